Background: an optimization exercise with open tools, aiming at small area, a short achievable clock period and few clock cycles per item. Do not read the settings as production practice.
Function was checked by simulation only, so behaviour that the tests miss may differ from the original.
The runs stand in the order in which they began. Some may have run side by side, so a run need not build on the results above it, and the first need not be the original design.
Not every run is shown, and edits may drop behaviour that the tests do not exercise.
No activity file was given, so power comes from the tool's default toggle rates.

$ cat design/flow/design.v
module fsb_conv (
    input  wire        clk,
    input  wire        rst,
    input  wire        cmd_valid,
    output wire        cmd_ready,
    input  wire [2:0]  cmd_from,
    input  wire [2:0]  cmd_to,
    input  wire [31:0] cmd_len,
    input  wire        cmd_query,
    input  wire        cmd_pad_sign,
    input  wire        in_valid,
    output wire        in_ready,
    input  wire [7:0]  in_data,
    output wire        out_valid,
    input  wire        out_ready,
    output wire [7:0]  out_data,
    output wire        out_last,
    output wire        rsp_valid,
    input  wire        rsp_ready,
    output wire [3:0]  rsp_status,
    output wire [31:0] rsp_len
);
    localparam [3:0] ST_OK          = 4'd0;
    localparam [3:0] ST_UNSUPPORTED = 4'd4;
    localparam [3:0] ST_BAD_LENGTH  = 4'd5;
    localparam [1:0] CORE_COPY = 2'd0;
    localparam [1:0] CORE_EXP  = 2'd1;
    localparam [1:0] CORE_CON  = 2'd2;
    localparam [1:0] S_IDLE = 2'd0;
    localparam [1:0] S_FILL = 2'd1;
    localparam [1:0] S_EMIT = 2'd2;
    localparam [1:0] S_RESP = 2'd3;
    reg       d_sup, d_pre, d_post;
    reg [1:0] d_core;
    reg [4:0] d_gsz;
    always @* begin
        d_sup  = 1'b1;
        d_pre  = 1'b0;
        d_post = 1'b0;
        d_core = CORE_COPY;
        d_gsz  = 5'd1;
        case ({cmd_from, cmd_to})
            {3'd0, 3'd0}, {3'd1, 3'd1}, {3'd2, 3'd2}, {3'd3, 3'd3},
            {3'd4, 3'd4}, {3'd0, 3'd1}, {3'd1, 3'd0}: begin
                d_gsz = 5'd1;
            end
            {3'd0, 3'd2}, {3'd2, 3'd0}, {3'd1, 3'd2}, {3'd2, 3'd1}: begin
                d_post = 1'b1;
                d_gsz  = 5'd2;
            end
            {3'd0, 3'd3}: begin                        
                d_core = CORE_EXP;
                d_gsz  = 5'd7;
            end
            {3'd0, 3'd4}: begin                        
                d_core = CORE_EXP;
                d_post = 1'b1;
                d_gsz  = 5'd7;
            end
            {3'd3, 3'd0}: begin                        
                d_core = CORE_CON;
                d_gsz  = 5'd8;
            end
            {3'd4, 3'd0}: begin                        
                d_core = CORE_CON;
                d_pre  = 1'b1;
                d_gsz  = 5'd8;
            end
            {3'd2, 3'd3}: begin                        
                d_core = CORE_EXP;
                d_pre  = 1'b1;
                d_gsz  = 5'd14;
            end
            {3'd2, 3'd4}: begin                        
                d_core = CORE_EXP;
                d_pre  = 1'b1;
                d_post = 1'b1;
                d_gsz  = 5'd14;
            end
            {3'd3, 3'd2}: begin                        
                d_core = CORE_CON;
                d_post = 1'b1;
                d_gsz  = 5'd16;
            end
            {3'd4, 3'd2}: begin                        
                d_core = CORE_CON;
                d_pre  = 1'b1;
                d_post = 1'b1;
                d_gsz  = 5'd16;
            end
            default: d_sup = 1'b0;
        endcase
    end
    wire d_contractive = (cmd_from == 3'd3 || cmd_from == 3'd4) && (cmd_to != cmd_from);
    wire [3:0] d_status = !d_sup                          ? ST_UNSUPPORTED :
                          (d_contractive && cmd_len[0])   ? ST_BAD_LENGTH  :
                                                            ST_OK;
    reg [33:0] ol_a, ol_c, ol_d;
    reg [33:0] ol_con_tail;
    always @* begin
        ol_a = {2'b00, cmd_len};
        if (d_pre)
            ol_a = ol_a + {33'd0, ol_a[0]};
        case (ol_a[2:1])
            2'd0: ol_con_tail = 34'd0;
            2'd1: ol_con_tail = 34'd1;
            2'd2: ol_con_tail = 34'd3;
            default: ol_con_tail = 34'd5;
        endcase
        case (d_core)
            CORE_CON: ol_c = (ol_a >> 3) * 34'd7 + ol_con_tail;
            default:  ol_c = ol_a;
        endcase
        ol_d = ol_c;
        if (d_post)
            ol_d = ol_d + {33'd0, ol_d[0]};
    end
    reg [33:0] div_q;
    reg [2:0]  div_rem;
    reg [5:0]  div_cnt;
    reg        r_exp_len;
    wire [3:0] div_t    = {div_rem, div_q[33]};
    wire       div_ge   = (div_t >= 4'd7);
    wire       div_done = (div_cnt == 6'd0);
    reg [1:0]  state;
    reg        r_pre, r_post, r_pad;
    reg [1:0]  r_core;
    reg [4:0]  r_gsz;
    reg [31:0] remaining;
    reg [3:0]  r_status;
    reg [31:0] r_len;
    reg [7:0]  ib [0:15];
    reg [4:0]  cnt;
    reg [7:0]  ob [0:15];
    reg [4:0]  olen;
    reg [4:0]  oidx;
    reg [7:0]  x_a [0:15];
    reg [7:0]  x_b [0:15];
    reg [7:0]  x_c [0:15];
    reg [7:0]  x_d [0:15];
    reg [4:0]  x_blen, x_clen, x_dlen;
    reg [55:0] x_grp;
    reg [13:0] x_v;
    reg [15:0] x_w;
    integer    i, g;
    always @* begin
        for (i = 0; i < 16; i = i + 1)
            x_a[i] = (i < cnt) ? ib[i] : 8'h00;
        if (r_pre) begin
            for (i = 0; i < 8; i = i + 1) begin
                x_b[2*i]   = x_a[2*i+1];
                x_b[2*i+1] = x_a[2*i];
            end
            x_blen = cnt + {4'd0, cnt[0]};
        end else begin
            for (i = 0; i < 16; i = i + 1)
                x_b[i] = x_a[i];
            x_blen = cnt;
        end
        for (i = 0; i < 16; i = i + 1)
            x_c[i] = 8'h00;
        x_grp = 56'd0;
        x_v   = 14'd0;
        x_w   = 16'd0;
        case (r_core)
            CORE_EXP: begin
                for (g = 0; g < 2; g = g + 1) begin
                    x_grp = {x_b[7*g], x_b[7*g+1], x_b[7*g+2], x_b[7*g+3],
                             x_b[7*g+4], x_b[7*g+5], x_b[7*g+6]};
                    for (i = 0; i < 4; i = i + 1) begin
                        x_v = x_grp[55-14*i -: 14];
                        x_w = {(r_pad & x_v[13]), (r_pad & x_v[13]), x_v};
                        x_c[8*g+2*i]   = x_w[15:8];
                        x_c[8*g+2*i+1] = x_w[7:0];
                    end
                end
                if (x_blen == 5'd0)
                    x_clen = 5'd0;
                else if (x_blen <= 5'd7)
                    x_clen = 5'd8;
                else
                    x_clen = 5'd16;
            end
            CORE_CON: begin
                for (g = 0; g < 2; g = g + 1) begin
                    x_grp = {x_b[8*g][5:0],   x_b[8*g+1],
                             x_b[8*g+2][5:0], x_b[8*g+3],
                             x_b[8*g+4][5:0], x_b[8*g+5],
                             x_b[8*g+6][5:0], x_b[8*g+7]};
                    for (i = 0; i < 7; i = i + 1)
                        x_c[7*g+i] = x_grp[55-8*i -: 8];
                end
                case (x_blen[2:1])
                    2'd0: x_clen = {x_blen[4:3], 3'd0} - {2'd0, x_blen[4:3]};
                    2'd1: x_clen = {x_blen[4:3], 3'd0} - {2'd0, x_blen[4:3]} + 5'd1;
                    2'd2: x_clen = {x_blen[4:3], 3'd0} - {2'd0, x_blen[4:3]} + 5'd3;
                    default: x_clen = {x_blen[4:3], 3'd0} - {2'd0, x_blen[4:3]} + 5'd5;
                endcase
            end
            default: begin
                for (i = 0; i < 16; i = i + 1)
                    x_c[i] = x_b[i];
                x_clen = x_blen;
            end
        endcase
        for (i = 0; i < 16; i = i + 1)
            if (i >= x_clen)
                x_c[i] = 8'h00;
        if (r_post) begin
            for (i = 0; i < 8; i = i + 1) begin
                x_d[2*i]   = x_c[2*i+1];
                x_d[2*i+1] = x_c[2*i];
            end
            x_dlen = x_clen + {4'd0, x_clen[0]};
        end else begin
            for (i = 0; i < 16; i = i + 1)
                x_d[i] = x_c[i];
            x_dlen = x_clen;
        end
    end
    wire group_full = (cnt == r_gsz) || (remaining == 32'd0);
    assign cmd_ready  = (state == S_IDLE);
    assign in_ready   = (state == S_FILL) && !group_full;
    assign out_valid  = (state == S_EMIT);
    assign out_data   = ob[oidx[3:0]];
    assign out_last   = (state == S_EMIT) && (oidx == olen - 5'd1) && (remaining == 32'd0);
    assign rsp_valid  = (state == S_RESP) && div_done;
    assign rsp_status = r_status;
    assign rsp_len    = r_exp_len ? {div_q[28:0], 3'b000} : r_len;
    integer k;
    always @(posedge clk) begin
        if (rst) begin
            state     <= S_IDLE;
            remaining <= 32'd0;
            cnt       <= 5'd0;
            olen      <= 5'd0;
            oidx      <= 5'd0;
            r_status  <= ST_OK;
            r_len     <= 32'd0;
            r_exp_len <= 1'b0;
            div_q     <= 34'd0;
            div_rem   <= 3'd0;
            div_cnt   <= 6'd0;
            r_pre     <= 1'b0;
            r_post    <= 1'b0;
            r_pad     <= 1'b0;
            r_core    <= CORE_COPY;
            r_gsz     <= 5'd1;
        end else begin
            if (!div_done) begin
                div_q   <= {div_q[32:0], div_ge};
                div_rem <= div_ge ? (div_t - 4'd7) : div_t[2:0];
                div_cnt <= div_cnt - 6'd1;
            end
            case (state)
                S_IDLE: begin
                    if (cmd_valid) begin
                        r_pre     <= d_pre;
                        r_post    <= d_post;
                        r_core    <= d_core;
                        r_gsz     <= d_gsz;
                        r_pad     <= cmd_pad_sign;
                        r_status  <= d_status;
                        r_len     <= (d_status == ST_OK) ? ol_d[31:0] : 32'd0;
                        r_exp_len <= (d_status == ST_OK) && (d_core == CORE_EXP);
                        div_q     <= ol_a + 34'd6;
                        div_rem   <= 3'd0;
                        div_cnt   <= (d_status == ST_OK && d_core == CORE_EXP) ? 6'd34 : 6'd0;
                        remaining <= cmd_len;
                        cnt       <= 5'd0;
                        if (d_status != ST_OK || cmd_query || cmd_len == 32'd0)
                            state <= S_RESP;
                        else
                            state <= S_FILL;
                    end
                end
                S_FILL: begin
                    if (group_full) begin
                        for (k = 0; k < 16; k = k + 1)
                            ob[k] <= x_d[k];
                        olen  <= x_dlen;
                        oidx  <= 5'd0;
                        state <= S_EMIT;
                    end else if (in_valid) begin
                        ib[cnt[3:0]] <= in_data;
                        cnt          <= cnt + 5'd1;
                        remaining    <= remaining - 32'd1;
                    end
                end
                S_EMIT: begin
                    if (out_ready) begin
                        if (oidx == olen - 5'd1) begin
                            cnt   <= 5'd0;
                            state <= (remaining == 32'd0) ? S_RESP : S_FILL;
                        end else begin
                            oidx <= oidx + 5'd1;
                        end
                    end
                end
                default: begin
                    if (rsp_ready && div_done)
                        state <= S_IDLE;
                end
            endcase
        end
    end
endmodule
$ cat design/flow/run.sh
#!/bin/bash
# synth_recipe.tcl (not shown) runs the flow's synth.tcl, then flattens the netlist and writes it again
# the make line also repeats each setting of config.mk as NAME=value (left out here)
make -C /OpenROAD-flow-scripts/flow DESIGN_CONFIG=/design/flow/config.mk WORK_HOME=/design/flow/orfs CLKGATE_MAP_FILE= SYNTH_SCRIPT=/design/flow/synth_recipe.tcl finish
$ cat design/flow/config.mk
export PLATFORM = sky130hd
export DESIGN_NAME = fsb_conv
export DESIGN_NICKNAME = fsb_conv
export VERILOG_FILES = /design/flow/design.v
export SDC_FILE = /design/flow/constraint.sdc
export NUM_CORES = 4
export LEC_CHECK = 0
export CAP_MARGIN = 20
export CORE_MARGIN = 2
export CORE_UTILIZATION = 40
export PLACE_DENSITY = 0.6
export SLEW_MARGIN = 20
$ cat design/flow/constraint.sdc
create_clock -name core_clock -period 10.0 [get_ports {clk}]
set_input_delay 2.0000 -clock core_clock [delete_from_list [all_inputs] [get_ports {clk}]]
set_output_delay 2.0000 -clock core_clock [all_outputs]
set_load 0.01 [all_outputs]
==> results of run 1 <==
-- Yosys cell counts, drive strengths merged, types with 35 or more instances --
master	instances	share of area
a211oi	40	0.011
a21oi	159	0.029
a221o	80	0.029
a221oi	36	0.011
a22oi	39	0.011
buf	35	0.0054
clkbuf	212	0.029
dfxtp	136	0.099
edfxtp	256	0.28
ha	110	0.050
inv	76	0.010
mux2	41	0.017
nand2	325	0.044
nand3	181	0.033
nor2	229	0.031
nor3	48	0.0089
o21ai	336	0.061
o22ai	112	0.025
xnor2	100	0.032
xor2	52	0.017
-- critical path, stage by stage --
cell and delay (ps):
clkdlybuf4s50_1 700, ha_1 420, nand4_1 280, nor2_1 370
o211a_1 310, nand2_1 100, xor2_1 420, inv_1 210
ha_1 240, or2_2 290, ha_1 280, ha_1 400
and2_1 220, a221oi_1 530, nand3_1 160, a2111oi_0 490
buf_4 200, a22oi_2 80, or4_1 680, or2_0 280
or4_1 510, a32o_1 250
-- path summary, 6_finish.rpt --
kind                    startpoint                     end  slack, ps  cells past startpoint
max                     cmd_len[0]  r_len[29]$_SDFFE_PP0P_       1100                     22
min          r_len[1]$_SDFFE_PP0P_   r_len[1]$_SDFFE_PP0P_        460                      2
max reg2reg    cnt[0]$_SDFFE_PP0P_     ob[11][6]$_DFFE_PP_       3910                     15
min reg2reg  r_len[1]$_SDFFE_PP0P_   r_len[1]$_SDFFE_PP0P_        460                      2
-- stage by stage --
step                      hold slack (ps)  cell area, um2  cells  utilization  power [uW]
after floorplan                       417           27600   3165            -        2970
after global placement                435           29300   3974        0.429        3440
after detailed placement              445           29300   3974        0.429        3470
after CTS                             459           30800   4057        0.451        5170
after global routing                  477           30800   4057        0.451        5420
final                                 457           30800   4058        0.451        5170
-- flip-flops by register name (all words and copies together), names as in the netlist --
name and count:
cnt 5, div_cnt 6, div_q 34, div_rem 3
ib 128, ob 128, oidx 5, olen 5
r_core 1, r_exp_len 1, r_gsz 5, r_len 32
r_pad 1, r_post 1, r_pre 1, r_status 2
remaining 32, state 2
-- power breakdown --
group / total [uW] / switching (uW) / internal (uW)
logic: 1550 / 1010 / 538
clock network: 1710 / 724 / 983
registers: 1920 / 94.0 / 1820
total: 5170 / 1830 / 3350
-- cells by family after synthesis --
logic type / Yosys count / share of synthesized area
AOI/OAI and AO/OA: 1062 / 0.257
xor gates and xnor gates: 152 / 0.0495
adders and majority gates: 128 / 0.0608
buffers and inverters: 324 / 0.0448
DFF: 392 / 0.378
muxes: 76 / 0.0304
other: 1 / 0.000136
and+or+nand+nor: 1029 / 0.179
-- metal layers --
layer,up-vias,share of wire,track usage,routed length [um]
met3,132,0.10,0.0542,10200
met4,0,0.022,0.0638,2130
li1,11956,-,-,-
met1,12541,0.46,0.407,44800
met5,-,0,0,0
met2,1295,0.42,0.390,41200
-- final cells by class --
type	count	area, um2	area share
Antenna cell	1	2.50	0.0000812
Clock buffer	57	1190	0.0386
Clock inverter	26	310	0.0101
Inverter	77	289	0.00937
Multi-Input combinational cell	2449	16000	0.518
Sequential cell	392	10400	0.338
Tap cell	882	1100	0.0358
Timing Repair Buffer	174	1550	0.0504
==> impl_metrics.csv, run 1 <==
group,metric,value,unit
worst_setup_path,required,10500,ps
detailed_routing,drtAntennaViolNets,0,
global_routing,grt_usage,0.269,
worst_setup_path,startpoint_type,"primary input",
die,die_y,266,um
die,die_w,266,um
clocking,ctsResizeCount,0,
detailed_routing,drt_iter0_drc,3405,
placement,place_hpwl,73400,um
logic_synthesis,synth_seq_cells,392,
global_routing,grt_pass1_vias,23542,
detailed_routing,drcViolationCount,0,
die,core_area,68300,um2
worst_hold_path,hold_class,"reg2reg",
logic_synthesis,async_flop_share,0,
logic_synthesis,synthCells,3164,
detailed_routing,vias_per_cell,6.39,
pwr,powerDensity,168,nW/um2
timing,worst_slack,1100,ps
die,io_pins,103,
timing,slew_viol_final,0,
logic_synthesis,syn_area,27600,um2
detailed_routing,drt-total-wl,98300,um
logic_synthesis,synth-seq-area-share,0.378,
placement,io_buffers,100,
timing,worstMarginPinSlew,1150,ps
pwr,p_leak,0.0105,uW
layout,syn2layout_area_growth,11.9,%
clocking,hold_buffers,0,
outcome,outcome,"timing/DRC/antenna clean",
clocking,cts_root_buf,"clkbuf_16",
clocking,htreeDepth,2,
die,placementRows,96,
global_routing,grt_first_pass_wirelength,147000,um
detailed_routing,wl_per_cell,24.2,um
logic_synthesis,syn_area_per_cell,8.71,um2
clocking,clk_pin_slew,60,ps
die,start_util,0.403,
logic_synthesis,synth_flop_cell,"edfxtp_1",
job,cap_violations,0,
worst_setup_path,critical_path_class,"in2reg",
timing,hold_violations,0,
logic_synthesis,synth_cell_types,105,
clocking,worstSkewPairLatency,620,ps
detailed_routing,num_vias,25924,
layout,final_cell_mix,"nand2_1 (324), o21ai_0 (324), edfxtp_1 (256)",
global_routing,grt_max_degree,109,
global_routing,grt_overflow,0,
worst_setup_path,crit_path_end_kind,"register",
timing,setup-violations-final,0,
clocking,cts_inserted_buffers,45,
clocking,cts_sinks,392,
placement,pre_cts_ws,605,ps
logic_synthesis,yosysWarnings,6,
worst_setup_path,path_max_fanout,9,
detailed_routing,firstDrtPassIters,8,
clocking,postCtsSetupRepairBufs,0,
pwr,ir_drop,0.000160,V
layout,nFillCells,6518,
timing,fmax,0.112,GHz
die,dieArea,71000,um2
timing,post-route-period-util,0.890,
placement,gp_congestion,0.922,
clocking,cts_tree,"done",
layout,nNetsFinal,3315,
timing,maxSlewHeadroom,0.230,
layout,drive_gt1_frac,0.0791,
global_routing,antenna_found_initial,2,
timing,skew,28.1,ps
timing,period_minus_slack,8900,ps
clocking,cts_buffer_depth,3,
worst_setup_path,critPathArrivalTime,9400,ps
timing,fin_tns_setup,0,ps
logic_synthesis,synth_edf_count,256,
timing,grt_setup_unrepaired,"no",
Testbench counts, summed over its fixed seeds: cycles 111,029, bytes 43,714.
==> inputs of run 2 (changes only) <==
==> design/flow/design.v (replaced) <==
module fsb_conv (
    input  wire        clk,
    input  wire        rst,
    input  wire        cmd_valid,
    output wire        cmd_ready,
    input  wire [2:0]  cmd_from,
    input  wire [2:0]  cmd_to,
    input  wire [31:0] cmd_len,
    input  wire        cmd_query,
    input  wire        cmd_pad_sign,
    input  wire        in_valid,
    output wire        in_ready,
    input  wire [7:0]  in_data,
    output wire        out_valid,
    input  wire        out_ready,
    output wire [7:0]  out_data,
    output wire        out_last,
    output wire        rsp_valid,
    input  wire        rsp_ready,
    output wire [3:0]  rsp_status,
    output wire [31:0] rsp_len
);
    reg d_sup, d_exp, d_con, d_pre, d_post;
    always @* begin
        d_sup  = 1'b1;
        d_exp  = 1'b0;
        d_con  = 1'b0;
        d_pre  = 1'b0;
        d_post = 1'b0;
        case ({cmd_from, cmd_to})
            {3'd0, 3'd0}, {3'd1, 3'd1}, {3'd2, 3'd2}, {3'd3, 3'd3},
            {3'd4, 3'd4}, {3'd0, 3'd1}, {3'd1, 3'd0}: ;
            {3'd0, 3'd2}, {3'd2, 3'd0}, {3'd1, 3'd2}, {3'd2, 3'd1}:
                d_pre = 1'b1;                           
            {3'd0, 3'd3}: d_exp = 1'b1;
            {3'd0, 3'd4}: begin d_exp = 1'b1; d_post = 1'b1; end
            {3'd2, 3'd3}: begin d_exp = 1'b1; d_pre = 1'b1; end
            {3'd2, 3'd4}: begin d_exp = 1'b1; d_pre = 1'b1; d_post = 1'b1; end
            {3'd3, 3'd0}: d_con = 1'b1;
            {3'd4, 3'd0}: begin d_con = 1'b1; d_pre = 1'b1; end
            {3'd3, 3'd2}: begin d_con = 1'b1; d_post = 1'b1; end
            {3'd4, 3'd2}: begin d_con = 1'b1; d_pre = 1'b1; d_post = 1'b1; end
            default: d_sup = 1'b0;
        endcase
    end
    wire d_badlen = d_con & cmd_len[0];
    wire d_ok     = d_sup & !d_badlen;
    wire d_nz     = |cmd_len;
    localparam [1:0] J_STREAM = 2'd0;
    localparam [1:0] J_QUERY  = 2'd1;
    localparam [1:0] J_RESP   = 2'd2;
    reg        busy;             
    reg  [1:0] job;
    reg        m_exp, m_con, m_pre, m_post, m_pad;
    reg  [1:0] m_st;             
    reg        r_rsp_valid;
    reg  [1:0] r_st;             
    reg [31:0] rem;              
    reg        more;             
    reg [31:0] len;              
    reg  [7:0] R;
    reg  [1:0] r;                
    reg        hi;               
    reg  [7:0] P;                
    reg        Pv, pw;           
    reg        core_done;
    reg  [7:0] ob0, ob1, ob2, ob3;
    reg  [2:0] wp, rp;
    reg  [1:0] qph;
    reg  [5:0] qc;
    reg  [2:0] dr;
    reg        cy;
    reg        n0;
    wire [2:0] cnt   = wp - rp;
    wire [2:0] base  = {rp[2:1], rp[0] & !m_post};
    wire       room  = ((wp - base) != 3'd4);
    wire [1:0] rsel  = rp[1:0] ^ {1'b0, m_post};
    assign out_valid = m_post ? (rp[0] | cnt[2] | cnt[1]) : (cnt != 3'd0);
    assign out_data  = (rsel == 2'd0) ? ob0 :
                       (rsel == 2'd1) ? ob1 :
                       (rsel == 2'd2) ? ob2 : ob3;
    assign out_last  = core_done & (cnt == 3'd1);
    wire ofire = out_valid & out_ready;
    assign rsp_valid  = r_rsp_valid;
    assign rsp_status = {1'b0, r_st[1], 1'b0, r_st[0]};
    assign rsp_len    = len;
    assign cmd_ready  = !busy;
    wire rfire = r_rsp_valid & rsp_ready;
    wire cfire = cmd_valid & !busy;
    wire run    = busy & (job == J_STREAM) & !r_rsp_valid & !core_done;
    wire need_in = !(m_exp & hi & (r == 2'd3));
    wire pfeed  = m_pre & Pv & !pw;
    wire pwait  = m_pre & Pv & pw;
    wire pempty = m_pre & !Pv;
    assign in_ready = run & more & (pempty | (room & need_in));
    wire fire = in_valid & in_ready;
    wire [7:0] D     = pfeed ? P : (more ? in_data : 8'h00);
    wire       avail = pfeed | (more ? (in_valid & !pempty) : 1'b1);
    wire       step  = run & room & (!need_in | avail);
    wire       consume = step & need_in;
    wire       inj   = m_con & !more & !Pv;    
    wire [7:0]  Dx = (m_con & hi) ? {D[5:0], 2'b00} : D;
    wire [2:0]  sh = {1'b0, r} + {2'b00, m_exp & hi};
    wire [15:0] W  = {R, Dx};
    reg  [7:0]  u8;
    always @* begin
        case (sh)
            3'd0:    u8 = W[7:0];
            3'd1:    u8 = W[9:2];
            3'd2:    u8 = W[11:4];
            3'd3:    u8 = W[13:6];
            default: u8 = W[15:8];
        endcase
    end
    wire        psgn = m_pad & u8[5];
    wire [7:0]  unit = inj ? 8'h00 : ((m_exp & hi) ? {psgn, psgn, u8[5:0]} : u8);
    wire        produce = step & !(m_con & hi & (r == 2'd0) & !inj);
    wire rem_is1 = (rem[31:1] == 31'd0) & rem[0];
    wire more_n  = more & !(fire & rem_is1);
    reg  Pv_n, pw_n;
    always @* begin
        Pv_n = Pv;
        pw_n = pw;
        if (m_pre) begin
            if (pfeed & consume) Pv_n = 1'b0;
            if (pwait & consume) pw_n = 1'b0;
            if (fire & (pempty | pfeed)) begin
                Pv_n = 1'b1;
                pw_n = 1'b1;
            end
        end
    end
    wire data_end = !more_n & !Pv_n;
    wire [1:0] r_n = (m_exp & hi) ? r + 2'd1 :
                     (m_con & hi) ? r - 2'd1 : r;
    wire final_u = m_exp ? (!hi & (r == 2'd0) & data_end) :
                   m_con ? (inj | (data_end & (!m_post | wp[0]))) :
                           data_end;
    wire       qrun  = busy & (job == J_QUERY) & !r_rsp_valid;
    wire [3:0] dt    = {dr, rem[31]};
    wire       dge   = (dt >= 4'd7);
    wire       cbit  = (dr != 3'd0) | (m_pre & n0);
    wire       qa    = len[0];
    wire       qb    = (qc <= 6'd28) ? !len[3] : 1'b1;
    wire       qs    = qa ^ qb ^ cy;
    wire       qco   = (qa & qb) | (qa & cy) | (qb & cy);
    wire       qinc  = m_exp ? cbit : ((m_post | (m_pre & !m_con)) & len[0]);
    wire       sdone = busy & (job == J_STREAM) & ofire & out_last;
    wire       qdone = qrun & (qph == 2'd3);
    wire       edone = busy & (job == J_RESP) & !r_rsp_valid;
    always @(posedge clk) begin
        if (rst) begin
            busy        <= 1'b0;
            r_rsp_valid <= 1'b0;
            wp          <= 3'd0;
            rp          <= 3'd0;
            len         <= 32'd0;
        end else begin
            if (sdone | qdone | edone) begin
                r_rsp_valid <= 1'b1;
                busy        <= 1'b0;
            end else if (rfire) begin
                r_rsp_valid <= 1'b0;
            end
            if (sdone | qdone | edone)
                r_st <= m_st;
            if (rfire)
                len <= 32'd0;
            else if (ofire)
                len <= len + 32'd1;
            else if (qrun) begin
                case (qph)
                    2'd1: len <= rem;
                    2'd2: len <= {qs, len[31:1]};
                    2'd3: len <= len + {31'd0, qinc};
                    default: ;
                endcase
            end
            if (ofire)
                rp <= rp + 3'd1;
            if (produce) begin
                case (wp[1:0])
                    2'd0: ob0 <= unit;
                    2'd1: ob1 <= unit;
                    2'd2: ob2 <= unit;
                    default: ob3 <= unit;
                endcase
                wp <= wp + 3'd1;
            end
            if (cfire) begin
                busy   <= 1'b1;
                m_exp  <= d_exp;
                m_con  <= d_con;
                m_pre  <= d_pre;
                m_post <= d_post;
                m_pad  <= cmd_pad_sign;
                rem    <= cmd_len;
                more   <= d_nz;
                n0     <= cmd_len[0];
                m_st   <= {!d_ok, d_sup & d_badlen};
                r      <= 2'd0;
                hi     <= 1'b1;
                Pv     <= 1'b0;
                pw     <= 1'b0;
                core_done <= 1'b0;
                wp     <= 3'd0;
                rp     <= 3'd0;
                qph    <= d_exp ? 2'd0 : 2'd1;
                qc     <= 6'd0;
                dr     <= 3'd0;
                if (!d_ok)
                    job <= J_RESP;
                else if (cmd_query)
                    job <= J_QUERY;
                else if (!d_nz)
                    job <= J_RESP;
                else
                    job <= J_STREAM;
            end else begin
                if (fire) begin
                    rem  <= rem - 32'd1;
                    more <= more_n;
                end
                Pv <= Pv_n;
                pw <= pw_n;
                if (fire & m_pre & (pempty | pfeed))
                    P <= in_data;
                if (step) begin
                    if (consume) R <= D;
                    r  <= r_n;
                    hi <= !hi;
                    if (produce & final_u)
                        core_done <= 1'b1;
                end
                if (qrun) begin
                    case (qph)
                        2'd0: begin
                            if (!qc[5]) begin
                                dr  <= dge ? (dt[2:0] - 3'd7) : dt[2:0];
                                rem <= {rem[30:0], dge};
                            end else begin
                                rem <= {rem[30:0], cbit};
                            end
                            qc <= qc + 6'd1;
                            if (qc == 6'd34) qph <= 2'd1;
                        end
                        2'd1: begin
                            qc  <= 6'd0;
                            cy  <= (rem[2:0] == 3'd0);
                            qph <= m_con ? 2'd2 : 2'd3;
                        end
                        2'd2: begin
                            cy <= qco;
                            qc <= qc + 6'd1;
                            if (qc == 6'd31) qph <= 2'd3;
                        end
                        default: ;
                    endcase
                end
            end
        end
    end
endmodule
==> run 2 against run 1 <==
Effect of this change:
- highest routed layer unchanged
- register-to-register slack improved by 2300 ps
- first-iteration DRC count fell by 62%
- wire length fell by 67%
- critical path type is now reg2out
- critical endpoint is now in_ready
- still clean
==> impl_metrics.csv, run 2 <==
group,metric,value,unit
outcome,outcome,"timing/DRC/antenna clean",
timing,slew_viol_final,0,
die,dieArea,27400,um2
global_routing,grt_max_degree,56,
placement,io_buffers,100,
logic_synthesis,synth_flop_cell,"edfxtp_1",
detailed_routing,drt-total-wl,32700,um
timing,fin_tns_setup,0,ps
logic_synthesis,yosysWarnings,1,
timing,grt_setup_unrepaired,"no",
detailed_routing,drtAntennaViolNets,0,
worst_setup_path,startpoint_type,"register",
detailed_routing,firstDrtPassIters,6,
timing,period_minus_slack,5390,ps
placement,gp_congestion,0.873,
timing,fmax,0.186,GHz
die,die_w,166,um
clocking,cts_root_buf,"clkbuf_16",
pwr,seqPwrFrac,0.441,
logic_synthesis,syn_area_per_cell,9.03,um2
die,placementRows,59,
worst_setup_path,critPathArrivalTime,3390,ps
clocking,cts_buffer_depth,2,
detailed_routing,wl_per_cell,21.0,um
layout,nFillCells,2463,
layout,syn2layout_area_growth,17.3,%
pwr,pwr-share-comb,0.173,
clocking,ctsResizeCount,0,
pwr,p_clk_frac,0.386,
global_routing,grt_first_pass_wirelength,51500,um
clocking,postCtsSetupRepairBufs,0,
pwr,powerDensity,143,nW/um2
clocking,hold_buffers,0,
die,core_area,25800,um2
logic_synthesis,yosys.cell_count.top_type,"edfxtp_1",
detailed_routing,drcViolationCount,0,
timing,worst_slack,4610,ps
detailed_routing,num_vias,9768,
layout,final_cell_mix,"edfxtp_1 (111), clkdlybuf4s50_1 (100), nand2_1 (96)",
logic_synthesis,synthCells,1158,
layout,nNetsFinal,1285,
logic_synthesis,synth_area_leaders,"edfxtp_1 (32%), dfxtp_1 (7.7%), a21oi_1 (3.8%)",
clocking,clk_pin_slew,70,ps
timing,skew,13.8,ps
global_routing,grt_overflow,0,
logic_synthesis,synth_edf_count,111,
worst_hold_path,hold_class,"reg2reg",
timing,setup-violations-final,0,
logic_synthesis,yosys-top-cells-count,"edfxtp_1 (111), nand2_1 (96), nor2_1 (89)",
logic_synthesis,synth_top_area_cell,"edfxtp_1",
placement,pre_cts_ws,5130,ps
global_routing,grt_usage,0.234,
worst_setup_path,critical_path_class,"reg2out",
pwr,p_int,1230,uW
worst_setup_path,required,8000,ps
timing,maxSlewHeadroom,0.289,
global_routing,antenna_found_initial,0,
placement,place_hpwl,22900,um
logic_synthesis,synth_seq_cells,151,
job,cap_violations,0,
logic_synthesis,syn_area,10500,um2
die,io_pins,103,
layout,final_core_util,0.475,
die,die_y,166,um
pwr,p_sw_frac,0.302,
layout,antenna_cells,0,
clocking,cts_inserted_buffers,17,
layout,final_common_cell,"edfxtp_1",
global_routing,grt_pass1_vias,8972,
timing,hold_violations,0,
detailed_routing,vias_per_cell,6.29,
worst_setup_path,crit_path_end_kind,"output port",
clocking,cts_tree,"done",
clocking,cts_sinks,151,
logic_synthesis,netlist.area_leader.share,0.319,
pwr,p_leak,0.00408,uW
pwr,ir_drop,0.0000712,V
clocking,worstSkewPairLatency,440,ps
clocking,htreeDepth,4,
die,start_util,0.405,
layout,drive_gt1_frac,0.0740,
logic_synthesis,synth-seq-area-share,0.396,
timing,post-route-period-util,0.539,
worst_setup_path,path_max_fanout,11,
detailed_routing,drt_iter0_drc,1278,
timing,worstMarginPinSlew,1060,ps
pwr,switchingPower,530,uW
logic_synthesis,async_flop_share,0,
logic_synthesis,synth_cell_types,88,
[run 2: layer usage]
layer,vias up,routed length (um),part of all wire,global-route usage
met3,46,2400,0.074,0.0287
met1,4792,15400,0.47,0.350
met5,-,0,0,0
met4,0,612,0.019,0.0737
li1,4528,-,-,-
met2,402,14300,0.44,0.353
[run 2: area by class of cell]
class	count	area, um2	share of cell area
Inverter	36	135	0.0110
Sequential cell	151	4130	0.337
Clock buffer	17	425	0.0347
Multi-Input combinational cell	885	5870	0.478
Timing Repair Buffer	113	1100	0.0896
Clock inverter	15	185	0.0151
Tap cell	335	419	0.0342
[run 2: critical path, stage by stage (launching register included)]
cell             delay (ps)
dfxtp_1                 650
inv_1                   170
ha_1                    220
nor2b_1                 300
nor3_1                  140
o31ai_2                 610
and3_1                  310
clkdlybuf4s50_1         550
[run 2: worst paths after layout]
path                            cells past startpoint  slack (ps)                 to               start
worst max-delay path                                7        4610           in_ready  rp[1]$_SDFFE_PN0P_
worst min-delay path                                0         460  r_st[1]$_DFFE_PP_   m_st[1]$_DFFE_PP_
worst max register to register                     10        6240   ob0[6]$_DFFE_PP_    hi$_SDFFCE_PP1P_
worst min register to register                      0         460  r_st[1]$_DFFE_PP_   m_st[1]$_DFFE_PP_
[run 2: cells by family (layout without fill, tap and decap cells)]
group / after synthesis / count (layout) / synth area share
AND/OR/NAND/NOR: 455 / 455 / 0.230
AO/OA/AOI/OAI: 314 / 314 / 0.202
adder cells (fa/ha/maj): 27 / 27 / 0.0338
multiplexers: 36 / 36 / 0.0475
XOR/XNOR: 51 / 51 / 0.0441
flip-flops: 151 / 151 / 0.396
other: 1 / 2 / 0.000359
buffers and inverters: 123 / 181 / 0.0468
[run 2: stage by stage]
step | instance area [um2] | hold WS (ps) | total power, uW | instances
3_3_place_gp | 11600 | 440 | 1080 | 1520
6_report | 12300 | 461 | 1760 | 1552
4_1_cts | 12300 | 459 | 1760 | 1552
2_1_floorplan | 10500 | 400 | 955 | 1159
3_5_place_dp | 11600 | 412 | 1090 | 1520
5_1_grt | 12300 | 467 | 1820 | 1552
[run 2: power groups by stage]
stage                     logic, uW  registers, uW  clock network (uW)
after global routing            334            779                 710
after floorplan                 199            756                   0
final                           304            775                 677
after CTS                       302            771                 685
after global placement          297            785                   0
after detailed placement        300            785                   0
Testbench counts for the RTL of run 2, summed over its fixed seeds: cycles 46,516, bytes 43,714.
==> inputs of run 3 (changes only) <==
==> design/flow/design.v (replaced) <==
module fsb_conv (
    input  wire        clk,
    input  wire        rst,
    input  wire        cmd_valid,
    output wire        cmd_ready,
    input  wire [2:0]  cmd_from,
    input  wire [2:0]  cmd_to,
    input  wire [31:0] cmd_len,
    input  wire        cmd_query,
    input  wire        cmd_pad_sign,
    input  wire        in_valid,
    output wire        in_ready,
    input  wire [7:0]  in_data,
    output wire        out_valid,
    input  wire        out_ready,
    output wire [7:0]  out_data,
    output wire        out_last,
    output wire        rsp_valid,
    input  wire        rsp_ready,
    output wire [3:0]  rsp_status,
    output wire [31:0] rsp_len
);
    reg d_sup, d_exp, d_con, d_pre, d_post;
    always @* begin
        d_sup  = 1'b1;
        d_exp  = 1'b0;
        d_con  = 1'b0;
        d_pre  = 1'b0;
        d_post = 1'b0;
        case ({cmd_from, cmd_to})
            {3'd0, 3'd0}, {3'd1, 3'd1}, {3'd2, 3'd2}, {3'd3, 3'd3},
            {3'd4, 3'd4}, {3'd0, 3'd1}, {3'd1, 3'd0}: ;
            {3'd0, 3'd2}, {3'd2, 3'd0}, {3'd1, 3'd2}, {3'd2, 3'd1}:
                d_pre = 1'b1;                           
            {3'd0, 3'd3}: d_exp = 1'b1;
            {3'd0, 3'd4}: begin d_exp = 1'b1; d_post = 1'b1; end
            {3'd2, 3'd3}: begin d_exp = 1'b1; d_pre = 1'b1; end
            {3'd2, 3'd4}: begin d_exp = 1'b1; d_pre = 1'b1; d_post = 1'b1; end
            {3'd3, 3'd0}: d_con = 1'b1;
            {3'd4, 3'd0}: begin d_con = 1'b1; d_pre = 1'b1; end
            {3'd3, 3'd2}: begin d_con = 1'b1; d_post = 1'b1; end
            {3'd4, 3'd2}: begin d_con = 1'b1; d_pre = 1'b1; d_post = 1'b1; end
            default: d_sup = 1'b0;
        endcase
    end
    wire d_badlen = d_con & cmd_len[0];
    wire d_ok     = d_sup & !d_badlen;
    wire d_nz     = |cmd_len;
    wire d_run    = d_nz | cmd_query;    
    localparam [1:0] J_STREAM = 2'd0;
    localparam [1:0] J_QUERY  = 2'd1;
    localparam [1:0] J_RESP   = 2'd2;
    localparam [1:0] S_E = 2'd0;      
    localparam [1:0] S_Q = 2'd1;      
    localparam [1:0] S_P = 2'd2;      
    reg        idle;             
    reg  [1:0] job;
    reg        m_exp, m_con, m_pre, m_post, m_pad;
    reg        rv;
    reg  [1:0] r_st;
    reg [31:0] rem;              
    reg        more;             
    reg [31:0] len;              
    reg        irdy;
    reg  [5:0] R;
    reg  [1:0] r;                
    reg        hi;               
    reg        upar;             
    reg  [7:0] P;                
    reg        Pv, pw;           
    reg  [7:0] OD, X, Y;
    reg        ov, ol;
    reg  [1:0] xs, ys;
    reg        lx, ly;
    reg        xfirst;
    reg  [5:0] qc;               
    reg  [2:0] qv;               
    reg        c1, c2, cb;       
    reg        n0;
    assign cmd_ready  = idle;
    assign in_ready   = irdy;
    assign out_valid  = ov;
    assign out_data   = OD;
    assign out_last   = ol;
    assign rsp_valid  = rv;
    assign rsp_status = {1'b0, r_st[1], 1'b0, r_st[0]};
    assign rsp_len    = len;
    wire cfire = cmd_valid & idle;
    wire rfire = rv & rsp_ready;
    wire ofire = ov & out_ready;
    wire fire  = in_valid & irdy;
    wire xv = (xs != S_E);
    wire yv = (ys != S_E);
    wire xq = (xs == S_Q);
    wire yq = (ys == S_Q);
    wire room    = !xv | !yv | (!ov & !rv);
    wire run     = !idle & (job == J_STREAM);
    wire need_in = !(m_exp & hi & (r == 2'd3));
    wire pfeed   = m_pre & Pv & !pw;
    wire pwait   = m_pre & Pv & pw;
    wire pempty  = m_pre & !Pv;
    wire [7:0] D       = pfeed ? P : (more ? in_data : 8'h00);
    wire       avail   = pfeed | (more ? (in_valid & !pempty) : 1'b1);
    wire       step    = run & room & (!need_in | avail);
    wire       consume = step & need_in;
    wire       inj     = m_con & !more & !Pv;    
    wire [7:0]  Dx = (m_con & hi) ? {D[5:0], 2'b00} : D;
    wire [2:0]  sh = {1'b0, r} + {2'b00, m_exp & hi};
    wire [15:0] W  = {2'b00, R, Dx};
    reg  [7:0]  u8;
    always @* begin
        case (sh)
            3'd0:    u8 = W[7:0];
            3'd1:    u8 = W[9:2];
            3'd2:    u8 = W[11:4];
            3'd3:    u8 = W[13:6];
            default: u8 = W[15:8];
        endcase
    end
    wire        psgn    = m_pad & u8[5];
    wire [7:0]  unit    = inj ? 8'h00 : ((m_exp & hi) ? {psgn, psgn, u8[5:0]} : u8);
    wire        produce = step & !(m_con & hi & (r == 2'd0) & !inj);
    wire rem_is1 = (rem[31:1] == 31'd0) & rem[0];
    wire more_n  = more & !(fire & rem_is1);
    reg  Pv_n, pw_n;
    always @* begin
        Pv_n = Pv;
        pw_n = pw;
        if (pfeed & consume) Pv_n = 1'b0;
        if (pwait & consume) pw_n = 1'b0;
        if (fire & (pempty | pfeed)) begin
            Pv_n = 1'b1;
            pw_n = 1'b1;
        end
    end
    wire data_end = !more_n & !Pv_n;
    wire [1:0] r_n  = !step ? r :
                      (m_exp & hi) ? r + 2'd1 :
                      (m_con & hi) ? r - 2'd1 : r;
    wire       hi_n = hi ^ step;
    wire final_u = m_exp ? (!hi & (r == 2'd0) & data_end) :
                   m_con ? (inj | (data_end & (!m_post | upar))) :
                           data_end;
    wire       qempty = !ov & !xv & !yv;
    wire       qrun = !idle & (job == J_QUERY) & !rv & qempty;
    wire [4:0] qi   = qc[4:0];
    wire       sdone = ofire & ol;
    wire       qdone = qrun & (qi == 5'd31) & (qc[5] | !m_exp);
    wire       edone = !idle & (job == J_RESP) & !rv & qempty;
    wire       rv_n  = (sdone | qdone | edone) | (rv & !rsp_ready);
    wire u_pend  = m_post & !upar;             
    wire u_last  = final_u & !m_post;          
    wire p_last  = final_u & m_post;           
    wire od_free = (!ov | ofire) & !rv_n;   
    wire x_first = xq & (!yq | xfirst);
    wire y_first = yq & !x_first;
    wire take_x  = od_free & x_first;
    wire take_y  = od_free & y_first;
    wire bypass  = od_free & !xq & !yq & produce & !u_pend;
    wire store   = produce & !bypass;
    wire x_free  = !xv | take_x;
    wire to_x    = store & x_free;
    wire to_y    = store & !x_free;
    reg  [1:0] xs_n, ys_n;
    reg        xfirst_n, ov_n;
    always @* begin
        xs_n     = take_x ? S_E : xs;
        ys_n     = take_y ? S_E : ys;
        xfirst_n = xfirst;
        ov_n     = (ov & !ofire) | (od_free & (xq | yq | (produce & !u_pend)));
        if (produce & !u_pend) begin
            if (xs_n == S_P) xs_n = S_Q;
            if (ys_n == S_P) ys_n = S_Q;
        end
        if (to_x) begin
            xs_n     = u_pend ? S_P : S_Q;
            xfirst_n = (ys == S_P) | !(ys_n == S_Q);
        end
        if (to_y) begin
            ys_n     = u_pend ? S_P : S_Q;
            xfirst_n = !((xs == S_P) | !(xs_n == S_Q));
        end
    end
    wire       qa   = rem[0];
    wire       t3   = (qi <= 5'd28) & rem[3];
    wire       y1   = m_con ? (qa ^ !t3 ^ c1) : qa;
    wire       y1c  = (qa & !t3) | (qa & c1) | (!t3 & c1);
    wire       rnd  = (m_pre & !m_con) | (m_con & m_post);
    wire       g0   = (qi == 5'd0) & rnd;
    wire       o1   = y1 ^ (c2 | (g0 & y1));
    wire       o1c  = y1 & (c2 | g0);
    reg  [2:0] v4;               
    always @* begin
        case (qv)
            3'd1:    v4 = 3'd4;
            3'd2:    v4 = 3'd1;
            3'd3:    v4 = 3'd5;
            3'd4:    v4 = 3'd2;
            3'd5:    v4 = 3'd6;
            3'd6:    v4 = 3'd3;
            default: v4 = 3'd0;
        endcase
    end
    wire [2:0] vn   = (v4 == 3'd6 && qa) ? 3'd0 : v4 + {2'd0, qa};
    wire       qe   = m_pre & n0;
    wire [2:0] nm7  = (vn >= 3'd4) ? {vn[1:0], 1'b0} + 3'd1 : {vn[1:0], 1'b0};
    wire [3:0] tsum = {1'b0, nm7} + {3'd0, qe} + 4'd6;
    wire [2:0] tmod = (tsum >= 4'd7) ? tsum[2:0] + 3'd1 : tsum[2:0];
    wire [2:0] kval = {2'b11, qe} - tmod;
    wire       kb   = (qi < 5'd3) & qv[0];
    wire       sd   = (qi >= 5'd3) & qv[0];
    wire       mi   = qa ^ kb ^ c1;
    wire       mic  = (qa & kb) | (qa & c1) | (kb & c1);
    wire       si   = mi ^ sd ^ c2;
    wire       sic  = (mi & sd) | (mi & c2) | (sd & c2);
    wire       o2   = mi ^ si ^ cb;
    wire       o2b  = (!mi & si) | (!mi & cb) | (si & cb);
    wire       len_inc = ofire;
    wire room_n  = (xs_n == S_E) | (ys_n == S_E) | (!ov_n & !rv_n);
    wire need_n  = !(m_exp & hi_n & (r_n == 2'd3));
    wire irdy_n  = cfire ? (d_ok & !cmd_query & d_nz & (d_pre | room_n)) :
                   (!idle & (job == J_STREAM) & more_n &
                    ((m_pre & !Pv_n) | (room_n & need_n)));
    always @(posedge clk) begin
        if (rst) begin
            idle <= 1'b1;
            rv   <= 1'b0;
            ov   <= 1'b0;
            irdy <= 1'b0;
            xs   <= S_E;
            ys   <= S_E;
            len  <= 32'd0;
        end else begin
            rv   <= rv_n;
            irdy <= irdy_n;
            if (sdone | qdone | edone)
                r_st <= edone ? {m_exp, m_con} : 2'b00;
            if (qdone | edone | (produce & final_u))
                idle <= 1'b1;
            if (rfire)
                len <= 32'd0;
            else if (len_inc)
                len <= len + 32'd1;
            else if (qrun)
                len <= {qc[5] ? o2 : o1, len[31:1]};
            ov     <= ov_n;
            xs     <= xs_n;
            ys     <= ys_n;
            xfirst <= xfirst_n;
            if (od_free) begin
                if (take_x)      begin OD <= X;    ol <= lx;     end
                else if (take_y) begin OD <= Y;    ol <= ly;     end
                else if (bypass) begin OD <= unit; ol <= u_last; end
            end
            if (to_x) begin X <= unit; lx <= u_last; end
            else if (p_last & produce & (xs == S_P)) lx <= 1'b1;
            if (to_y) begin Y <= unit; ly <= u_last; end
            else if (p_last & produce & (ys == S_P)) ly <= 1'b1;
            if (cfire) begin
                idle   <= 1'b0;
                m_exp  <= d_ok ? (d_exp & d_run) : 1'b1;
                m_con  <= d_ok ? (d_con & d_run) : d_sup;
                m_pre  <= d_pre;
                m_post <= d_post;
                m_pad  <= cmd_pad_sign;
                rem    <= cmd_len;
                more   <= d_nz;
                n0     <= cmd_len[0];
                r      <= 2'd0;
                hi     <= 1'b1;
                upar   <= 1'b0;
                Pv     <= 1'b0;
                pw     <= 1'b0;
                qc     <= 6'd0;
                qv     <= 3'd0;
                c1     <= (cmd_len[2:0] == 3'd0);
                c2     <= 1'b0;
                if (!d_ok)
                    job <= J_RESP;
                else if (cmd_query)
                    job <= J_QUERY;
                else if (!d_nz)
                    job <= J_RESP;
                else
                    job <= J_STREAM;
            end else begin
                if (fire) begin
                    rem  <= rem - 32'd1;
                    more <= more_n;
                end
                Pv <= Pv_n;
                pw <= pw_n;
                if (fire & (pempty | pfeed))
                    P <= in_data;
                if (consume)
                    R <= D[5:0];
                r  <= r_n;
                hi <= hi_n;
                if (produce)
                    upar <= !upar;
                if (qrun) begin
                    qc  <= qc + 6'd1;
                    rem <= {rem[0], rem[31:1]};
                    if (!qc[5]) begin
                        c1 <= y1c;
                        c2 <= o1c;
                        qv <= vn;
                        if (qi == 5'd31) begin
                            qv <= kval;
                            c1 <= 1'b0;
                            c2 <= 1'b0;
                            cb <= 1'b0;
                        end
                    end else begin
                        c1 <= mic;
                        c2 <= sic;
                        cb <= o2b;
                        qv <= {si, qv[2:1]};
                    end
                end
            end
        end
    end
endmodule
==> design/flow/flow/run.sh (new file) <==
#!/bin/bash
# Standard layout, with the timing repair aiming below the clock period:
# repair_timing works on every path with less than SETUP_SLACK_MARGIN ns of
# slack. The clock, constraints and everything else are the standard flow's own.
set -euo pipefail
bash standard.sh SETUP_SLACK_MARGIN=6.5 finish > standard.log 2>&1
==> design/flow/standard.sh (new file) <==
#!/bin/bash
# synth_recipe.tcl (not shown) runs the flow's synth.tcl, then flattens the netlist and writes it again
# the make line also repeats each setting of config.mk as NAME=value (left out here)
make -C /OpenROAD-flow-scripts/flow DESIGN_CONFIG=/design/flow/config.mk WORK_HOME=/design/flow/orfs CLKGATE_MAP_FILE= SYNTH_SCRIPT=/design/flow/synth_recipe.tcl "${@:-finish}"
removed: design/flow/run.sh
==> run 3 against run 2 <==
Effect of this change:
- still clean on timing, DRC and antenna
- register-to-register slack better by 360 ps
- critical path depth is 1 lower
- via count is 16% lower
- clock skew is 6.2 ps lower
- wire length is 23% lower
- setup slack better by 1800 ps
- combinational power is 8.9% lower
- maximum frequency is 52% higher
- total power is 6.4% lower
- critical path type is now in2reg
- largest cell class unchanged
- largest power group unchanged
==> impl_metrics.csv, run 3 <==
group,metric,value,unit
logic_synthesis,syn_area_per_cell,8.84,um2
timing,worst_slack,6450,ps
outcome,outcome,"timing/DRC/antenna clean",
logic_synthesis,synthCells,1021,
clocking,cts_tree,"done",
detailed_routing,firstDrtPassIters,5,
worst_setup_path,path_max_fanout,3,
die,die_w,154,um
worst_setup_path,critical_path_class,"in2reg",
logic_synthesis,yosys-top-cells-count,"nand2_1 (114), edfxtp_1 (103), nor2_1 (93)",
timing,worstMarginPinSlew,878,ps
logic_synthesis,netlist.area_leader.share,0.343,
logic_synthesis,synth_flop_cell,"edfxtp_1",
logic_synthesis,synth_edf_count,103,
timing,post-route-period-util,0.355,
global_routing,grt_max_degree,69,
clocking,cts_sinks,143,
pwr,p_clk_frac,0.406,
placement,dp.cells,1344,
pwr,powerDensity,142,nW/um2
global_routing,grt_usage,0.211,
timing,whs,489,ps
placement,gp_congestion,0.823,
global_routing,grt_overflow,0,
timing,setup-violations-final,0,
timing,skew,7.64,ps
layout,final_common_cell,"nand2_1",
logic_synthesis,async_flop_share,0,
detailed_routing,drt_iter0_drc,674,
placement,place_hpwl,16900,um
worst_setup_path,crit_path_end_kind,"register",
worst_setup_path,max_stage_delay,560,ps
clocking,cts_root_buf,"clkbuf_16",
timing,slew_viol_final,0,
die,core_area,22000,um2
logic_synthesis,syn_area,9030,um2
worst_setup_path,path_cells,"buf_8, nand4_1, o41ai_4, a31oi_2, or4b_4, o32ai_4",
detailed_routing,drcViolationCount,0,
logic_synthesis,yosys.cell_count.top_type,"nand2_1",
worst_setup_path,timing.rr.start,"qv[2]$_SDFFCE_PP0P_",
pwr,p_leak,0.00412,uW
clocking,htreeDepth,4,
worst_setup_path,startpoint_type,"primary input",
detailed_routing,num_vias,8192,
worst_setup_path,required,10120,ps
clocking,worstSkewPairLatency,420,ps
layout,drive_gt1_frac,0.147,
detailed_routing,drtAntennaViolNets,0,
global_routing,grt_pass1_vias,7788,
pwr,fin_total_pwr,1640,uW
worst_setup_path,r2r-end,"qv[2]$_SDFFCE_PP0P_",
timing,fin_tns_setup,0,ps
pwr,p_int,1190,uW
layout,antenna_cells,0,
global_routing,antenna_found_initial,0,
layout,nNetsFinal,1190,
worst_setup_path,r2r.worst_path.cells,17,
logic_synthesis,yosysWarnings,1,
timing,fmax,0.282,GHz
timing,period_minus_slack,3550,ps
die,die_y,154,um
pwr,p_sw_frac,0.275,
worst_setup_path,crit_buf_inv,1,
logic_synthesis,synth_cell_types,72,
job,cap_violations,0,
worst_setup_path,r2r_slack,6600,ps
die,dieArea,23800,um2
worst_hold_path,hold_class,"reg2reg",
worst_setup_path,critPathArrivalTime,3660,ps
die,io_pins,103,
layout,syn2layout_area_growth,27.9,%
timing,maxSlewHeadroom,0.413,
detailed_routing,wl_per_cell,17.7,um
detailed_routing,vias_per_cell,5.81,
die,start_util,0.411,
timing,grt_setup_unrepaired,"yes",
global_routing,grt_first_pass_wirelength,40600,um
pwr,seqPwrFrac,0.426,
pwr,switchingPower,452,uW
worst_hold_path,hold_depth,2,
placement,io_buffers,100,
timing,hold_violations,0,
logic_synthesis,synth_seq_cells,143,
logic_synthesis,synth_area_leaders,"edfxtp_1 (34%), dfxtp_1 (8.9%), nand2_1 (4.7%)",
logic_synthesis,synth-seq-area-share,0.431,
worst_hold_path,hold_end,"len[18]$_SDFFE_PP0P_",
pwr,pwr-share-comb,0.168,
worst_setup_path,cp_slowest_cell,"or4b_4",
worst_hold_path,hold_start,"len[19]$_SDFFE_PP0P_",
layout,stdcell_count,1409,
detailed_routing,drt-total-wl,25000,um
clocking,cts_inserted_buffers,17,
worst_setup_path,path_delay_family,"compound AO/OA/AOI/OAI gates",
clocking,clk_pin_slew,60,ps
pwr,ir_drop,0.000107,V
layout,final_cell_mix,"nand2_1 (110), edfxtp_1 (103), nor2_1 (88)",
logic_synthesis,synth_top_area_cell,"edfxtp_1",
placement,pre_cts_ws,5390,ps
die,placementRows,54,
clocking,cts_buffer_depth,2,
## run 3: cell count changes after synthesis, sizes merged, moves of 10 or more
| cell | delta |
|---|---|
| mux4 | -10 |
| o21ai | +17 |
| clkbuf | -19 |
| o211ai | +10 |
| xnor2 | -22 |
| a21oi | -15 |
| nand4 | -16 |
| nand3 | -19 |
| nand2 | +18 |
## run 3: power groups by stage
stage | Sequential, uW | Clock, uW | Combinational [uW]
after global placement | 713 | 0 | 235
final | 699 | 667 | 277
after floorplan | 702 | 0 | 165
after CTS | 699 | 679 | 263
after global routing | 703 | 701 | 308
after detailed placement | 712 | 0 | 240
## run 3: through the flow
| step | utilization | cell area (um2) |
|---|---|---|
| after floorplan | - | 9080 |
| after global placement | 0.466 | 10200 |
| after detailed placement | 0.467 | 10300 |
| after CTS | 0.514 | 11300 |
| after global routing | 0.526 | 11500 |
| final | 0.526 | 11500 |
## run 3: kinds of logic after synthesis
family / after synthesis / synth area share
xor gates and xnor gates: 33 / 0.0320
adders and majority gates: 20 / 0.0310
and+or+nand+nor: 414 / 0.232
other: 1 / 0.000415
DFF: 143 / 0.431
AOI/OAI and AO/OA: 279 / 0.197
muxes: 28 / 0.0319
buffers and inverters: 103 / 0.0439
## run 3: repair_timing
| action | CTS | global route |
|---|---|---|
| gates resized for setup | 73 | 51 |
| hold buffers | 0 | 0 |
| setup buffers | 26 | 7 |
| pin swaps | 19 | 22 |
| setup endpoints to repair | 138 | 59 |
## run 3: worst max path at each step
stage | slack [ps] | to | depth (start not counted) | start
global placement | 5440 | ly$_SDFFCE_PN1P_ | 6 | in_valid
global route | 6360 | irdy$_SDFF_PP0_ | 7 | cmd_valid
floorplan | 6270 | lx$_SDFFCE_PN1P_ | 5 | in_valid
detailed placement | 5390 | lx$_SDFFCE_PN1P_ | 6 | in_valid
finish | 6450 | lx$_SDFFCE_PN1P_ | 6 | in_valid
CTS | 6430 | irdy$_SDFF_PP0_ | 7 | cmd_len[7]
## run 3: final cells by class
class	instances	area (um2)
inverters	39	146
clock inverters	14	180
flip-flops and latches	143	3910
well taps	280	350
clock buffers	18	429
fillers	1967	10400
multi-input cells	776	5200
repair buffers	139	1340
## run 3: per-layer routing
layer | global-route usage | wire length (um) | share of wire | vias up
li1 | - | - | - | 3998
met5 | 0 | 0 | 0 | -
met2 | 0.339 | 11500 | 0.46 | 280
met1 | 0.298 | 11800 | 0.47 | 3889
met3 | 0.0325 | 1420 | 0.057 | 25
met4 | 0.0610 | 315 | 0.013 | 0
## run 3: worst min-delay path, stage by stage (launching register included)
cell	delay (ps)
dfxtp_1	330
nand2_1	60
a21oi_1	50
Testbench counts for the RTL of run 3, summed over its fixed seeds: cycles 46,135, bytes 43,714.
==> inputs of run 4 (changes only) <==
--- a/design/flow/design.v
+++ b/design/flow/design.v
@@ -64,2 +64,4 @@
     reg        irdy;
+    reg  [7:0] IR;               
+    reg        IRv;
     reg  [5:0] R;
@@ -101,7 +103,11 @@
     wire pempty  = m_pre & !Pv;
-    wire [7:0] D       = pfeed ? P : (more ? in_data : 8'h00);
-    wire       avail   = pfeed | (more ? (in_valid & !pempty) : 1'b1);
-    wire       step    = run & room & (!need_in | avail);
+    wire       src_p   = pfeed;
+    wire       src_ir  = IRv & (!m_pre | pwait);
+    wire       src_z   = !more & !IRv & !pfeed;
+    wire [7:0] D       = src_p ? P : (src_ir ? IR : 8'h00);
+    wire       step    = run & room & (!need_in | src_p | src_ir | src_z);
     wire       consume = step & need_in;
-    wire       inj     = m_con & !more & !Pv;    
+    wire       inj     = m_con & !more & !IRv & !Pv;    
+    wire       move    = run & IRv & (pempty | (pfeed & consume));
+    wire       ir_free = (src_ir & consume) | move;
     wire [7:0]  Dx = (m_con & hi) ? {D[5:0], 2'b00} : D;
@@ -124,2 +130,3 @@
     wire more_n  = more & !(fire & rem_is1);
+    wire IRv_n   = (IRv & !ir_free) | fire;
     reg  Pv_n, pw_n;
@@ -130,3 +137,3 @@
         if (pwait & consume) pw_n = 1'b0;
-        if (fire & (pempty | pfeed)) begin
+        if (move) begin
             Pv_n = 1'b1;
@@ -135,3 +142,3 @@
     end
-    wire data_end = !more_n & !Pv_n;
+    wire data_end = !more & !(IRv & !ir_free) & !Pv_n;
     wire [1:0] r_n  = !step ? r :
@@ -153,3 +160,3 @@
     wire p_last  = final_u & m_post;           
-    wire od_free = (!ov | ofire) & !rv_n;   
+    wire od_free = (!ov | (ofire & !ol)) & !rv;
     wire x_first = xq & (!yq | xfirst);
@@ -220,5 +227,5 @@
     wire need_n  = !(m_exp & hi_n & (r_n == 2'd3));
-    wire irdy_n  = cfire ? (d_ok & !cmd_query & d_nz & (d_pre | room_n)) :
+    wire irdy_n  = cfire ? (d_ok & !cmd_query & d_nz) :
                    (!idle & (job == J_STREAM) & more_n &
-                    ((m_pre & !Pv_n) | (room_n & need_n)));
+                    (!IRv_n | (m_pre & !Pv_n) | (room_n & need_n)));
     always @(posedge clk) begin
@@ -272,2 +279,3 @@
                 Pv     <= 1'b0;
+                IRv    <= 1'b0;
                 pw     <= 1'b0;
@@ -290,6 +298,9 @@
                 end
+                IRv <= IRv_n;
+                if (fire)
+                    IR <= in_data;
                 Pv <= Pv_n;
                 pw <= pw_n;
-                if (fire & (pempty | pfeed))
-                    P <= in_data;
+                if (move)
+                    P <= IR;
                 if (consume)
==> design/flow/flow/run.sh (replaced) <==
#!/bin/bash
# Standard layout with two changes:
#  - port buffers are sky130_fd_sc_hd__buf_1 (the repair may upsize them),
#  - the timing repair works on every path with less than
#    SETUP_SLACK_MARGIN ns of slack, so it aims below the clock period.
# The clock, constraints and everything else are the standard flow's own.
set -euo pipefail
bash standard.sh SETUP_SLACK_MARGIN=6.5 \
    "BUFFER_PORTS_ARGS=-buffer_cell sky130_fd_sc_hd__buf_1" \
    finish > standard.log 2>&1
==> run 4 against run 3 <==
Effect of this change:
- total power down 5.4%
- critical path depth up 12
- first-iteration DRC count down 7.9%
- critical endpoint is now qv[1]$_SDFFCE_PP0P_
- highest routed layer unchanged
==> impl_metrics.csv, run 4 <==
group,metric,value,unit
outcome,outcome,"timing/DRC/antenna clean",
logic_synthesis,netlist.area_leader.share,0.368,
timing,maxSlewHeadroom,0.357,
layout,final_cell_mix,"edfxtp_1 (112), nand2_1 (109), o21ai_0 (101)",
logic_synthesis,synth_seq_cells,152,
placement,pre_cts_ws,5650,ps
timing,fin_tns_setup,0,ps
clocking,cts_inserted_buffers,17,
worst_setup_path,crit_buf_inv,2,
die,placementRows,55,
worst_setup_path,cp.depth,18,
worst_setup_path,required,10280,ps
layout,final_core_util,0.468,
detailed_routing,drt-total-wl,24000,um
logic_synthesis,yosys.cell_count.top_type,"edfxtp_1",
timing,post-route-period-util,0.346,
logic_synthesis,syn_area_per_cell,9.04,um2
layout,syn2layout_area_growth,15.4,%
logic_synthesis,synth_flop_cell,"edfxtp_1",
placement,io_buffers,100,
layout,nFillCells,2206,
timing,setup-violations-final,0,
clocking,cts_root_buf,"clkbuf_16",
pwr,powerDensity,147,nW/um2
timing,worst_slack,6540,ps
global_routing,grt_pass1_vias,7347,
die,core_area,22600,um2
detailed_routing,num_vias,7922,
logic_synthesis,syn_area,9150,um2
timing,hold_violations,0,
logic_synthesis,synthCells,1012,
global_routing,grt_max_degree,69,
logic_synthesis,synth_top_area_cell,"edfxtp_1",
die,die_y,155,um
global_routing,grt_usage,0.201,
logic_synthesis,synth_edf_count,112,
worst_hold_path,hold_depth,0,
logic_synthesis,async_flop_share,0,
layout,multi_input_area,4770,um2
clocking,cts_sinks,152,
clocking,cts_tree,"done",
pwr,ir_drop,0.0000972,V
timing,slew_viol_final,0,
logic_synthesis,synth-seq-area-share,0.455,
worst_setup_path,cpMostUsedCell,"ha_2",
clocking,htreeDepth,4,
detailed_routing,drcViolationCount,0,
timing,grt_setup_unrepaired,"yes",
clocking,cts_buffer_depth,2,
worst_setup_path,r2r.worst_path.cells,18,
worst_setup_path,startpoint_type,"register",
layout,final_common_cell,"edfxtp_1",
timing,worstMarginPinSlew,964,ps
pwr,p_leak,0.00354,uW
clocking,clk_pin_slew,60,ps
logic_synthesis,yosysWarnings,1,
clocking,worstSkewPairLatency,430,ps
die,die_w,155,um
detailed_routing,firstDrtPassIters,5,
die,io_pins,103,
layout,drive_gt1_frac,0.0906,
worst_setup_path,path_max_fanout,4,
worst_setup_path,crit_path_end_kind,"register",
timing,fmax,0.289,GHz
layout,nNetsFinal,1165,
detailed_routing,wl_per_cell,17.3,um
detailed_routing,drtAntennaViolNets,0,
timing,period_minus_slack,3460,ps
logic_synthesis,synth_area_leaders,"edfxtp_1 (37%), dfxtp_1 (8.8%), o21ai_0 (5.5%)",
global_routing,grt_overflow,0,
die,dieArea,24100,um2
worst_setup_path,critical_path_class,"reg2reg",
detailed_routing,vias_per_cell,5.70,
detailed_routing,drt_iter0_drc,621,
timing,skew,13.0,ps
worst_setup_path,critPathArrivalTime,3730,ps
layout,register_area,4160,um2
logic_synthesis,synth_cell_types,74,
worst_setup_path,path_cells,"a21boi_2, ha_2, ha_4, mux2i_4, ha_2, inv_1, ha_4, inv_1, ha_2, nand2_1, nand3_2, xor2_1, ha_1, ha_1, mux2_2, nor2_1, a21oi_1, nor2_1",
worst_setup_path,max_stage_delay,470,ps
placement,gp_congestion,0.850,
layout,antenna_cells,0,
worst_setup_path,path_delay_family,"adder cells",
die,start_util,0.405,
worst_setup_path,cp_slowest_cell,"edfxtp_1",
worst_hold_path,hold_class,"reg2reg",
job,cap_violations,0,
global_routing,grt_first_pass_wirelength,38800,um
logic_synthesis,yosys-top-cells-count,"edfxtp_1 (112), nand2_1 (110), o21ai_0 (101)",
placement,place_hpwl,16700,um
global_routing,antenna_found_initial,0,
## run 4: cell count changes after synthesis, sizes merged, moves of 6 or more
cell    change
clkbuf      -6
xnor2      +12
o21ai      +22
a31oi       -9
and2        +8
xor2       -12
edfxtp      +9
or3         -6
nand3       -8
o211ai      -9
nor2b      -10
## run 4: timing repair
| action | CTS | global route |
|---|---|---|
| endpoints found under the setup margin | 23 | 34 |
| pin swaps | 2 | 5 |
| endpoints found under the hold margin | 0 | 0 |
| setup buffers | 9 | 1 |
| resized for setup | 9 | 23 |
| hold buffers | 0 | 0 |
## run 4: final timing paths
path                            slack (ps)                  end                start
worst max-delay path                  6540  qv[1]$_SDFFCE_PP0P_  qv[0]$_SDFFCE_PP0P_
worst max register to register        6540  qv[1]$_SDFFCE_PP0P_  qv[0]$_SDFFCE_PP0P_
worst min register to register         450       P[7]$_DFFE_PP_      IR[7]$_DFFE_PP_
worst min-delay path                   450       P[7]$_DFFE_PP_      IR[7]$_DFFE_PP_
## run 4: area by class of cell
| type | count | share of cell area |
|---|---|---|
| timing repair buffer | 119 | 0.0516 |
| clock inverter | 10 | 0.00759 |
| tap | 285 | 0.0338 |
| inverter | 44 | 0.0156 |
| multi-input combinational | 757 | 0.452 |
| clock buffer | 22 | 0.0450 |
| sequential | 152 | 0.394 |
## run 4: power breakdown
| part | switching (uW) | leakage, uW | internal [uW] |
|---|---|---|---|
| Sequential | 24.6 | 0.00136 | 705 |
| Clock | 274 | 0.000279 | 345 |
| Combinational | 124 | 0.00190 | 80.1 |
| Total | 423 | 0.00354 | 1130 |
## run 4: worst reg2reg max path, stage by stage (launching register included)
cell      delay [ps]
edfxtp_1         470
a21boi_2         170
ha_2             200
ha_4             150
mux2i_4          250
ha_2             210
inv_1             60
ha_4             260
inv_1             40
ha_2             180
nand2_1           70
nand3_2          100
xor2_1           180
ha_1             190
ha_1             280
mux2_2           260
nor2_1            90
a21oi_1           50
nor2_1           100
## run 4: cell families after synthesis
group	Yosys count	share of synthesized area
flip-flops	152	0.455
buffers and inverters	104	0.0448
AND/OR/NAND/NOR	385	0.209
adder cells (fa/ha/maj)	21	0.0317
AO/OA/AOI/OAI	291	0.199
multiplexers	25	0.0280
XOR/XNOR	33	0.0316
other	1	0.000410
## run 4: metrics by stage
step / power (uW) / std cells / hold WS, ps / cell area [um2]
detailed placement: 934 / 1346 / 443 / 9750
floorplan: 877 / 1013 / 427 / 9200
global route: 1620 / 1389 / 464 / 10600
global placement: 931 / 1346 / 439 / 9750
CTS: 1560 / 1387 / 456 / 10400
finish: 1550 / 1389 / 455 / 10600
## run 4: layer usage
layer | up-vias | GRT usage | wire, um
met5 | - | 0 | 0
met4 | 0 | 0.0481 | 206
met3 | 18 | 0.0348 | 1310
met2 | 226 | 0.325 | 11100
met1 | 3751 | 0.282 | 11400
li1 | 3927 | - | -
Testbench counts for the RTL of run 4, summed over its fixed seeds: cycles 46,455, bytes 43,714.
==> inputs of run 5 (changes only) <==
--- a/design/flow/flow/run.sh
+++ b/design/flow/flow/run.sh
@@ -1,4 +1,5 @@
 #!/bin/bash
-# Standard layout with two changes:
+# Standard layout with three changes:
 #  - port buffers are sky130_fd_sc_hd__buf_1 (the repair may upsize them),
+#  - the clock tree is built from sky130_fd_sc_hd__clkbuf_8,
 #  - the timing repair works on every path with less than
@@ -9,2 +10,3 @@
     "BUFFER_PORTS_ARGS=-buffer_cell sky130_fd_sc_hd__buf_1" \
+    CTS_BUF_LIST=sky130_fd_sc_hd__clkbuf_8 \
     finish > standard.log 2>&1
==> run 5 against run 4 <==
Effect of this change:
- still clean
- combinational power hardly changed
- cell area is 2.0% lower
- clock skew is 4.6 ps higher
- area after synthesis stayed put
- synthesized cell count stayed put
- die area stayed put
- critical path depth stayed put
- critical endpoint unchanged
==> impl_metrics.csv, run 5 <==
group,metric,value,unit
global_routing,grt_usage,0.200,
timing,fmax,0.289,GHz
pwr,ir_drop,0.0000726,V
global_routing,antenna_found_initial,0,
worst_setup_path,required,10310,ps
pwr,p_leak,0.00348,uW
layout,syn2layout_area_growth,13.1,%
placement,place_area,9750,um2
logic_synthesis,synth_cell_types,74,
worst_setup_path,path_max_fanout,5,
timing,worstMarginPinSlew,919,ps
die,start_util,0.405,
detailed_routing,num_vias,7939,
timing,skew,17.6,ps
logic_synthesis,syn_area,9150,um2
global_routing,grt_overflow,0,
timing,whs,462,ps
layout,nNetsFinal,1168,
global_routing,grt_first_pass_wirelength,38700,um
die,core_area,22600,um2
detailed_routing,wl_per_cell,17.1,um
pwr,powerDensity,135,nW/um2
worst_setup_path,crit_path_end_kind,"register",
die,die_w,155,um
logic_synthesis,yosys-top-cells-count,"edfxtp_1 (112), nand2_1 (110), o21ai_0 (101)",
clocking,cts_root_buf,"clkbuf_8",
worst_setup_path,critical_path_class,"reg2reg",
placement,dp.cells,1346,
job,cap_violations,0,
logic_synthesis,synth_flop_cell,"edfxtp_1",
logic_synthesis,synth_seq_cells,152,
timing,setup-violations-final,0,
layout,final_cell_area,10300,um2
worst_hold_path,hold_class,"reg2reg",
placement,io_buffers,100,
die,die_y,155,um
global_routing,grt_pass1_vias,7317,
timing,maxSlewHeadroom,0.387,
outcome,outcome,"timing/DRC/antenna clean",
detailed_routing,drcViolationCount,0,
clocking,cts_inserted_buffers,17,
logic_synthesis,synth_top_area_cell,"edfxtp_1",
logic_synthesis,synth_edf_count,112,
clocking,clk_pin_slew,80,ps
logic_synthesis,yosys.cell_count.top_type,"edfxtp_1",
worst_setup_path,startpoint_type,"register",
placement,gp_congestion,0.850,
die,placementRows,55,
layout,stdcell_count,1392,
die,dieArea,24100,um2
logic_synthesis,async_flop_share,0,
global_routing,grt_max_degree,69,
detailed_routing,drt-total-wl,23900,um
worst_setup_path,critPathArrivalTime,3770,ps
clocking,cts_sinks,152,
detailed_routing,drtAntennaViolNets,0,
layout,final_common_cell,"edfxtp_1",
clocking,worstSkewPairLatency,460,ps
layout,final_core_util,0.458,
timing,hold_violations,0,
clocking,htreeDepth,4,
timing,fin_tns_setup,0,ps
placement,place_hpwl,16700,um
logic_synthesis,synthCells,1012,
timing,period_minus_slack,3460,ps
logic_synthesis,syn_area_per_cell,9.04,um2
clocking,cts_tree,"done",
detailed_routing,drt_iter0_drc,627,
logic_synthesis,yosysWarnings,1,
logic_synthesis,netlist.area_leader.share,0.368,
layout,final_cell_mix,"edfxtp_1 (112), nand2_1 (108), o21ai_0 (101)",
detailed_routing,firstDrtPassIters,5,
logic_synthesis,synth_area_leaders,"edfxtp_1 (37%), dfxtp_1 (8.8%), o21ai_0 (5.5%)",
die,io_pins,103,
layout,drive_gt1_frac,0.0885,
logic_synthesis,synth-seq-area-share,0.455,
timing,post-route-period-util,0.346,
detailed_routing,vias_per_cell,5.70,
clocking,cts_buffer_depth,2,
timing,slew_viol_final,0,
timing,grt_setup_unrepaired,"yes",
layout,antenna_cells,0,
-- run 5: worst max-delay path, cell delays in order, from the launching register on --
cell	delay [ps]
edfxtp_1	460
a21boi_2	190
ha_1	180
ha_2	180
mux2i_2	230
ha_2	220
inv_1	60
ha_4	260
inv_1	40
ha_2	190
nand2_2	60
nand3_2	90
xor2_1	180
ha_1	190
ha_1	290
mux2_2	270
nor2_1	90
a21oi_1	50
nor2_1	100
-- run 5: repair_timing --
item                       4_1_cts  5_1_grt
setup endpoints to repair       23       32
resized for setup                9       14
cloned                           0        0
hold buffers                     0        0
setup buffers                    9        4
pin swaps                        2        5
-- run 5: path summary, 6_finish.rpt --
path,start,slack (ps),end,cells after the start
worst max-delay path,qv[1]$_SDFFCE_PP0P_,6540,qv[1]$_SDFFCE_PP0P_,18
worst min-delay path,IR[7]$_DFFE_PP_,460,P[7]$_DFFE_PP_,0
worst max register to register,qv[1]$_SDFFCE_PP0P_,6540,qv[1]$_SDFFCE_PP0P_,18
worst min register to register,IR[7]$_DFFE_PP_,460,P[7]$_DFFE_PP_,0
-- run 5: cell type report --
cell class                      instances  area [um2]
Timing Repair Buffer                  122         562
Tap cell                              285         357
Inverter                               44         165
Sequential cell                       152        4160
Multi-Input combinational cell        757        4730
Clock buffer                           18         248
Clock inverter                         14         121
Fill cell                            2244       12200
-- run 5: report_power, final --
group          leakage [uW]  total (uW)  internal, uW  switching [uW]
Sequential          0.00136         729           705            24.3
Clock              0.000206         459           206             253
Combinational       0.00191         205          80.6             124
-- run 5: per-stage QoR --
step / worst slack, ps / power [uW]
finish: 6540 / 1390
global placement: 5730 / 931
detailed placement: 5650 / 934
CTS: 6510 / 1400
global route: 6410 / 1460
floorplan: 6380 / 877
-- run 5: layer usage --
metal	up-vias	wire length, um	track usage
li1	3933	-	-
met1	3760	11200	0.283
met2	228	11000	0.323
met3	18	1420	0.0373
met4	0	193	0.0402
met5	-	0	0
-- run 5: cell families (layout without fill, tap and decap cells) --
kind of cell / after synthesis / in the layout / synth area share
DFF: 152 / 152 / 0.455
other: 1 / 2 / 0.000410
xor gates and xnor gates: 33 / 33 / 0.0316
adders and majority gates: 21 / 21 / 0.0317
muxes: 25 / 25 / 0.0280
and+or+nand+nor: 385 / 385 / 0.209
AOI/OAI and AO/OA: 291 / 291 / 0.199
buffers and inverters: 104 / 198 / 0.0448
==> inputs of run 6 (changes only) <==
--- a/design/flow/design.v
+++ b/design/flow/design.v
@@ -63,2 +63,5 @@
     reg [31:0] len;              
+    reg  [1:0] lph;              
+    reg        sfin;             
+    reg        core_done;
     reg        irdy;
@@ -97,4 +100,4 @@
     wire yq = (ys == S_Q);
-    wire room    = !xv | !yv | (!ov & !rv);
-    wire run     = !idle & (job == J_STREAM);
+    wire room    = !xv | !yv | !ov;
+    wire run     = !idle & (job == J_STREAM) & !core_done;
     wire need_in = !(m_exp & hi & (r == 2'd3));
@@ -150,9 +153,10 @@
                            data_end;
-    wire       qempty = !ov & !xv & !yv;
-    wire       qrun = !idle & (job == J_QUERY) & !rv & qempty;
-    wire [4:0] qi   = qc[4:0];
+    wire       cp    = !idle & (lph == 2'd0) & !rv;    
+    wire       qrun  = !idle & (lph == 2'd1);
+    wire [4:0] qi    = qc[4:0];
+    wire       qend  = qrun & (qi == 5'd31) & ((job == J_RESP) | !m_exp | qc[5]);
+    wire       ldone = (lph == 2'd2) | qend;
     wire       sdone = ofire & ol;
-    wire       qdone = qrun & (qi == 5'd31) & (qc[5] | !m_exp);
-    wire       edone = !idle & (job == J_RESP) & !rv & qempty;
-    wire       rv_n  = (sdone | qdone | edone) | (rv & !rsp_ready);
+    wire       raise = !idle & ((job == J_STREAM) ? ((sdone | sfin) & ldone) : qend);
+    wire       rv_n  = raise | (rv & !rsp_ready);
     wire u_pend  = m_post & !upar;             
@@ -160,3 +164,3 @@
     wire p_last  = final_u & m_post;           
-    wire od_free = (!ov | (ofire & !ol)) & !rv;
+    wire od_free = !ov | ofire;
     wire x_first = xq & (!yq | xfirst);
@@ -190,4 +194,4 @@
     end
-    wire       qa   = rem[0];
-    wire       t3   = (qi <= 5'd28) & rem[3];
+    wire       qa   = len[0];
+    wire       t3   = (qi <= 5'd28) & len[3];
     wire       y1   = m_con ? (qa ^ !t3 ^ c1) : qa;
@@ -224,7 +228,9 @@
     wire       o2b  = (!mi & si) | (!mi & cb) | (si & cb);
-    wire       len_inc = ofire;
-    wire room_n  = (xs_n == S_E) | (ys_n == S_E) | (!ov_n & !rv_n);
+    wire       qout = (job == J_RESP) ? 1'b0 :
+                      !m_exp ? o1 :
+                      qc[5] ? o2 : qa;
+    wire room_n  = (xs_n == S_E) | (ys_n == S_E) | !ov_n;
     wire need_n  = !(m_exp & hi_n & (r_n == 2'd3));
-    wire irdy_n  = cfire ? (d_ok & !cmd_query & d_nz) :
-                   (!idle & (job == J_STREAM) & more_n &
+    wire irdy_n  = cfire ? (d_ok & !cmd_query & d_nz & !rv_n) :
+                   (!idle & (job == J_STREAM) & more_n & ((lph != 2'd0) | !rv_n) &
                     (!IRv_n | (m_pre & !Pv_n) | (room_n & need_n)));
@@ -238,3 +244,2 @@
             ys   <= S_E;
-            len  <= 32'd0;
         end else begin
@@ -242,12 +247,15 @@
             irdy <= irdy_n;
-            if (sdone | qdone | edone)
-                r_st <= edone ? {m_exp, m_con} : 2'b00;
-            if (qdone | edone | (produce & final_u))
+            if (raise) begin
                 idle <= 1'b1;
-            if (rfire)
-                len <= 32'd0;
-            else if (len_inc)
-                len <= len + 32'd1;
-            else if (qrun)
-                len <= {qc[5] ? o2 : o1, len[31:1]};
+                r_st <= (job == J_RESP) ? {m_exp, m_con} : 2'b00;
+            end
+            if (sdone)
+                sfin <= 1'b1;
+            if (cp) begin
+                len <= rem;
+                lph <= 2'd1;
+            end else if (qrun) begin
+                len <= {qout, len[31:1]};
+                if (qend) lph <= 2'd2;
+            end
             ov     <= ov_n;
@@ -280,2 +288,5 @@
                 IRv    <= 1'b0;
+                lph    <= 2'd0;
+                sfin   <= 1'b0;
+                core_done <= 1'b0;
                 pw     <= 1'b0;
@@ -309,7 +320,8 @@
                 hi <= hi_n;
-                if (produce)
+                if (produce) begin
                     upar <= !upar;
+                    if (final_u) core_done <= 1'b1;
+                end
                 if (qrun) begin
                     qc  <= qc + 6'd1;
-                    rem <= {rem[0], rem[31:1]};
                     if (!qc[5]) begin
==> run 6 against run 5 <==
Effect of this change:
- still clean
- critical path depth did not move
- via count down 18%
- cell area fell by 5.8%
- largest power group unchanged
==> impl_metrics.csv, run 6 <==
group,metric,value,unit
outcome,outcome,"timing/DRC/antenna clean",
clocking,worstSkewPairLatency,460,ps
timing,skew,16.1,ps
timing,slew_viol_final,0,
placement,io_buffers,100,
global_routing,grt_max_degree,72,
pwr,p_leak,0.00322,uW
worst_setup_path,path_max_fanout,5,
global_routing,grt_overflow,0,
worst_setup_path,critPathArrivalTime,3700,ps
clocking,cts_inserted_buffers,17,
worst_setup_path,path_delay_family,"adder cells",
logic_synthesis,synth_edf_count,148,
logic_synthesis,synth_comb_area_leader,"simple AND/OR/NAND/NOR gates",
logic_synthesis,synthCells,801,
placement,pre_cts_ws,6050,ps
pwr,powerDensity,141,nW/um2
logic_synthesis,yosys-top-cells-count,"edfxtp_1 (148), nand2_1 (77), nor2_1 (70)",
clocking,cts_tree,"done",
clocking,htreeDepth,4,
worst_setup_path,crit_path_end_kind,"register",
layout,nFillCells,2032,
placement,place_area,9260,um2
clocking,hold_buffers,0,
die,io_pins,103,
timing,grt_setup_unrepaired,"yes",
layout,syn2layout_area_growth,13.2,%
timing,maxSlewHeadroom,0.264,
timing,worstMarginPinSlew,1090,ps
worst_setup_path,startpoint_type,"register",
logic_synthesis,synth_flop_cell,"edfxtp_1",
detailed_routing,drcViolationCount,0,
die,die_y,151,um
timing,period_minus_slack,3390,ps
logic_synthesis,async_flop_share,0,
layout,final_cell_mix,"edfxtp_1 (148), buf_1 (100), nand2_1 (77)",
timing,fin_tns_setup,0,ps
logic_synthesis,synth_seq_cells,156,
logic_synthesis,netlist.area_leader.share,0.516,
placement,gp_congestion,0.870,
worst_hold_path,hold_class,"reg2reg",
detailed_routing,drt-total-wl,20100,um
die,placementRows,53,
logic_synthesis,synthAdderAreaFrac,0.0311,
die,start_util,0.408,
placement,place_hpwl,14500,um
timing,hold_violations,0,
timing,whs,454,ps
detailed_routing,wl_per_cell,17.0,um
layout,drive_gt1_frac,0.116,
worst_setup_path,critical_path_class,"reg2reg",
logic_synthesis,synthMuxAreaShare,0.0561,
layout,antenna_cells,0,
layout,final_common_cell,"edfxtp_1",
logic_synthesis,synth_compound_area_frac,0.141,
layout,final_cell_area,9740,um2
detailed_routing,num_vias,6513,
logic_synthesis,yosys.area_share.simple,0.165,
global_routing,grt_usage,0.179,
pwr,ir_drop,0.0000819,V
worst_setup_path,cp_slowest_cell,"edfxtp_1",
die,core_area,21100,um2
worst_setup_path,cpMostUsedCell,"ha_1",
global_routing,antenna_found_initial,0,
clocking,cts_sinks,156,
logic_synthesis,syn_area,8610,um2
global_routing,grt_first_pass_wirelength,31800,um
logic_synthesis,synth_cell_types,73,
worst_setup_path,max_stage_delay,440,ps
timing,setup-violations-final,0,
logic_synthesis,yosysWarnings,1,
logic_synthesis,synth_xor_area_frac,0.0376,
timing,post-route-period-util,0.339,
timing,fmax,0.295,GHz
clocking,cts_root_buf,"clkbuf_8",
detailed_routing,drtAntennaViolNets,0,
logic_synthesis,syn_area_per_cell,10.8,um2
logic_synthesis,synth_area_leaders,"edfxtp_1 (52%), mux2_2 (4.4%), o21ai_0 (3.8%)",
clocking,clk_pin_slew,90,ps
detailed_routing,firstDrtPassIters,7,
die,die_w,151,um
timing,worst_slack,6610,ps
worst_setup_path,path_cells,"a21boi_2, ha_2, ha_4, mux2i_2, ha_2, inv_1, ha_1, inv_1, ha_1, nand2_1, nand3_2, xor2_1, ha_1, ha_1, mux2_2, nor2_1, a21oi_1, nor2_1",
detailed_routing,vias_per_cell,5.51,
logic_synthesis,synth_top_area_cell,"edfxtp_1",
logic_synthesis,yosys.cell_count.top_type,"edfxtp_1",
detailed_routing,drt_iter0_drc,503,
clocking,cts_buffer_depth,2,
die,dieArea,22700,um2
worst_setup_path,crit_buf_inv,2,
global_routing,grt_pass1_vias,6003,
worst_setup_path,required,10300,ps
job,cap_violations,0,
logic_synthesis,synth-seq-area-share,0.535,
layout,nNetsFinal,968,
## run 6: cell count changes after synthesis, sizes merged, moves of 8 or more
cell / before / now
a21oi: 68 / 37
a311oi: 9 / 1
and2: 17 / 9
clkbuf: 51 / 33
dfxtp: 40 / 8
edfxtp: 112 / 148
inv: 44 / 36
mux2: 5 / 34
mux2i: 20 / 10
nand2: 110 / 77
nor2: 97 / 70
nor3: 37 / 21
o21ai: 102 / 65
## run 6: final timing paths
check / slack, ps / cells after the start / start / end
hold / removal: 450 / 0 / IR[7]$_DFFE_PP_ / P[7]$_DFFE_PP_
setup / recovery: 6610 / 18 / qv[1]$_SDFFCE_PP0P_ / qv[1]$_SDFFCE_PP0P_
setup reg to reg: 6610 / 18 / qv[1]$_SDFFCE_PP0P_ / qv[1]$_SDFFCE_PP0P_
hold reg to reg: 450 / 0 / IR[7]$_DFFE_PP_ / P[7]$_DFFE_PP_
## run 6: cell type report
type,count,area [um2],area share
well taps,275,344,0.0353
inverters,36,135,0.0139
flip-flops and latches,156,4600,0.473
clock inverters,15,125,0.0128
repair buffers,112,485,0.0498
multi-input cells,572,3820,0.392
clock buffers,17,234,0.0240
## run 6: layer usage
layer	wire length (um)	global-route usage
met2	8890	0.265
met3	1270	0.0464
met5	0	0
met1	9630	0.259
met4	318	0.0519
## run 6: cells by family (layout without fill, tap and decap cells)
| logic type | Yosys count | in the layout |
|---|---|---|
| other | 1 | 2 |
| buffers and inverters | 74 | 180 |
| AOI/OAI and AO/OA | 186 | 186 |
| xor gates and xnor gates | 37 | 37 |
| adders and majority gates | 19 | 19 |
| DFF | 156 | 156 |
| muxes | 44 | 44 |
| and+or+nand+nor | 284 | 284 |
## run 6: timing repair
| action | 4_1_cts | 5_1_grt |
|---|---|---|
| setup buffers | 2 | 4 |
| pin swaps | 0 | 3 |
| endpoints found under the setup margin | 1 | 14 |
| resized for setup | 1 | 11 |
## run 6: where the power goes
group / internal, uW / total, uW / switching (uW)
sequential: 740 / 763 / 22.7
combinational: 66.4 / 166 / 99.7
clock: 180 / 442 / 262
total: 986 / 1370 / 385
## run 6: stage by stage
| step | util | cells | power, uW |
|---|---|---|---|
| 2_1_floorplan | - | 802 | 889 |
| 3_3_place_gp | 0.439 | 1144 | 935 |
| 3_5_place_dp | 0.439 | 1144 | 937 |
| 4_1_cts | 0.457 | 1178 | 1380 |
| 5_1_grt | 0.462 | 1183 | 1430 |
| 6_report | 0.462 | 1183 | 1370 |
Testbench counts for the RTL of run 6, summed over its fixed seeds: cycles 47,157, bytes 43,714.
==> inputs of run 7 (changes only) <==
--- a/design/flow/flow/run.sh
+++ b/design/flow/flow/run.sh
@@ -8,3 +8,3 @@
 set -euo pipefail
-bash standard.sh SETUP_SLACK_MARGIN=6.5 \
+bash standard.sh SETUP_SLACK_MARGIN=6.65 \
     "BUFFER_PORTS_ARGS=-buffer_cell sky130_fd_sc_hd__buf_1" \
==> run 7 against run 6 <==
Effect of this change:
- sequential power barely moved
- worst hold slack improved by 10 ps
- via count rose by 1.6%
- cell area rose by 2.1%
- setup slack improved by 110 ps
- critical path depth did not move
- highest routed layer unchanged
- flip-flop and latch count did not move
- combinational power rose by 6%
- core utilization rose by 0.97 points
==> impl_metrics.csv, run 7 <==
group,metric,value,unit
outcome,outcome,"timing/DRC/antenna clean",
die,die_w,151,um
timing,period_minus_slack,3280,ps
timing,fmax,0.304,GHz
detailed_routing,wl_met3,1070,um
layout,nNetsFinal,973,
logic_synthesis,yosys.cell_count.top_type,"edfxtp_1",
detailed_routing,firstDrtPassIters,5,
worst_setup_path,r2r.worst_path.cells,18,
clocking,clk_pin_slew,90,ps
timing,grt_setup_unrepaired,"yes",
worst_setup_path,required,10190,ps
logic_synthesis,async_flop_share,0,
layout,final_core_util,0.472,
layout,drive_gt1_frac,0.139,
logic_synthesis,synth_seq_cells,156,
detailed_routing,drt-total-wl,21000,um
clocking,worstSkewPairLatency,480,ps
worst_setup_path,crit_path_end_kind,"register",
clocking,cts_sinks,156,
pwr,p_leak,0.00328,uW
die,start_util,0.408,
logic_synthesis,syn_area_per_cell,10.8,um2
placement,io_buffers,100,
timing,post-route-period-util,0.328,
logic_synthesis,yosysWarnings,1,
logic_synthesis,synthCells,801,
logic_synthesis,synth-seq-area-share,0.535,
die,io_pins,103,
logic_synthesis,yosys-top-cells-count,"edfxtp_1 (148), nand2_1 (77), nor2_1 (70)",
detailed_routing,wl_per_cell,17.7,um
layout,syn2layout_area_growth,15.5,%
timing,fin_tns_setup,0,ps
layout,nFillCells,1998,
detailed_routing,wl_met1,10100,um
timing,hold_violations,0,
clocking,htreeDepth,4,
logic_synthesis,syn_area,8610,um2
die,core_area,21100,um2
worst_setup_path,startpoint_type,"register",
placement,gp_congestion,0.842,
layout,final_common_cell,"edfxtp_1",
global_routing,grt_first_pass_wirelength,33300,um
worst_hold_path,hold_start,"IR[3]$_DFFE_PP_",
worst_hold_path,hold_end,"P[3]$_DFFE_PP_",
die,die_y,151,um
die,dieArea,22700,um2
detailed_routing,highest_layer,"met4",
logic_synthesis,synth_cell_types,73,
job,cap_violations,0,
worst_setup_path,r2r-end,"qv[1]$_SDFFCE_PP0P_",
logic_synthesis,synth_edf_count,148,
layout,final_cell_mix,"edfxtp_1 (148), buf_1 (100), nand2_1 (76)",
global_routing,grt_usage,0.189,
clocking,hold_buffers,0,
worst_hold_path,hold_depth,0,
worst_setup_path,critPathArrivalTime,3470,ps
global_routing,antenna_found_initial,0,
detailed_routing,wl_met2,9470,um
die,placementRows,53,
worst_setup_path,r2r_slack,6720,ps
logic_synthesis,synth_flop_cell,"edfxtp_1",
timing,maxSlewHeadroom,0.233,
pwr,powerDensity,143,nW/um2
placement,place_hpwl,14500,um
logic_synthesis,netlist.area_leader.share,0.516,
detailed_routing,drt_iter0_drc,591,
detailed_routing,drcViolationCount,0,
logic_synthesis,synth_top_area_cell,"edfxtp_1",
timing,slew_viol_final,0,
pwr,ir_drop,0.0000825,V
timing,setup-violations-final,0,
detailed_routing,vias_per_cell,5.57,
layout,antenna_cells,0,
clocking,cts_tree,"done",
worst_setup_path,path_max_fanout,4,
worst_hold_path,hold_class,"reg2reg",
clocking,cts_inserted_buffers,17,
global_routing,grt_pass1_vias,6217,
global_routing,grt_overflow,0,
worst_setup_path,timing.rr.start,"qv[2]$_SDFFCE_PP0P_",
logic_synthesis,synth_area_leaders,"edfxtp_1 (52%), mux2_2 (4.4%), o21ai_0 (3.8%)",
worst_setup_path,critical_path_class,"reg2reg",
timing,skew,14.8,ps
layout,multi_input_area,3970,um2
layout,register_area,4610,um2
detailed_routing,num_vias,6620,
timing,worstMarginPinSlew,1130,ps
clocking,cts_buffer_depth,2,
clocking,cts_root_buf,"clkbuf_8",
global_routing,grt_max_degree,37,
detailed_routing,drtAntennaViolNets,0,
[run 7: cell counts after synthesis]
No cell type changed its count.
[run 7: area by class of cell]
class                   count  share of cell area
clock buffers              17              0.0235
clock inverters            15              0.0157
inverters                  36              0.0141
multi-input cells         574               0.399
flip-flops and latches    156               0.463
well taps                 275              0.0346
repair buffers            115              0.0503
[run 7: metal layers]
| metal | GRT usage | vias up |
|---|---|---|
| li1 | - | 3198 |
| met1 | 0.278 | 3208 |
| met2 | 0.282 | 189 |
| met3 | 0.0427 | 25 |
| met4 | 0.0533 | 0 |
| met5 | 0 | - |
[run 7: where the power goes]
group,internal [uW],total (uW),switching [uW]
Combinational,72.1,176,104
Clock,206,478,271
Sequential,740,764,24.0
Total,1020,1420,400
[run 7: critical path, stage by stage (launching register included)]
cell and delay, ps:
edfxtp_1 440, a21boi_1 160, ha_2 200, ha_4 130
mux2i_2 230, ha_2 220, inv_2 50, ha_4 260
inv_2 40, ha_4 160, nand2_4 70, nand3_4 80
xor2_1 180, ha_2 180, ha_4 250, mux2_4 130
nor2_1 30, a21oi_1 140, nor2_1 60
[run 7: kinds of logic after synthesis]
family,count (synthesis),share of synthesized area
adders and majority gates,19,0.0311
DFF,156,0.535
other,1,0.000436
and+or+nand+nor,284,0.165
xor gates and xnor gates,37,0.0376
buffers and inverters,74,0.0344
AOI/OAI and AO/OA,186,0.141
muxes,44,0.0561
[run 7: how the worst max path moves through the flow]
| stage | start | endpoint | slack, ps | cells after the start |
|---|---|---|---|---|
| global placement | cmd_valid | rem[6]$_DFFE_PP_ | 5690 | 4 |
| floorplan | rst | len[0]$_DFFE_PP_ | 6310 | 2 |
| finish | qv[2]$_SDFFCE_PP0P_ | qv[1]$_SDFFCE_PP0P_ | 6720 | 18 |
| global route | qv[2]$_SDFFCE_PP0P_ | qv[1]$_SDFFCE_PP0P_ | 6530 | 18 |
| detailed placement | cmd_valid | rem[12]$_DFFE_PP_ | 5690 | 4 |
| CTS | idle$_SDFFE_PP1P_ | cmd_ready | 6610 | 1 |
[run 7: through the flow]
stage	hold WS (ps)	total power, uW	setup slack, ps	cells	cell area [um2]
final	464	1420	6720	1188	9950
after global routing	478	1480	6530	1188	9950
after CTS	471	1420	6610	1180	9760
after detailed placement	449	937	5690	1142	9260
after global placement	446	934	5690	1142	9260
after floorplan	427	889	6310	802	8710
[run 7: repair_timing]
action,in CTS,in global routing
cloned,2,0
endpoints found under the setup margin,67,78
setup buffers,4,8
gates resized for setup,14,23
pin swaps,4,13

## separate check: timing with driven ports
Ports are ideal in the flow. The routed layouts listed here were re-timed in OpenROAD.
Step 1 (the two cells are an assumption about what drives the block):
set clk [get_ports {clk}]
set_driving_cell -lib_cell sky130_fd_sc_hd__clkbuf_16 $clk
set_driving_cell -lib_cell sky130_fd_sc_hd__buf_2 [delete_from_list [all_inputs] $clk]
Step 2 times the ports against the registers' clock, not the clock port: input delays grow and output delays shrink by t, the midpoint of the rising clock arrivals with the driver on.
Three values: ideal, step 1, step 2; two values: the first two.
run	t (ns)	setup slack, ns	clock arrival spread, ns
run 1	0.663	1.098 / 1.131 / 0.468	0.028 / 0.028
run 2	0.482	4.614 / 4.565 / 5.047	0.015 / 0.014
run 3	0.465	6.453 / 6.421 / 5.956	0.010 / 0.010
run 4	0.472	6.543 / 6.543 / 6.142	0.013 / 0.013
run 5	0.497	6.537 / 6.537 / 6.120	0.018 / 0.018
run 6	0.495	6.606 / 6.606 / 6.178	0.016 / 0.016
run 7	0.508	6.716 / 6.716 / 6.237	0.020 / 0.020
After both steps every run listed still meets setup and hold. The setup slack of run 1, which loses most, moves by +0.033 ns with the drivers and by -0.630 ns with both steps.
